Context: an optimization exercise on an open-source flow, tuned for small area, a short achievable clock period and few clock cycles. The choices shown serve that exercise and are no tape-out recipe.
In this exercise RTL edits were held to simulation tests only and were not proved equivalent to the original.
Runs are listed by start time; runs that overlapped did not see each other's results, and the first one shown may already differ from the original design.
Not every run is shown, and edits may drop behaviour that the tests do not exercise.
Power and IR drop assume default switching activity.

[flow/run.sh]
#!/bin/bash
# synth_recipe.tcl (not shown) runs the flow's synth.tcl, then flattens the netlist and writes it again
# the make line also repeats each setting of config.mk as NAME=value (left out here)
make -C /OpenROAD-flow-scripts/flow DESIGN_CONFIG=/design/flow/config.mk WORK_HOME=/design/flow/orfs CLKGATE_MAP_FILE= SYNTH_SCRIPT=/design/flow/synth_recipe.tcl finish
[flow/config.mk]
export PLATFORM = sky130hd
export DESIGN_NAME = ccc_mc
export DESIGN_NICKNAME = ccc_mc
export VERILOG_FILES = /design/flow/design.v
export SDC_FILE = /design/flow/constraint.sdc
export NUM_CORES = 4
export LEC_CHECK = 0
export CAP_MARGIN = 20
export CORE_MARGIN = 2
export CORE_UTILIZATION = 50
export SETUP_SLACK_MARGIN = 3.5
export SLEW_MARGIN = 20
export SYNTH_HIERARCHICAL = 1
export SYNTH_MINIMUM_KEEP_SIZE = 0
[flow/constraint.sdc]
create_clock -name core_clock -period 8.0 [get_ports {clk}]
set_input_delay 1.6000 -clock core_clock [delete_from_list [all_inputs] [get_ports {clk}]]
set_output_delay 1.6000 -clock core_clock [all_outputs]
set_load 0.01 [all_outputs]
[flow/design.v]
module ccc_mc (
    input  wire        clk,
    input  wire        rst_n,        
    input  wire        host_en,      
    input  wire        host_we,      
    input  wire        host_wide,    
    input  wire [8:0]  host_addr,
    input  wire [31:0] host_wdata,
    output reg  [31:0] host_rdata    
);
    localparam [3:0] F_ILLEGAL_OPCODE   = 4'h1;
    localparam [3:0] F_RESERVED_NONZERO = 4'h2;
    localparam [3:0] F_BUF_RANGE        = 4'h3;
    localparam [3:0] F_BUF_UNWRITTEN    = 4'h4;
    localparam [3:0] F_MANCHESTER_PRE   = 4'h9;
    localparam [3:0] F_ODD_SIZE         = 4'hA;
    localparam [3:0] F_CMD_WHILE_BUSY   = 4'hB;
    localparam [3:0] F_BUF_WR_BUSY      = 4'hC;
    localparam [3:0] F_HOST_ACCESS      = 4'hD;
    localparam [3:0] F_ENCODE_OVERLAP   = 4'hE;
    localparam [7:0] OP_VALID  = 8'h50;
    localparam [7:0] OP_DECODE = 8'h51;
    localparam [7:0] OP_ENCODE = 8'h52;
    localparam [2:0] S_DONE = 3'd0;    
    localparam [2:0] S_SCAN = 3'd1;    
    localparam [2:0] S_EVAL = 3'd2;    
    localparam [2:0] S_WDEC = 3'd3;    
    localparam [2:0] S_WENC = 3'd4;    
    localparam [2:0] S_DRAIN = 3'd5;   
    reg [2047:0] mem;              
    reg [255:0]  wrf;              
    reg [31:0]  cmd_q;             
    reg         busy_q;
    reg         faulted_q;
    reg         c_dec_q;           
    reg         c_inv_q;           
    reg [8:0]   result_q;          
    reg [3:0]   cause_q;
    reg [31:0]  fcmd_q;
    reg         pend_q;
    reg         uf_q;
    reg         k_val, k_dec, k_enc;
    reg         k_cz, k_ovl;
    reg [7:0]   e_q;               
    reg [2:0]   st_q;
    reg         first_q;           
    reg [15:0]  p_oh;              
    reg [5:0]   rem_q;             
    reg [127:0] row_q;
    reg [15:0]  roww_q;
    reg         s2_scan, s2_dec, s2_enc;   
    reg         s2_first, s2_last;
    reg [1:0]   s2_quad;
    reg [3:0]   nrows_q;           
    reg [1:0]   quad_q;            
    reg [4:0]   wrow_q;            
    reg [2:0]   off_q;             
    reg         unwr_q, ill_q;
    reg         dn_fault;          
    reg [3:0]   dn_cause;
    reg [3:0]   carry_q;           
    reg         lt_v, wt_v;
    reg [7:0]   lt_lo, wt_lo;
    reg [8:0]   lt_hip1, wt_hip1;
    wire [7:0] fa = cmd_q[23:16];
    wire [7:0] fb = cmd_q[15:8];
    wire [7:0] fc = cmd_q[7:0];
    function legal_byte(input [7:0] b);
        legal_byte = (b[7] ^ b[6]) & (b[5] ^ b[4]) & (b[3] ^ b[2]) & (b[1] ^ b[0]);
    endfunction
    function [3:0] dec_byte(input [7:0] b);
        dec_byte = {b[7], b[5], b[3], b[1]};
    endfunction
    function [7:0] enc_nib(input [3:0] n);
        enc_nib = {n[3], ~n[3], n[2], ~n[2], n[1], ~n[1], n[0], ~n[0]};
    endfunction
    wire h_buf    = host_en && !host_addr[8];
    wire h_reg    = host_en &&  host_addr[8];
    wire h_regok  = h_reg && host_wide && (host_addr[1:0] == 2'b00) &&
                    (host_addr[7:0] <= 8'h10);
    wire h_badacc = (h_buf && host_wide) || (h_reg && !h_regok) ||
                    (h_regok && host_we && host_addr[7:0] != 8'h00);
    wire h_bufwr  = h_buf && !host_wide && host_we;
    wire h_bufrd  = h_buf && !host_wide && !host_we;
    wire h_cmdwr  = h_regok && host_we && host_addr[7:0] == 8'h00;
    wire flt_e    = faulted_q || uf_q;
    wire idle_ok  = !busy_q && !flt_e;
    wire accept   = idle_ok && h_cmdwr;
    reg [15:0]  rsel;
    wire [127:0] row_d;
    wire [15:0]  row_w;
    wire [7:0]   hbyte;
    wire         hwr;
    reg [15:0]  hlane;
    integer r;
    always @(*) begin
        for (r = 0; r < 16; r = r + 1) begin
            rsel[r]  = p_oh[r] | (!busy_q && host_addr[7:4] == r);
            hlane[r] = (host_addr[3:0] == r);
        end
    end
    ccc_mc_rdmux u_rd (.d(mem), .w(wrf), .sel(rsel), .row_d(row_d), .row_w(row_w));
    ccc_mc_bytesel u_bs (.row_d(row_d), .row_w(row_w), .sel(hlane), .b(hbyte), .w(hwr));
    wire h_unwr_rd     = idle_ok && h_bufrd && !hwr;
    wire h_fault_now   = idle_ok && h_badacc;
    wire h_misuse      = busy_q && (h_badacc || h_bufwr || h_cmdwr);
    wire [3:0] h_misuse_cause = h_badacc ? F_HOST_ACCESS :
                                h_cmdwr  ? F_CMD_WHILE_BUSY : F_BUF_WR_BUSY;
    wire [31:0] h_misuse_word = (h_cmdwr && !h_badacc) ? host_wdata : cmd_q;
    wire        pend_any = pend_q || h_misuse;
    wire [7:0] w_op = host_wdata[31:24];
    wire [7:0] w_a  = host_wdata[23:16];
    wire [7:0] w_b  = host_wdata[15:8];
    wire [7:0] w_c  = host_wdata[7:0];
    wire w_val = (w_op == OP_VALID);
    wire w_dec = (w_op == OP_DECODE);
    wire w_enc = (w_op == OP_ENCODE);
    wire w_cz  = (w_c == 8'd0);
    wire [8:0] w_bc  = {1'b0, w_b} + {1'b0, w_c};
    wire [8:0] w_ac  = {1'b0, w_a} + {1'b0, w_c};
    wire [9:0] w_b2c = {2'b0, w_b} + {1'b0, w_c, 1'b0};
    wire w_chkf = !(w_val || w_dec || w_enc) ||
                  (!w_enc && (w_a != 8'd0 || w_bc > 9'd256)) ||
                  (w_enc && (w_ac > 9'd256 || w_b2c > 10'd256));
    wire [3:0] w_chk_cause = !(w_val || w_dec || w_enc) ? F_ILLEGAL_OPCODE :
                             (!w_enc && w_a != 8'd0)    ? F_RESERVED_NONZERO :
                                                          F_BUF_RANGE;
    wire [7:0] w_base = w_enc ? w_a : w_b;
    wire [7:0] w_ea   = w_a + w_c - 8'd1;
    wire [7:0] w_eb   = w_b + w_c - 8'd1;
    wire [7:0] w_e    = w_enc ? w_ea : w_eb;
    wire w_ovl = !w_cz && (w_b < w_a) && (w_b2c > {2'b0, w_a});
    wire w_lth = w_cz || (lt_v && w_b >= lt_lo && w_bc <= lt_hip1);
    wire w_wth = w_cz || (wt_v && w_a >= wt_lo && w_ac <= wt_hip1);
    wire [1:0] w_e10 = w_a[1:0] + w_c[1:0] - 2'd1;
    wire [7:0] w_x0e = w_b + {w_c[6:0], 1'b0} + {5'b11111, ~w_e10, 1'b0};
    wire [7:0] base = k_enc ? fa : fb;
    wire p_last = (rem_q == 6'd0);                    
    reg [15:0] smask, sleg;
    integer l;
    always @(*) begin
        for (l = 0; l < 16; l = l + 1) begin
            smask[l] = s2_scan && (!s2_first || l >= base[3:0]) &&
                       (!s2_last || l <= e_q[3:0]);
            sleg[l]  = legal_byte(row_q[8*l +: 8]);
        end
    end
    wire unwr_t = unwr_q || |(smask & ~roww_q);
    wire ill_t  = ill_q  || |(smask & ~sleg);
    reg [63:0] dwin;
    reg [3:0]  dnib [0:15];
    wire [3:0] d_lo   = {1'b0, fb[3:1]} + {3'b0, fb[0]};         
    wire [3:0] d_hi_t = e_q[3:0] - 4'd1 + {3'b0, fb[0]};
    wire [2:0] d_hi   = d_hi_t[3:1];
    integer j;
    always @(*) begin
        for (j = 0; j < 16; j = j + 1)
            dnib[j] = dec_byte(row_q[8*j +: 8]);
        for (j = 0; j < 8; j = j + 1) begin
            if (fb[0])
                dwin[8*j +: 8] = {(j == 0) ? carry_q : dnib[2*j-1], dnib[2*j]};
            else
                dwin[8*j +: 8] = {dnib[2*j], dnib[2*j+1]};
        end
    end
    reg [63:0] ewin;
    reg [31:0] equad;
    integer i;
    always @(*) begin
        case (s2_quad)
            2'd0: equad = row_q[31:0];
            2'd1: equad = row_q[63:32];
            2'd2: equad = row_q[95:64];
            default: equad = row_q[127:96];
        endcase
        for (i = 0; i < 4; i = i + 1) begin
            ewin[16*i +: 16] = {enc_nib(equad[8*i +: 4]), enc_nib(equad[8*i+4 +: 4])};
        end
    end
    wire in_done = (st_q == S_DONE);
    wire in_scan = (st_q == S_SCAN);
    wire in_eval = (st_q == S_EVAL);
    wire in_wdec = (st_q == S_WDEC);
    wire in_wenc = (st_q == S_WENC);
    wire issue   = in_scan || in_wdec || in_wenc;
    wire dec_w   = s2_dec;
    wire enc_w   = s2_enc;
    wire ev_fault = unwr_t || (k_dec && (fc[0] || ill_t)) || (k_enc && k_ovl);
    wire [3:0] ev_cause = unwr_t ? F_BUF_UNWRITTEN :
                          k_dec  ? (fc[0] ? F_ODD_SIZE : F_MANCHESTER_PRE) :
                                   F_ENCODE_OVERLAP;
    wire ev_fin  = k_val || (k_enc && k_cz);
    wire seq_fault  = busy_q && ((in_done && dn_fault) || (in_eval && ev_fault));
    wire [3:0] seq_cause = in_done ? dn_cause : ev_cause;
    wire seq_finish = busy_q && ((in_done && !dn_fault) ||
                                 (in_eval && !ev_fault && ev_fin) ||
                                 ((dec_w || enc_w) && s2_last));
    wire       fin_dec = k_dec;
    wire       fin_inv = k_val && ill_t && in_eval;
    wire [8:0] fin_res = k_val ? {8'd0, !(ill_t && in_eval)} :
                         k_dec ? {1'b0, fc} >> 1 : {fc, 1'b0};
    wire seq_done = seq_fault || seq_finish;
    wire        host_store = idle_ok && h_bufwr;
    wire        seq_we     = dec_w || enc_w;
    wire [63:0] s_win  = dec_w ? dwin  : ewin;
    wire [3:0] ge_thr = k_dec ? d_lo : {1'b0, fa[1:0], 1'b0};
    wire [3:0] le_thr = k_dec ? {1'b0, d_hi} : {1'b0, e_q[1:0], 1'b1};
    wire use_ge = k_dec ? s2_first : s2_last;
    wire use_le = k_dec ? s2_last : s2_first;
    reg [7:0] m1, m2, wok, off_oh;
    reg [2:0] jk;
    integer k;
    always @(*) begin
        for (k = 0; k < 8; k = k + 1) begin
            jk      = k - off_q;
            wok[k]  = seq_we && (!use_ge || {1'b0, jk} >= ge_thr) &&
                      (!use_le || {1'b0, jk} <= le_thr);
            m1[k]   = busy_q ? (wok[k] && k >= off_q)
                             : (host_store && host_addr[2:0] == k);
            m2[k]   = wok[k] && k < off_q;
            off_oh[k] = (off_q == k);
        end
    end
    wire [63:0] lanes;
    ccc_mc_lanes u_ln (.win(s_win), .rot(off_oh), .busy(busy_q), .hdata(host_wdata[7:0]), .lanes(lanes));
    reg [31:0]  rs;
    wire [255:0] wen;
    integer x;
    always @(*) begin
        for (x = 0; x < 32; x = x + 1)
            rs[x] = busy_q ? (wrow_q == x) : (host_addr[7:3] == x);
    end
    ccc_mc_wen u_we (.rs(rs), .m1(m1), .m2(m2), .wen(wen));
    genvar g;
    generate
        for (g = 0; g < 256; g = g + 1) begin : g_byte
            always @(posedge clk) begin
                if (wen[g])
                    mem[8*g +: 8] <= lanes[8*(g & 7) +: 8];
            end
            always @(posedge clk) begin
                if (!rst_n)
                    wrf[g] <= 1'b0;
                else if (wen[g])
                    wrf[g] <= 1'b1;
            end
        end
    endgenerate
    wire       hd_legal = legal_byte(host_wdata[7:0]);
    wire [8:0] ha_p1    = {1'b0, host_addr[7:0]} + 9'd1;
    always @(posedge clk) begin
        if (!rst_n) begin
            lt_v <= 1'b0;
            wt_v <= 1'b0;
        end else begin
            if (host_store) begin
                if (!(wt_v && {1'b0, host_addr[7:0]} == wt_hip1)) begin
                    wt_v  <= 1'b1;
                    wt_lo <= host_addr[7:0];
                end
                wt_hip1 <= ha_p1;
                if (!hd_legal)
                    lt_v <= 1'b0;
                else if (!(lt_v && {1'b0, host_addr[7:0]} == lt_hip1)) begin
                    lt_v  <= 1'b1;
                    lt_lo <= host_addr[7:0];
                end
                lt_hip1 <= ha_p1;
            end
            if (seq_we)
                lt_v <= 1'b0;
        end
    end
    wire       st_busy = busy_q && !seq_done;
    wire       st_flt  = flt_e || seq_fault || (seq_finish && pend_q);
    wire       st_dec  = seq_finish ? fin_dec : c_dec_q;
    wire       st_inv  = seq_finish ? fin_inv : c_inv_q;
    reg [31:0] reg_rd;
    always @(*) begin
        case (host_addr[4:2])
            3'd0:    reg_rd = cmd_q;
            3'd1:    reg_rd = {22'd0, st_flt, st_busy,
                               st_flt | st_inv, {4{st_flt}},
                               st_flt | st_dec | st_inv,
                               st_flt | st_inv, st_flt};
            3'd2:    reg_rd = {23'd0, uf_q ? 9'd0 : result_q};
            3'd3:    reg_rd = {28'd0, uf_q ? F_BUF_UNWRITTEN : faulted_q ? cause_q : 4'h0};
            default: reg_rd = faulted_q ? fcmd_q : 32'd0;
        endcase
    end
    always @(posedge clk) begin
        host_rdata <= host_addr[8] ? reg_rd : {24'd0, hbyte};
    end
    always @(posedge clk) begin
        if (!rst_n) begin
            cmd_q     <= 32'd0;
            busy_q    <= 1'b0;
            faulted_q <= 1'b0;
            c_dec_q   <= 1'b0;
            c_inv_q   <= 1'b0;
            result_q  <= 9'd0;
            cause_q   <= 4'h0;
            fcmd_q    <= 32'd0;
            pend_q    <= 1'b0;
            uf_q      <= 1'b0;
        end else begin
            uf_q <= h_unwr_rd;
            if (uf_q) begin
                cause_q   <= F_BUF_UNWRITTEN;
                result_q  <= 9'd0;
                faulted_q <= 1'b1;
            end
            if (idle_ok) begin
                if (h_fault_now) begin
                    cause_q   <= F_HOST_ACCESS;
                    result_q  <= 9'd0;
                    faulted_q <= 1'b1;
                end else if (h_cmdwr) begin
                    cmd_q   <= host_wdata;
                    busy_q  <= 1'b1;
                end
            end else if (busy_q) begin
                if (h_misuse && !pend_q) begin
                    pend_q  <= 1'b1;
                    cause_q <= h_misuse_cause;
                    fcmd_q  <= h_misuse_word;
                end
                if (seq_fault) begin
                    cause_q   <= seq_cause;
                    fcmd_q    <= cmd_q;
                    result_q  <= 9'd0;
                    faulted_q <= 1'b1;
                    busy_q    <= 1'b0;
                    pend_q    <= 1'b0;
                end else if (seq_finish) begin
                    result_q  <= fin_res;
                    busy_q    <= 1'b0;
                    pend_q    <= 1'b0;
                    faulted_q <= pend_any;
                    c_dec_q   <= fin_dec;
                    c_inv_q   <= fin_inv;
                end
            end
        end
    end
    wire [7:0] w_nra   = {4'd0, w_a[3:0]} + w_c - 8'd1;
    wire [7:0] w_nrb   = {4'd0, w_b[3:0]} + w_c - 8'd1;
    wire [3:0] w_nrows = w_enc ? w_nra[7:4] : w_nrb[7:4];
    wire [7:0] w_nq    = {6'd0, w_a[1:0]} + w_c - 8'd1;
    wire [5:0] w_nquad = w_nq[7:2];
    wire       w_golt  = w_lth && !w_chkf;
    wire       w_gowt  = w_wth && !w_chkf;
    always @(posedge clk) begin
        if (!rst_n)
            p_oh <= 16'd0;
        else if (accept)
            p_oh <= !w_enc ? (16'd1 << w_b[7:4]) : w_wth ? (16'd1 << w_ea[7:4]) : (16'd1 << w_a[7:4]);
        else if (!busy_q || seq_done || (issue && p_last))
            p_oh <= 16'd0;
        else if (in_eval)
            p_oh <= k_dec ? (16'd1 << fb[7:4]) : (16'd1 << e_q[7:4]);
        else if (in_scan || in_wdec)
            p_oh <= {p_oh[14:0], 1'b0};
        else if (in_wenc && quad_q == 2'd0)
            p_oh <= {1'b0, p_oh[15:1]};
    end
    always @(posedge clk) begin
        if (!rst_n) begin
            s2_scan <= 1'b0;
            s2_dec  <= 1'b0;
            s2_enc  <= 1'b0;
        end else begin
            s2_scan <= busy_q && in_scan;
            s2_dec  <= busy_q && in_wdec;
            s2_enc  <= busy_q && in_wenc;
        end
    end
    always @(posedge clk) begin
        row_q    <= row_d;
        roww_q   <= row_w;
        s2_first <= first_q;
        s2_last  <= p_last;
        s2_quad  <= quad_q;
        carry_q  <= dnib[15];
        if (accept) begin
            k_val   <= w_val;
            k_dec   <= w_dec;
            k_enc   <= w_enc;
            k_cz    <= w_cz;
            k_ovl   <= w_ovl;
            e_q     <= w_e;
            first_q <= 1'b1;
            unwr_q  <= 1'b0;
            ill_q   <= 1'b0;
            nrows_q <= w_nrows;
            quad_q  <= w_e[3:2];
            rem_q   <= w_enc && w_wth ? w_nquad : {2'b0, w_nrows};
            dn_fault <= w_chkf || (w_dec && w_lth && w_c[0]) || (w_enc && w_wth && w_ovl);
            dn_cause <= w_chkf ? w_chk_cause : w_dec ? F_ODD_SIZE : F_ENCODE_OVERLAP;
            if (w_enc) begin
                wrow_q <= w_x0e[7:3];
                off_q  <= w_x0e[2:0];
            end else begin
                wrow_q <= {w_b[7:4], 1'b0};
                off_q  <= w_b[3:1];
            end
            if (w_chkf || (w_val && w_lth) || (w_dec && w_lth && (w_c[0] || w_cz)) ||
                (w_enc && w_wth && (w_ovl || w_cz)))
                st_q <= S_DONE;
            else if (w_dec && w_lth)
                st_q <= S_WDEC;
            else if (w_enc && w_wth)
                st_q <= S_WENC;
            else
                st_q <= S_SCAN;
        end else begin
            if (issue) begin
                first_q <= 1'b0;
                rem_q   <= rem_q - 6'd1;
                if (p_last)
                    st_q <= in_scan ? S_EVAL : S_DRAIN;
            end
            if (s2_scan) begin
                unwr_q <= unwr_t;
                ill_q  <= ill_t;
            end
            if (in_eval) begin
                first_q <= 1'b1;
                if (k_dec) begin
                    st_q  <= S_WDEC;
                    rem_q <= {2'b0, nrows_q};
                end else begin
                    st_q   <= S_WENC;
                    quad_q <= e_q[3:2];
                    rem_q  <= e_q[7:2] - fa[7:2];
                end
            end
            if (in_wenc)
                quad_q <= quad_q - 2'd1;
            if (dec_w)
                wrow_q <= wrow_q + 5'd1;
            if (enc_w)
                wrow_q <= wrow_q - 5'd1;
        end
    end
endmodule
module ccc_mc_rdmux (
    input  wire [2047:0] d,
    input  wire [255:0]  w,
    input  wire [15:0]   sel,
    output reg  [127:0]  row_d,
    output reg  [15:0]   row_w
);
    integer r;
    always @(*) begin
        row_d = 128'd0;
        row_w = 16'd0;
        for (r = 0; r < 16; r = r + 1) begin
            row_d = row_d | (d[r*128 +: 128] & {128{sel[r]}});
            row_w = row_w | (w[r*16 +: 16] & {16{sel[r]}});
        end
    end
endmodule
module ccc_mc_bytesel (
    input  wire [127:0] row_d,
    input  wire [15:0]  row_w,
    input  wire [15:0]  sel,
    output reg  [7:0]   b,
    output reg          w
);
    integer r;
    always @(*) begin
        b = 8'd0;
        w = 1'b0;
        for (r = 0; r < 16; r = r + 1) begin
            b = b | (row_d[8*r +: 8] & {8{sel[r]}});
            w = w | (row_w[r] & sel[r]);
        end
    end
endmodule
module ccc_mc_lanes (
    input  wire [63:0] win,
    input  wire [7:0]  rot,
    input  wire        busy,
    input  wire [7:0]  hdata,
    output reg  [63:0] lanes
);
    integer k, j;
    always @(*) begin
        for (k = 0; k < 8; k = k + 1) begin
            lanes[8*k +: 8] = busy ? 8'd0 : hdata;
            for (j = 0; j < 8; j = j + 1)
                lanes[8*k +: 8] = lanes[8*k +: 8] |
                                  (win[8*((k - j) & 7) +: 8] & {8{busy & rot[j]}});
        end
    end
endmodule
module ccc_mc_wen (
    input  wire [31:0]  rs,
    input  wire [7:0]   m1,
    input  wire [7:0]   m2,
    output reg  [255:0] wen
);
    integer x;
    always @(*) begin
        for (x = 0; x < 256; x = x + 1)
            wen[x] = (rs[x >> 3] && m1[x & 7]) || (rs[((x >> 3) + 31) & 31] && m2[x & 7]);
    end
endmodule
==> impl_results.md, run 1 <==
* Status: no timing/DRC/antenna violations
* Vias in the first global route at between 70000 and 80000
* Pins Over Slew Limit at 0
* Int Pwr at between 20 and 30 mW
* DR pass1 iterations at 11
* Overflow after GRT at 0
* Tmin final at between 4000 and 5000 ps
* Worst Reg-to-Reg Cells at 11
* Vias at 76000
* Cell count along the critical path at 12
* Root Driver: clkbuf_16
* CP dominant cell by count: nand4_1
* Register area share after synthesis at 0.668
* Syn Area/Cell at roughly 15 um^2
* Worst slew pin tran at approximately 1300 ps
* Peak supply drop at between 0.2 and 0.25 mV
* CTS clock-pin slew for the worst setup and hold paths at around 60 ps
* Hold Path Cell Cnt at 0
* Synth area leaders: edfxtp_1 (57%), dfxtp_1 (9.8%), a22o_1 (6.1%)
* Final setup viols at 0
* Max FO, Critical Path at 81
* Post-synth top area share at 0.570
* Fin Clk Skew at a little over 80 ps
* Synth unique cells at 93
* Crit-path slowest cell: a221oi_2
* Drt drc at 0
* Peak Freq at 0.213 GHz
* Top delay family on crit path: compound AO/OA/AOI/OAI gates
* Routed WL per cell at about 37 um
* Startpoint type of the worst setup path: input port
* Starting Density at 0.502
* Final ANT Viol Nets at 0
* PortBufs at 77
* Ports at about 80
* Die extent in x at around 480 um
* Switching share of total power at 0.289
* First-pass GRT wire length at between 500000 and 600000 um
* Critical path startpoint: host_addr[7]
* Worst setup endpoint: host_rdata[7]$_DFF_P_
* Setup TNS at 0 ps
* Crit-path cells: clkdlybuf4s50_1, buf_6, nor3_2, a31o_4, buf_12, a221oi_2, nand4_1, a22o_1, a221oi_4, nand4_1, nor2_1, a31oi_1
* Share of post-route cells with drive strength above 1 at 0.194
* RSZ-0062 raised after global routing: yes
* Nets@finish at between 7000 and 8000
* Max H-tree Level at 5
* Initial DRC Count at 11200
* NetSw at ~10 mW
* # clock sinks at ~2700
* Comb power frac at 0.176
* Row count at 173
* Top cell type by total area after synthesis: edfxtp_1
* CP required at slightly below 9000 ps
* Count leader, synth: edfxtp_1
* Fin area at between 100000 and 150000 um^2
* CP Class: in2reg
* Post-synth EDFFs at 2114
* DP Wirelength at 261000 um
* Power Density at approximately 280 nW/um^2
* Synthesized flop and latch total at around 2700
* Placed cell areas at 115000 um^2
* Leakage at between 40 and 50 nW
* Largest stage delay on the critical path at roughly 600 ps
* Non-Filler Instances at approximately 11000
* DP Cell Count at between 10000 and 15000
* Cell Area, Synth at about 110000 um^2
* Clock latency on the worst-skew pair at between 900 and 1000 ps
* Sequential power share at 0.455
* Worst path bufs/invs at 3
* Synth warn at 12
* Hold Crit Class: reg2reg
* Crit. End Element: register
* Die Y at roughly 480 um
* Post-CTS Hold Fix Bufs at 0
* Synth Instances at roughly 7600
* Maxcap violations at 0
* Cts bufs inserted at roughly 290
* Die ar. at 227000 um^2
* Synth-to-layout area growth at 15.0%
* CTS tree: done
* Largest net degree at the start of global routing at ~160
* RD Place Congestion at between 1 and 1.5
* Clock power frac at 0.369
* Worst flop-to-flop path startpoint: row_q[15]$_DFF_P_
* Gr usage total at 0.351
* Ys async rst share at 0
* Core Box Area at 222000 um^2
* Commonest cells in the synthesized netlist: edfxtp_1 (2114), a22o_1 (774), a221oi_1 (624)
* Final hold vios at 0
* Slew HR at 0.135
* Initial antenna violation count at 30
* R2R Path End: fcmd_q[3]$_SDFFE_PN0P_
* Clk buf depth at 4
* Worst R2R Setup Slack at about 3500 ps
* Worst EP arrival at between 5000 and 6000 ps
* Tcrit/Tclk final at 0.588
* Most used DFF post-synth: edfxtp_1
* Final WL at just over 400000 um
* Vias per cell at 6.98
power by group through the flow:
stage | Combinational [mW] | Sequential, mW | Clock [mW]
after floorplan | 2.86 | 16.1 | 0
after global placement | 5.23 | 16.5 | 0
after detailed placement | 5.27 | 16.4 | 0
after CTS | 5.89 | 16.2 | 13.2
after global routing | 6.40 | 16.2 | 13.7
final | 6.25 | 16.2 | 13.1
state kept, by name, summed over array words and instances (netlist names), 4 cells and up:
register	count
carry_q	4
cause_q	4
cmd_q	32
dn_cause	4
e_q	8
fcmd_q	32
host_rdata	32
lt_lo	8
mem	2048
nrows_q	4
p_oh	16
rem_q	6
result_q	9
row_q	128
roww_q	16
wrf	256
wrow_q	5
wt_hip1	9
wt_lo	8
metrics by stage:
stage	total power, mW	worst slack, ps	hold slack (ps)	util
global route	36.3	3410	388	0.577
floorplan	19.0	3060	331	-
CTS	35.3	3500	386	0.571
detailed placement	21.7	1410	366	0.518
finish	35.5	3290	388	0.577
global placement	21.7	1490	377	0.518
area by class of cell:
cell class              instances  area, um^2
inverters                     143         573
flip-flops and latches       2661       74400
fillers                     17300       93700
well taps                    2975        3720
diodes                         12        30.0
clock inverters                95         806
clock buffers                 416        8430
multi-input cells            4088       35200
repair buffers                502        4950
repair inverters                1        5.00
what timing repair did:
item                       CTS  global route
setup buffers              145            49
setup endpoints to repair  666           377
pin swaps                  143            96
gates resized for setup    248           145
gates cloned                13             3
worst reg2reg max path, delay by kind of cell (launching register included):
kind	cells	cell delay, ps
AO/OA/AOI/OAI	5	1500
AND/OR/NAND/NOR	4	1840
buffers and inverters	1	350
flip-flops	1	600
XOR/XNOR	1	130
modules after synthesis (local to each module, per instance):
module | flip-flops and latches | cells inside
ccc_mc_rdmux | 0 | 1552
ccc_mc_wen | 0 | 368
ccc_mc_bytesel | 0 | 97
ccc_mc_lanes | 0 | 456
ccc_mc | 2661 | 5088
layer usage:
metal  up-vias  share of wire  global-route usage
met3       883           0.11              0.0857
met4        16          0.055               0.174
li1      31200              -                   -
met5         -        0.00029                   0
met2      4665           0.44               0.512
met1     39300           0.40               0.490
worst min-delay path by stage:
stage / slack (ps) / from / to
after floorplan: 330 / first_q$_SDFFE_PP1P_ / s2_first$_DFF_P_
after global placement: 380 / first_q$_SDFFE_PP1P_ / s2_first$_DFF_P_
after detailed placement: 370 / quad_q[1]$_DFFE_PP_ / s2_quad[1]$_DFF_P_
after CTS: 390 / first_q$_SDFFE_PP1P_ / s2_first$_DFF_P_
after global routing: 390 / first_q$_SDFFE_PP1P_ / s2_first$_DFF_P_
final: 390 / quad_q[1]$_DFFE_PP_ / s2_quad[1]$_DFF_P_
layout by cell type (no fill, tap or decap), types with 33 or more instances in the layout:
cell and instances:
a21boi_0 38, a21o_1 33, a21oi_1 152, a221oi_1 507, a221oi_2 163, a222oi_1 66, a22o_1 766, a22o_2 165
a31oi_1 51, buf_12 45, buf_4 343, clkbuf_1 68, clkbuf_16 303, clkbuf_8 47, clkdlybuf4s50_1 50, clkinv_2 38
dfxtp_1 542, edfxtp_1 2114, ha_1 165, inv_1 134, mux2i_1 112, nand2_1 348, nand4_1 172, nor2_1 123
nor2b_1 50, nor3_1 35, o21a_1 271, o21ai_0 107, xnor2_1 109
logic make-up after synthesis:
| kind of cell | synth area share |
|---|---|
| other | 0.0000337 |
| and+or+nand+nor | 0.0435 |
| muxes | 0.0175 |
| xor gates and xnor gates | 0.0107 |
| adders and majority gates | 0.0217 |
| AOI/OAI and AO/OA | 0.196 |
| buffers and inverters | 0.0429 |
| DFF | 0.668 |
Testbench counts, summed over its fixed seeds: cycles 18,840.
==> inputs of run 2 (changes only) <==
--- a/flow/design.v
+++ b/flow/design.v
@@ -21,7 +21,7 @@
     localparam [7:0] OP_VALID  = 8'h50;
     localparam [7:0] OP_DECODE = 8'h51;
     localparam [7:0] OP_ENCODE = 8'h52;
-    localparam [2:0] S_DONE = 3'd0;    
+    localparam [2:0] S_DISP = 3'd0;    
     localparam [2:0] S_SCAN = 3'd1;    
     localparam [2:0] S_EVAL = 3'd2;    
     localparam [2:0] S_WDEC = 3'd3;    
@@ -41,6 +41,9 @@
     reg         uf_q;
     reg         k_val, k_dec, k_enc;
     reg         k_cz, k_ovl;
+    reg         k_bad, k_resv;     
+    reg         k_rngv, k_rnge;    
+    reg         k_lth, k_wth;      
     reg [7:0]   e_q;               
     reg [2:0]   st_q;
     reg         first_q;           
@@ -51,13 +54,11 @@
     reg         s2_scan, s2_dec, s2_enc;   
     reg         s2_first, s2_last;
     reg [1:0]   s2_quad;
-    reg [3:0]   nrows_q;           
+    reg [3:0]   scnt_q;            
     reg [1:0]   quad_q;            
     reg [4:0]   wrow_q;            
     reg [2:0]   off_q;             
     reg         unwr_q, ill_q;
-    reg         dn_fault;          
-    reg [3:0]   dn_cause;
     reg [3:0]   carry_q;           
     reg         lt_v, wt_v;
     reg [7:0]   lt_lo, wt_lo;
@@ -119,12 +120,6 @@
     wire [8:0] w_bc  = {1'b0, w_b} + {1'b0, w_c};
     wire [8:0] w_ac  = {1'b0, w_a} + {1'b0, w_c};
     wire [9:0] w_b2c = {2'b0, w_b} + {1'b0, w_c, 1'b0};
-    wire w_chkf = !(w_val || w_dec || w_enc) ||
-                  (!w_enc && (w_a != 8'd0 || w_bc > 9'd256)) ||
-                  (w_enc && (w_ac > 9'd256 || w_b2c > 10'd256));
-    wire [3:0] w_chk_cause = !(w_val || w_dec || w_enc) ? F_ILLEGAL_OPCODE :
-                             (!w_enc && w_a != 8'd0)    ? F_RESERVED_NONZERO :
-                                                          F_BUF_RANGE;
     wire [7:0] w_base = w_enc ? w_a : w_b;
     wire [7:0] w_ea   = w_a + w_c - 8'd1;
     wire [7:0] w_eb   = w_b + w_c - 8'd1;
@@ -135,13 +130,14 @@
     wire [1:0] w_e10 = w_a[1:0] + w_c[1:0] - 2'd1;
     wire [7:0] w_x0e = w_b + {w_c[6:0], 1'b0} + {5'b11111, ~w_e10, 1'b0};
     wire [7:0] base = k_enc ? fa : fb;
-    wire p_last = (rem_q == 6'd0);                    
+    wire lo_step = k_enc ? s2_last : s2_first;
+    wire hi_step = k_enc ? s2_first : s2_last;
     reg [15:0] smask, sleg;
     integer l;
     always @(*) begin
         for (l = 0; l < 16; l = l + 1) begin
-            smask[l] = s2_scan && (!s2_first || l >= base[3:0]) &&
-                       (!s2_last || l <= e_q[3:0]);
+            smask[l] = s2_scan && (!lo_step || l >= base[3:0]) &&
+                       (!hi_step || l <= e_q[3:0]);
             sleg[l]  = legal_byte(row_q[8*l +: 8]);
         end
     end
@@ -177,12 +173,21 @@
             ewin[16*i +: 16] = {enc_nib(equad[8*i +: 4]), enc_nib(equad[8*i+4 +: 4])};
         end
     end
-    wire in_done = (st_q == S_DONE);
-    wire in_scan = (st_q == S_SCAN);
+    wire in_disp = (st_q == S_DISP);
     wire in_eval = (st_q == S_EVAL);
-    wire in_wdec = (st_q == S_WDEC);
-    wire in_wenc = (st_q == S_WENC);
+    wire d_chkf = k_bad || (!k_enc && (k_resv || k_rngv)) || (k_enc && k_rnge);
+    wire [3:0] d_chk_cause = k_bad ? F_ILLEGAL_OPCODE :
+                             (!k_enc && k_resv) ? F_RESERVED_NONZERO : F_BUF_RANGE;
+    wire d_hit   = k_enc ? k_wth : k_lth;
+    wire d_fault = d_chkf || (d_hit && ((k_dec && fc[0]) || (k_enc && k_ovl)));
+    wire [3:0] d_cause = d_chkf ? d_chk_cause : k_dec ? F_ODD_SIZE : F_ENCODE_OVERLAP;
+    wire d_fin   = !d_fault && d_hit && (k_val || k_cz);
+    wire d_go    = in_disp && !d_fault && !d_fin;
+    wire in_scan = (st_q == S_SCAN) || (d_go && !d_hit);
+    wire in_wdec = (st_q == S_WDEC) || (d_go && d_hit && k_dec);
+    wire in_wenc = (st_q == S_WENC) || (d_go && d_hit && k_enc);
     wire issue   = in_scan || in_wdec || in_wenc;
+    wire p_last  = in_scan ? (scnt_q == 4'd0) : (rem_q == 6'd0);
     wire dec_w   = s2_dec;
     wire enc_w   = s2_enc;
     wire ev_fault = unwr_t || (k_dec && (fc[0] || ill_t)) || (k_enc && k_ovl);
@@ -190,9 +195,9 @@
                           k_dec  ? (fc[0] ? F_ODD_SIZE : F_MANCHESTER_PRE) :
                                    F_ENCODE_OVERLAP;
     wire ev_fin  = k_val || (k_enc && k_cz);
-    wire seq_fault  = busy_q && ((in_done && dn_fault) || (in_eval && ev_fault));
-    wire [3:0] seq_cause = in_done ? dn_cause : ev_cause;
-    wire seq_finish = busy_q && ((in_done && !dn_fault) ||
+    wire seq_fault  = busy_q && ((in_disp && d_fault) || (in_eval && ev_fault));
+    wire [3:0] seq_cause = in_disp ? d_cause : ev_cause;
+    wire seq_finish = busy_q && ((in_disp && d_fin) ||
                                  (in_eval && !ev_fault && ev_fin) ||
                                  ((dec_w || enc_w) && s2_last));
     wire       fin_dec = k_dec;
@@ -348,20 +353,18 @@
     wire [3:0] w_nrows = w_enc ? w_nra[7:4] : w_nrb[7:4];
     wire [7:0] w_nq    = {6'd0, w_a[1:0]} + w_c - 8'd1;
     wire [5:0] w_nquad = w_nq[7:2];
-    wire       w_golt  = w_lth && !w_chkf;
-    wire       w_gowt  = w_wth && !w_chkf;
     always @(posedge clk) begin
         if (!rst_n)
             p_oh <= 16'd0;
         else if (accept)
-            p_oh <= !w_enc ? (16'd1 << w_b[7:4]) : w_wth ? (16'd1 << w_ea[7:4]) : (16'd1 << w_a[7:4]);
+            p_oh <= w_enc ? (16'd1 << w_ea[7:4]) : (16'd1 << w_b[7:4]);
         else if (!busy_q || seq_done || (issue && p_last))
             p_oh <= 16'd0;
         else if (in_eval)
             p_oh <= k_dec ? (16'd1 << fb[7:4]) : (16'd1 << e_q[7:4]);
-        else if (in_scan || in_wdec)
+        else if ((in_scan && !k_enc) || in_wdec)
             p_oh <= {p_oh[14:0], 1'b0};
-        else if (in_wenc && quad_q == 2'd0)
+        else if ((in_scan && k_enc) || (in_wenc && quad_q == 2'd0))
             p_oh <= {1'b0, p_oh[15:1]};
     end
     always @(posedge clk) begin
@@ -392,11 +395,15 @@
             first_q <= 1'b1;
             unwr_q  <= 1'b0;
             ill_q   <= 1'b0;
-            nrows_q <= w_nrows;
+            scnt_q  <= w_nrows;
             quad_q  <= w_e[3:2];
-            rem_q   <= w_enc && w_wth ? w_nquad : {2'b0, w_nrows};
-            dn_fault <= w_chkf || (w_dec && w_lth && w_c[0]) || (w_enc && w_wth && w_ovl);
-            dn_cause <= w_chkf ? w_chk_cause : w_dec ? F_ODD_SIZE : F_ENCODE_OVERLAP;
+            rem_q   <= w_enc ? w_nquad : {2'b0, w_nrb[7:4]};
+            k_bad   <= !(w_val || w_dec || w_enc);
+            k_resv  <= (w_a != 8'd0);
+            k_rngv  <= (w_bc > 9'd256);
+            k_rnge  <= (w_ac > 9'd256 || w_b2c > 10'd256);
+            k_lth   <= w_lth;
+            k_wth   <= w_wth;
             if (w_enc) begin
                 wrow_q <= w_x0e[7:3];
                 off_q  <= w_x0e[2:0];
@@ -404,21 +411,18 @@
                 wrow_q <= {w_b[7:4], 1'b0};
                 off_q  <= w_b[3:1];
             end
-            if (w_chkf || (w_val && w_lth) || (w_dec && w_lth && (w_c[0] || w_cz)) ||
-                (w_enc && w_wth && (w_ovl || w_cz)))
-                st_q <= S_DONE;
-            else if (w_dec && w_lth)
-                st_q <= S_WDEC;
-            else if (w_enc && w_wth)
-                st_q <= S_WENC;
-            else
-                st_q <= S_SCAN;
+            st_q    <= S_DISP;
         end else begin
             if (issue) begin
                 first_q <= 1'b0;
-                rem_q   <= rem_q - 6'd1;
+                if (in_scan)
+                    scnt_q <= scnt_q - 4'd1;
+                else
+                    rem_q  <= rem_q - 6'd1;
                 if (p_last)
                     st_q <= in_scan ? S_EVAL : S_DRAIN;
+                else
+                    st_q <= in_scan ? S_SCAN : in_wdec ? S_WDEC : S_WENC;
             end
             if (s2_scan) begin
                 unwr_q <= unwr_t;
@@ -426,14 +430,7 @@
             end
             if (in_eval) begin
                 first_q <= 1'b1;
-                if (k_dec) begin
-                    st_q  <= S_WDEC;
-                    rem_q <= {2'b0, nrows_q};
-                end else begin
-                    st_q   <= S_WENC;
-                    quad_q <= e_q[3:2];
-                    rem_q  <= e_q[7:2] - fa[7:2];
-                end
+                st_q <= k_dec ? S_WDEC : S_WENC;
             end
             if (in_wenc)
                 quad_q <= quad_q - 2'd1;
--- a/flow/config.mk
+++ b/flow/config.mk
@@ -7,8 +7,10 @@
 export LEC_CHECK = 0
 export CAP_MARGIN = 20
 export CORE_MARGIN = 2
-export CORE_UTILIZATION = 50
-export SETUP_SLACK_MARGIN = 3.5
+export CORE_UTILIZATION = 60
+export CTS_CLUSTER_DIAMETER = 60
+export CTS_CLUSTER_SIZE = 30
+export SETUP_SLACK_MARGIN = 4.5
 export SLEW_MARGIN = 20
 export SYNTH_HIERARCHICAL = 1
 export SYNTH_MINIMUM_KEEP_SIZE = 0
==> run 2 against run 1 <==
  * Via count increased by 6.6%
  * Flip-flop and latch count increased by 1
  * Critical path depth increased by 3
==> impl_results.md, run 2 <==
* Status: no timing/DRC/antenna violations (unchanged)
* Switching share of total power at 0.279 (was 0.289)
* Simple-Gate Fraction of Synth Area at 0.0588 (was 0.0435)
* Row count at 157 (was 173)
* Synth warn at 12 (unchanged)
* Die ar. at 189000 um^2 (was 227000 um^2)
* Fillers at 11600 (was 17300)
* Startpoint type of the worst setup path: input port (unchanged)
* Int Pwr at 20.6 mW (was 25.3 mW)
* Final ANT Viol Nets at 0 (unchanged)
* Count leader, synth: edfxtp_1 (unchanged)
* Initial DRC Count at 14900 (was 11200)
* CTS tree: done (unchanged)
* Synth unique cells at 98 (was 93)
* Core Box Area at 183000 um^2 (was 222000 um^2)
* Worst EP arrival at 4800 ps (was 5460 ps)
* Final WL at 441000 um (was 406000 um)
* Overflow after GRT at 0 (unchanged)
* Reg with most FFs: mem (unchanged)
* Clk buf depth at 3 (was 4)
* XOR/XNOR Fraction of Synth Area at 0.0106 (was 0.0107)
* Peak Freq at 0.249 GHz (was 0.213 GHz)
* Comb power frac at 0.132 (was 0.176)
* First-pass GRT wire length at 592000 um (was 559000 um)
* Post-synth EDFFs at 2112 (was 2114)
* # clock sinks at 2662 (was 2661)
* Worst slew pin tran at 1320 ps (was 1300 ps)
* Tmin final at 4020 ps (was 4710 ps)
* Ports at 78 (unchanged)
* Clock power frac at 0.333 (was 0.369)
* Synth Instances at 7730 (was 7561)
* Synthesized flop and latch total at 2662 (was 2661)
* Setup TNS at 0 ps (unchanged)
* Final hold vios at 0 (unchanged)
* Fin Clk Skew at 68.3 ps (was 83.2 ps)
* Cell Area, Synth at 111000 um^2 (about the same)
* Maxcap violations at 0 (unchanged)
* Adder-Cell Fraction of Synth Area at 0.0211 (was 0.0217)
* Pins Over Slew Limit at 0 (unchanged)
* Vias in the first global route at 73800 (was 70600)
* Ys async rst share at 0 (unchanged)
* Commonest cells after routing, fill and taps aside: edfxtp_1 (2112), nor2_1 (672), a22o_1 (667) (was edfxtp_1 (2114), a22o_1 (766), dfxtp_1 (542))
* Max FFs per register at 2048 (unchanged)
* Largest family of logic cells by synthesized area: compound AO/OA/AOI/OAI gates (unchanged)
* CTS clock-pin slew for the worst setup and hold paths at 90 ps (was 60 ps)
* Largest net degree at the start of global routing at 144 (was 161)
* Power Density at 213 nW/um^2 (was 277 nW/um^2)
* Tcrit/Tclk final at 0.503 (was 0.588)
* RSZ-0062 raised after global routing: yes (unchanged)
* Final setup viols at 0 (unchanged)
* Clock latency on the worst-skew pair at 910 ps (was 980 ps)
* Vias per cell at 7.56 (was 6.98)
* Synth area leaders: edfxtp_1 (57%), dfxtp_1 (9.9%), a22o_1 (6.1%) (was edfxtp_1 (57%), dfxtp_1 (9.8%), a22o_1 (6.1%))
* Sequential power share at 0.536 (was 0.455)
* CP Class: in2reg (unchanged)
* Crit. End Element: register (unchanged)
* Cts bufs inserted at 159 (was 292)
* Synth-to-layout area growth at 20.8% (was 15.0%)
* Leakage at 45.3 nW (was 42.1 nW)
* Pre-CTS setup slack at 936 ps (was 1410 ps)
* Gr usage total at 0.455 (was 0.351)
* Most used DFF post-synth: edfxtp_1 (unchanged)
* DP Wirelength at 249000 um (was 261000 um)
* Register area share after synthesis at 0.670 (was 0.668)
* Initial antenna violation count at 36 (was 30)
* PortBufs at 77 (unchanged)
* Final hold slack at 361 ps (was 388 ps)
* Nets@finish at 8332 (was 7923)
* Die Y at 434 um (was 476 um)
* Hold Crit Class: reg2reg (unchanged)
* NetSw at 7.99 mW (was 10.3 mW)
* Non-Filler Instances at 10700 (was 10900)
* RD Place Congestion at 1.06 (was 1.03)
* DP Cell Count at 9810 (was 10100)
* CP required at 8780 ps (was 8760 ps)
* Post-synth top area share at 0.571 (was 0.570)
* Syn Area/Cell at 14.4 um^2 (was 14.7 um^2)
* Commonest cells in the synthesized netlist: edfxtp_1 (2112), nor2_1 (780), a22o_1 (775) (was edfxtp_1 (2114), a22o_1 (774), a221oi_1 (624))
* Vias at 81100 (was 76000)
* Die extent in x at 434 um (was 476 um)
* Drt drc at 0 (unchanged)
* DR pass1 iterations at 11 (unchanged)
* Setup WS post-layout at 3980 ps (was 3290 ps)
* Commonest non-fill, non-tap cell in the layout: edfxtp_1 (unchanged)
* Mux cell area share after synthesis at 0.0195 (was 0.0175)
* Share of post-route cells with drive strength above 1 at 0.282 (was 0.194)
* Root Driver: clkbuf_16 (unchanged)
* Worst Reg-to-Reg Cells at 13 (was 11)
* Top cell type by total area after synthesis: edfxtp_1 (unchanged)
* Slew HR at 0.118 (was 0.135)
* Starting Density at 0.606 (was 0.502)
* Max H-tree Level at 4 (was 5)
* Max FO, Critical Path at 36 (was 81)
* Routed WL per cell at 41.2 um (was 37.3 um)
* Peak supply drop at 0.228 mV (was 0.224 mV)
* Hold Path Cell Cnt at 0 (unchanged)
* Complex-gate fraction of the synthesized area at 0.178 (was 0.196)
* Largest registers: mem: 2048 flops, wrf: 256 flops, row_q: 128 flops (unchanged)
run 2: cells by family (layout without fill, tap and decap cells):
group / Yosys count / after routing
AOI/OAI and AO/OA: 2319 / 2361
xor gates and xnor gates: 134 / 134
adders and majority gates: 183 / 183
buffers and inverters: 808 / 1270
DFF: 2662 / 2662
muxes: 175 / 176
other: 1 / 19
and+or+nand+nor: 1448 / 1450
run 2: per-layer routing:
layer  share of wire  up-vias  track usage
met2            0.42     6705        0.640
met1            0.34    40700        0.588
met3            0.15     1562        0.167
met4           0.085       26        0.314
met5         0.00074        -      0.00410
li1                -    32100            -
run 2: area by class of cell:
type | instances | area, um^2 | area share
repair inverters | 2 | 16.3 | 0.000121
clock inverters | 116 | 1580 | 0.0118
diodes | 14 | 35.0 | 0.000261
inverters | 134 | 629 | 0.00469
clock buffers | 183 | 4190 | 0.0312
repair buffers | 835 | 9500 | 0.0708
flip-flops and latches | 2662 | 74500 | 0.555
well taps | 2464 | 3080 | 0.0230
multi-input cells | 4309 | 40700 | 0.303
run 2: critical path, stage by stage:
cell	delay [ps]
buf_12	110
nor2b_4	150
nor2b_4	150
buf_4	140
buf_12	150
a21o_4	300
buf_16	210
a221oi_2	440
nand4_1	220
buf_12	200
a22o_1	230
a221oi_4	390
nand4_1	180
nor2_1	140
a31oi_1	50
run 2: power groups by stage:
stage / logic, mW / clock network (mW) / registers [mW]
floorplan: 1.75 / 0 / 15.5
global placement: 2.73 / 0 / 15.6
detailed placement: 2.77 / 0 / 15.6
CTS: 3.38 / 9.50 / 15.3
global route: 3.81 / 9.97 / 15.3
finish: 3.77 / 9.52 / 15.3
run 2: per-stage QoR:
stage | area, um^2 | utilization | total power, mW
floorplan | 113000 | - | 17.2
global route | 134000 | 0.731 | 29.1
finish | 134000 | 0.731 | 28.6
global placement | 115000 | 0.628 | 18.3
detailed placement | 115000 | 0.628 | 18.4
CTS | 130000 | 0.709 | 28.2
run 2: final timing paths:
| kind | startpoint | slack, ps | endpoint |
|---|---|---|---|
| setup / recovery | host_addr[7] | 3980 | host_rdata[5]$_DFF_P_ |
| hold / removal | first_q$_SDFFE_PP1P_ | 360 | s2_first$_DFF_P_ |
| setup reg to reg | busy_q$_SDFFE_PN0P_ | 4270 | host_rdata[5]$_DFF_P_ |
| hold reg to reg | first_q$_SDFFE_PP1P_ | 360 | s2_first$_DFF_P_ |
run 2: what timing repair did:
item | CTS | global route
hold buffers | 0 | 0
gates resized for setup | 867 | 471
pin swaps | 319 | 150
setup endpoints to repair | 4238 | 2768
cloned | 68 | 24
setup buffers | 389 | 114
run 2: Yosys stat by module (local to each module, per instance):
module	area [um^2]	copies in the design
ccc_mc_bytesel	825	1
ccc_mc_wen	3650	1
ccc_mc_lanes	3740	1
ccc_mc	90500	1
ccc_mc_rdmux	12400	1
Testbench counts for the RTL of run 2, summed over its fixed seeds: cycles 18,840.
==> inputs of run 3 (changes only) <==
--- a/flow/design.v
+++ b/flow/design.v
@@ -52,6 +52,7 @@
     reg [127:0] row_q;
     reg [15:0]  roww_q;
     reg         s2_scan, s2_dec, s2_enc;   
+    reg         s2_w;              
     reg         s2_first, s2_last;
     reg [1:0]   s2_quad;
     reg [3:0]   scnt_q;            
@@ -220,20 +221,19 @@
             jk      = k - off_q;
             wok[k]  = seq_we && (!use_ge || {1'b0, jk} >= ge_thr) &&
                       (!use_le || {1'b0, jk} <= le_thr);
-            m1[k]   = busy_q ? (wok[k] && k >= off_q)
-                             : (host_store && host_addr[2:0] == k);
+            m1[k]   = (wok[k] && k >= off_q) || (host_store && host_addr[2:0] == k);
             m2[k]   = wok[k] && k < off_q;
             off_oh[k] = (off_q == k);
         end
     end
     wire [63:0] lanes;
-    ccc_mc_lanes u_ln (.win(s_win), .rot(off_oh), .busy(busy_q), .hdata(host_wdata[7:0]), .lanes(lanes));
+    ccc_mc_lanes u_ln (.win(s_win), .rot(off_oh), .busy(s2_w), .hdata(host_wdata[7:0]), .lanes(lanes));
     reg [31:0]  rs;
     wire [255:0] wen;
     integer x;
     always @(*) begin
         for (x = 0; x < 32; x = x + 1)
-            rs[x] = busy_q ? (wrow_q == x) : (host_addr[7:3] == x);
+            rs[x] = s2_w ? (wrow_q == x) : (host_addr[7:3] == x);
     end
     ccc_mc_wen u_we (.rs(rs), .m1(m1), .m2(m2), .wen(wen));
     genvar g;
@@ -372,10 +372,12 @@
             s2_scan <= 1'b0;
             s2_dec  <= 1'b0;
             s2_enc  <= 1'b0;
+            s2_w    <= 1'b0;
         end else begin
             s2_scan <= busy_q && in_scan;
             s2_dec  <= busy_q && in_wdec;
             s2_enc  <= busy_q && in_wenc;
+            s2_w    <= busy_q && (in_wdec || in_wenc);
         end
     end
     always @(posedge clk) begin
--- a/flow/config.mk
+++ b/flow/config.mk
@@ -10,7 +10,7 @@
 export CORE_UTILIZATION = 60
 export CTS_CLUSTER_DIAMETER = 60
 export CTS_CLUSTER_SIZE = 30
-export SETUP_SLACK_MARGIN = 4.5
+export SETUP_SLACK_MARGIN = 4.25
 export SLEW_MARGIN = 20
 export SYNTH_HIERARCHICAL = 1
 export SYNTH_MINIMUM_KEEP_SIZE = 0
==> run 3 against run 2 <==
  * Design area decreased by 4.6%
  * Clock skew hardly changed
  * Count of clock-buffer cells in the layout shrank 17
  * First-iteration DRC count fell by 2.9%
  * Worst setup slack better by 16 ps
  * Core utilization decreased by 3.4 points
  * Worst hold slack got worse by 5.7 ps
  * Critical path depth down 2
  * Die area shrank 0.19%
  * Global-route usage shrank 1.7 points
  * Critical path type unchanged
  * Largest power group unchanged
==> impl_results.md, run 3 <==
* Status: no timing/DRC/antenna violations (unchanged)
* Tmin final at 4000 ps (was 4020 ps)
* Setup TNS at 0 ps (unchanged)
* NetSw at 8.29 mW (was 7.99 mW)
* Post-synth EDFFs at 2112 (unchanged)
* Max FO, Critical Path at 45 (was 36)
* Largest stage delay on the critical path at 550 ps (was 440 ps)
* Top cell type by total area after synthesis: edfxtp_1 (unchanged)
* Synth unique cells at 93 (was 98)
* Nets@finish at 8124 (was 8332)
* Commonest cells after routing, fill and taps aside: edfxtp_1 (2112), nor2_1 (689), a22o_1 (660) (was edfxtp_1 (2112), nor2_1 (672), a22o_1 (667))
* Final hold slack at 355 ps (was 361 ps)
* Row count at 157 (unchanged)
* Syn Area/Cell at 14.3 um^2 (was 14.4 um^2)
* Synth area leaders: edfxtp_1 (57%), dfxtp_1 (9.9%), a22o_1 (6.1%) (unchanged)
* Most used DFF post-synth: edfxtp_1 (unchanged)
* Leakage at 42.5 nW (was 45.3 nW)
* Largest net degree at the start of global routing at 137 (was 144)
* Worst R2R Setup Slack at 4030 ps (was 4270 ps)
* Switching share of total power at 0.287 (was 0.279)
* Commonest non-fill, non-tap cell in the layout: edfxtp_1 (unchanged)
* Starting Density at 0.605 (was 0.606)
* Largest registers: mem: 2048 flops, wrf: 256 flops, row_q: 128 flops (unchanged)
* CTS tree: done (unchanged)
* Non-Filler Instances at 10500 (was 10700)
* CTS clock-pin slew for the worst setup and hold paths at 90 ps (about the same)
* Top delay family on crit path: compound AO/OA/AOI/OAI gates (unchanged)
* Commonest cells in the synthesized netlist: edfxtp_1 (2112), a22o_1 (778), nor2_1 (746) (was edfxtp_1 (2112), nor2_1 (780), a22o_1 (775))
* Vias at 79500 (was 81100)
* CP Class: in2reg (unchanged)
* Die Y at 434 um (about the same)
* RSZ-0062 raised after global routing: yes (unchanged)
* Fillers at 12300 (was 11600)
* Final WL at 426000 um (was 441000 um)
* Cell Area, Synth at 111000 um^2 (about the same)
* Comb power frac at 0.137 (was 0.132)
* Synth warn at 12 (unchanged)
* Clock latency on the worst-skew pair at 910 ps (about the same)
* Tcrit/Tclk final at 0.501 (was 0.503)
* Routed WL per cell at 40.5 um (was 41.2 um)
* RD Place Congestion at 1.06 (about the same)
* Worst Reg-to-Reg Cells at 14 (was 13)
* Max H-tree Level at 4 (unchanged)
* DP Wirelength at 248000 um (was 249000 um)
* Cts bufs inserted at 157 (was 159)
* Ys async rst share at 0 (unchanged)
* Sequential power share at 0.531 (was 0.536)
* CP required at 8750 ps (was 8780 ps)
* First-pass GRT wire length at 574000 um (was 592000 um)
* Post-synth top area share at 0.572 (was 0.571)
* Ports at 78 (unchanged)
* Pins Over Slew Limit at 0 (unchanged)
* Power Density at 225 nW/um^2 (was 213 nW/um^2)
* Fin Clk Skew at 68.1 ps (was 68.3 ps)
* Register area share after synthesis at 0.671 (was 0.670)
* Worst hold path startpoint: first_q$_SDFFE_PP1P_ (unchanged)
* Slew HR at 0.159 (was 0.118)
* Crit-path slowest cell: a221oi_4 (was a221oi_2)
* Worst slew pin tran at 1230 ps (was 1320 ps)
* Final ANT Viol Nets at 0 (unchanged)
* Final setup viols at 0 (unchanged)
* Int Pwr at 20.6 mW (about the same)
* Reg with most FFs: mem (unchanged)
* Hold Crit Class: reg2reg (unchanged)
* Die extent in x at 434 um (about the same)
* Hold Path Cell Cnt at 0 (unchanged)
* Crit. End Element: register (unchanged)
* Drt drc at 0 (unchanged)
* Worst hold path endpoint: s2_first$_DFF_P_ (unchanged)
* Synthesized flop and latch total at 2663 (was 2662)
* Worst flop-to-flop path startpoint: busy_q$_SDFFE_PN0P_ (unchanged)
* Core Box Area at 183000 um^2 (unchanged)
* Count leader, synth: edfxtp_1 (unchanged)
* Post-CTS Hold Fix Bufs at 0 (unchanged)
* Root Driver: clkbuf_16 (unchanged)
* Die ar. at 188000 um^2 (was 189000 um^2)
* Area occupied by multi-input gates at 37700 um^2 (was 40700 um^2)
* Crit-path cells: buf_12, nor3_4, a31o_4, buf_8, a22o_4, a221oi_4, nand4_1, buf_4, a22o_1, a221oi_4, nand4_1, o21ai_1, nand2_1 (was buf_12, nor2b_4, nor2b_4, buf_4, buf_12, a21o_4, buf_16, a221oi_2, nand4_1, buf_12, a22o_1, a221oi_4, nand4_1, nor2_1, a31oi_1)
* DR pass1 iterations at 14 (was 11)
* Share of post-route cells with drive strength above 1 at 0.225 (was 0.282)
* Peak supply drop at 0.245 mV (was 0.228 mV)
* Vias per cell at 7.57 (was 7.56)
* Worst EP arrival at 4760 ps (was 4800 ps)
* Worst path bufs/invs at 3 (was 5)
* Synth-to-layout area growth at 15.4% (was 20.8%)
* Final hold vios at 0 (unchanged)
* DP Cell Count at 9818 (was 9810)
* Overflow after GRT at 0 (unchanged)
* FF/Latch Area at 74500 um^2 (about the same)
* Synth Instances at 7746 (was 7730)
* Initial DRC Count at 14500 (was 14900)
* Peak Freq at 0.250 GHz (was 0.249 GHz)
* PortBufs at 77 (unchanged)
* Clk buf depth at 3 (unchanged)
* Gr usage total at 0.439 (was 0.455)
* Initial antenna violation count at 31 (was 36)
* Clock power frac at 0.332 (was 0.333)
* Max FFs per register at 2048 (unchanged)
* Maxcap violations at 0 (unchanged)
* Startpoint type of the worst setup path: input port (unchanged)
* R2R Path End: host_rdata[0]$_DFF_P_ (was host_rdata[5]$_DFF_P_)
* Vias in the first global route at 71800 (was 73800)
* # clock sinks at 2663 (was 2662)
## run 3: per-module statistics from Yosys, one instance, submodules excluded
module | cells | flops+latches | cell area [um^2] | copies in the design
ccc_mc_rdmux | 1552 | 0 | 12400 | 1
ccc_mc | 5273 | 2663 | 90300 | 1
ccc_mc_bytesel | 97 | 0 | 825 | 1
ccc_mc_lanes | 456 | 0 | 3740 | 1
ccc_mc_wen | 368 | 0 | 3650 | 1
## run 3: metrics by stage
step | instance area (um^2) | util | total power [mW] | worst slack, ps
after global routing | 128000 | 0.698 | 29.3 | 4030
after floorplan | 112000 | - | 17.5 | 3830
after global placement | 114000 | 0.623 | 18.8 | 1430
final | 128000 | 0.698 | 28.9 | 4000
after CTS | 125000 | 0.680 | 28.5 | 4120
after detailed placement | 114000 | 0.624 | 18.8 | 1380
## run 3: area by class of cell
cell class	count	share of cell area
antenna	15	0.000293
sequential	2663	0.582
inverter	136	0.00461
multi-input combinational	4319	0.294
clock inverter	130	0.0140
timing repair buffer	618	0.0495
clock buffer	166	0.0316
tap	2464	0.0241
## run 3: cells by family (layout without fill, tap and decap cells)
family | Yosys count | after routing | synth area share
muxes | 165 | 165 | 0.0186
adders and majority gates | 183 | 183 | 0.0212
xor gates and xnor gates | 134 | 134 | 0.0106
other | 1 | 20 | 0.0000338
buffers and inverters | 810 | 1050 | 0.0423
and+or+nand+nor | 1440 | 1444 | 0.0574
DFF | 2663 | 2663 | 0.671
AOI/OAI and AO/OA | 2350 | 2388 | 0.179
## run 3: worst reg2reg max path, cell delays in order (launching register included)
cell	delay [ps]
dfxtp_4	510
clkinv_4	260
nand2_4	160
nor2_4	80
buf_4	150
buf_4	200
a31o_4	420
a221oi_4	400
nand4_1	140
buf_4	210
a22o_1	240
a221oi_4	550
nand4_1	260
o21ai_1	180
nand2_1	80
## run 3: worst max path at each step
stage	startpoint	endpoint	slack [ps]	depth (start not counted)
after CTS	host_addr[5]	host_rdata[3]$_DFF_P_	4120	13
after global placement	host_addr[6]	host_rdata[2]$_DFF_P_	1430	12
after detailed placement	host_addr[6]	host_rdata[7]$_DFF_P_	1380	12
after global routing	host_addr[7]	host_rdata[0]$_DFF_P_	4030	13
final	host_addr[7]	host_rdata[0]$_DFF_P_	4000	13
after floorplan	host_wdata[1]	wrow_q[3]$_DFFE_PP_	3830	15
## run 3: metal layers
| layer | wire length (um) | up-vias | global-route usage | share of wire |
|---|---|---|---|---|
| met5 | 264 | - | 0 | 0.00062 |
| met4 | 33900 | 27 | 0.275 | 0.080 |
| met3 | 61900 | 1551 | 0.147 | 0.15 |
| met2 | 181000 | 6635 | 0.631 | 0.42 |
| met1 | 149000 | 39700 | 0.574 | 0.35 |
| li1 | - | 31600 | - | - |
## run 3: power by group through the flow
| stage | combinational [mW] | clock [mW] | sequential [mW] |
|---|---|---|---|
| 6_report | 3.94 | 9.58 | 15.3 |
| 5_1_grt | 3.99 | 10.0 | 15.3 |
| 4_1_cts | 3.59 | 9.59 | 15.3 |
| 3_5_place_dp | 3.16 | 0 | 15.6 |
| 3_3_place_gp | 3.13 | 0 | 15.6 |
| 2_1_floorplan | 2.03 | 0 | 15.5 |
## run 3: repair_timing
| item | 4_1_cts | 5_1_grt |
|---|---|---|
| gates cloned | 45 | 14 |
| setup endpoints to repair | 3126 | 2420 |
| gates resized for setup | 485 | 383 |
| pin swaps | 204 | 94 |
| setup buffers | 234 | 84 |
Testbench counts for the RTL of run 3, summed over its fixed seeds: cycles 18,840.
==> inputs of run 4 (changes only) <==
--- a/flow/design.v
+++ b/flow/design.v
@@ -52,7 +52,8 @@
     reg [127:0] row_q;
     reg [15:0]  roww_q;
     reg         s2_scan, s2_dec, s2_enc;   
-    reg         s2_w;              
+    reg [7:0]   roh_q;             
+    reg         hg_q;              
     reg         s2_first, s2_last;
     reg [1:0]   s2_quad;
     reg [3:0]   scnt_q;            
@@ -123,13 +124,9 @@
     wire [9:0] w_b2c = {2'b0, w_b} + {1'b0, w_c, 1'b0};
     wire [7:0] w_base = w_enc ? w_a : w_b;
     wire [7:0] w_ea   = w_a + w_c - 8'd1;
-    wire [7:0] w_eb   = w_b + w_c - 8'd1;
-    wire [7:0] w_e    = w_enc ? w_ea : w_eb;
     wire w_ovl = !w_cz && (w_b < w_a) && (w_b2c > {2'b0, w_a});
     wire w_lth = w_cz || (lt_v && w_b >= lt_lo && w_bc <= lt_hip1);
     wire w_wth = w_cz || (wt_v && w_a >= wt_lo && w_ac <= wt_hip1);
-    wire [1:0] w_e10 = w_a[1:0] + w_c[1:0] - 2'd1;
-    wire [7:0] w_x0e = w_b + {w_c[6:0], 1'b0} + {5'b11111, ~w_e10, 1'b0};
     wire [7:0] base = k_enc ? fa : fb;
     wire lo_step = k_enc ? s2_last : s2_first;
     wire hi_step = k_enc ? s2_first : s2_last;
@@ -213,7 +210,7 @@
     wire [3:0] le_thr = k_dec ? {1'b0, d_hi} : {1'b0, e_q[1:0], 1'b1};
     wire use_ge = k_dec ? s2_first : s2_last;
     wire use_le = k_dec ? s2_last : s2_first;
-    reg [7:0] m1, m2, wok, off_oh;
+    reg [7:0] m1, m2, wok;
     reg [2:0] jk;
     integer k;
     always @(*) begin
@@ -223,17 +220,16 @@
                       (!use_le || {1'b0, jk} <= le_thr);
             m1[k]   = (wok[k] && k >= off_q) || (host_store && host_addr[2:0] == k);
             m2[k]   = wok[k] && k < off_q;
-            off_oh[k] = (off_q == k);
         end
     end
     wire [63:0] lanes;
-    ccc_mc_lanes u_ln (.win(s_win), .rot(off_oh), .busy(s2_w), .hdata(host_wdata[7:0]), .lanes(lanes));
+    ccc_mc_lanes u_ln (.win(s_win), .rot(roh_q), .hsel(hg_q), .hdata(host_wdata[7:0]), .lanes(lanes));
     reg [31:0]  rs;
     wire [255:0] wen;
     integer x;
     always @(*) begin
         for (x = 0; x < 32; x = x + 1)
-            rs[x] = s2_w ? (wrow_q == x) : (host_addr[7:3] == x);
+            rs[x] = seq_we ? (wrow_q == x) : (host_addr[7:3] == x);
     end
     ccc_mc_wen u_we (.rs(rs), .m1(m1), .m2(m2), .wen(wen));
     genvar g;
@@ -367,19 +363,26 @@
         else if ((in_scan && k_enc) || (in_wenc && quad_q == 2'd0))
             p_oh <= {1'b0, p_oh[15:1]};
     end
+    wire [2:0] off_d = !in_disp ? off_q : k_enc ? c_x0e[2:0] : fb[3:1];
     always @(posedge clk) begin
         if (!rst_n) begin
             s2_scan <= 1'b0;
             s2_dec  <= 1'b0;
             s2_enc  <= 1'b0;
-            s2_w    <= 1'b0;
+            roh_q   <= 8'd0;
+            hg_q    <= 1'b1;
         end else begin
+            roh_q   <= (busy_q && (in_wdec || in_wenc)) ? (8'd1 << off_d) : 8'd0;
+            hg_q    <= !(busy_q && (in_wdec || in_wenc));
             s2_scan <= busy_q && in_scan;
             s2_dec  <= busy_q && in_wdec;
             s2_enc  <= busy_q && in_wenc;
-            s2_w    <= busy_q && (in_wdec || in_wenc);
         end
     end
+    wire [7:0] c_ea  = fa + fc - 8'd1;
+    wire [7:0] c_eb  = fb + fc - 8'd1;
+    wire [1:0] c_e10 = fa[1:0] + fc[1:0] - 2'd1;
+    wire [7:0] c_x0e = fb + {fc[6:0], 1'b0} + {5'b11111, ~c_e10, 1'b0};
     always @(posedge clk) begin
         row_q    <= row_d;
         roww_q   <= row_w;
@@ -393,12 +396,11 @@
             k_enc   <= w_enc;
             k_cz    <= w_cz;
             k_ovl   <= w_ovl;
-            e_q     <= w_e;
             first_q <= 1'b1;
             unwr_q  <= 1'b0;
             ill_q   <= 1'b0;
             scnt_q  <= w_nrows;
-            quad_q  <= w_e[3:2];
+            quad_q  <= w_ea[3:2];
             rem_q   <= w_enc ? w_nquad : {2'b0, w_nrb[7:4]};
             k_bad   <= !(w_val || w_dec || w_enc);
             k_resv  <= (w_a != 8'd0);
@@ -406,15 +408,18 @@
             k_rnge  <= (w_ac > 9'd256 || w_b2c > 10'd256);
             k_lth   <= w_lth;
             k_wth   <= w_wth;
-            if (w_enc) begin
-                wrow_q <= w_x0e[7:3];
-                off_q  <= w_x0e[2:0];
-            end else begin
-                wrow_q <= {w_b[7:4], 1'b0};
-                off_q  <= w_b[3:1];
-            end
             st_q    <= S_DISP;
         end else begin
+            if (in_disp) begin
+                e_q <= k_enc ? c_ea : c_eb;
+                if (k_enc) begin
+                    wrow_q <= c_x0e[7:3];
+                    off_q  <= c_x0e[2:0];
+                end else begin
+                    wrow_q <= {fb[7:4], 1'b0};
+                    off_q  <= fb[3:1];
+                end
+            end
             if (issue) begin
                 first_q <= 1'b0;
                 if (in_scan)
@@ -480,17 +485,17 @@
 module ccc_mc_lanes (
     input  wire [63:0] win,
     input  wire [7:0]  rot,
-    input  wire        busy,
+    input  wire        hsel,
     input  wire [7:0]  hdata,
     output reg  [63:0] lanes
 );
     integer k, j;
     always @(*) begin
         for (k = 0; k < 8; k = k + 1) begin
-            lanes[8*k +: 8] = busy ? 8'd0 : hdata;
+            lanes[8*k +: 8] = hdata & {8{hsel}};
             for (j = 0; j < 8; j = j + 1)
                 lanes[8*k +: 8] = lanes[8*k +: 8] |
-                                  (win[8*((k - j) & 7) +: 8] & {8{busy & rot[j]}});
+                                  (win[8*((k - j) & 7) +: 8] & {8{rot[j]}});
         end
     end
 endmodule
--- a/flow/config.mk
+++ b/flow/config.mk
@@ -7,7 +7,7 @@
 export LEC_CHECK = 0
 export CAP_MARGIN = 20
 export CORE_MARGIN = 2
-export CORE_UTILIZATION = 60
+export CORE_UTILIZATION = 50
 export CTS_CLUSTER_DIAMETER = 60
 export CTS_CLUSTER_SIZE = 30
 export SETUP_SLACK_MARGIN = 4.25
==> run 4 against run 3 <==
  * Core utilization is 11 points lower
  * Worst setup slack worse by 5.3 ps
  * Sequential power about the same
  * Critical path depth increased by 3
  * Critical path type unchanged
  * Count of clock-buffer cells in the layout rose by 9
  * Worst hold slack worse by 6.8 ps
==> impl_results.md, run 4 <==
* Status: no timing/DRC/antenna violations (unchanged)
* CP dominant cell by count: buf_12
* Switching share of total power at 0.289 (was 0.287)
* PortBufs at 77 (unchanged)
* RSZ-0062 raised after global routing: yes (unchanged)
* Fin Clk Skew at 65.1 ps (was 68.1 ps)
* Vias at 79000 (was 79500)
* Slew HR at 0.154 (was 0.159)
* Root Driver: clkbuf_16 (unchanged)
* Ports at 78 (unchanged)
* Power Density at 225 nW/um^2 (about the same)
* Maxcap violations at 0 (unchanged)
* DP Wirelength at 258000 um (was 248000 um)
* Crit-path slowest cell: a221oi_4 (unchanged)
* Most used DFF post-synth: edfxtp_1 (unchanged)
* Clock latency on the worst-skew pair at 920 ps (was 910 ps)
* Peak Freq at 0.249 GHz (was 0.250 GHz)
* Sequential power share at 0.528 (was 0.531)
* Setup TNS at 0 ps (unchanged)
* Synth area leaders: edfxtp_1 (57%), dfxtp_1 (10%), a22o_1 (6.1%) (was edfxtp_1 (57%), dfxtp_1 (9.9%), a22o_1 (6.1%))
* Synth warn at 12 (unchanged)
* Vias in the first global route at 72600 (was 71800)
* Comb power frac at 0.135 (was 0.137)
* Worst slew pin tran at 1230 ps (about the same)
* Crit. End Element: register (unchanged)
* Clk buf depth at 3 (unchanged)
* RD Place Congestion at 1.09 (was 1.06)
* Synth Instances at 7844 (was 7746)
* Initial DRC Count at 12500 (was 14500)
* Worst Reg-to-Reg Cells at 13 (was 14)
* DR pass1 iterations at 9 (was 14)
* Tcrit/Tclk final at 0.501 (about the same)
* Max H-tree Level at 4 (unchanged)
* Post-synth EDFFs at 2112 (unchanged)
* Commonest cells in the synthesized netlist: edfxtp_1 (2112), a22o_1 (776), nor2_1 (732) (was edfxtp_1 (2112), a22o_1 (778), nor2_1 (746))
* Final ANT Viol Nets at 0 (unchanged)
* Nets@finish at 8333 (was 8124)
* NetSw at 8.45 mW (was 8.29 mW)
* Pins Over Slew Limit at 0 (unchanged)
* Drt drc at 0 (unchanged)
* Cell Area, Synth at 112000 um^2 (was 111000 um^2)
* Routed WL per cell at 38.4 um (was 40.5 um)
* Commonest cells after routing, fill and taps aside: edfxtp_1 (2112), nor2_1 (680), a22o_1 (674) (was edfxtp_1 (2112), nor2_1 (689), a22o_1 (660))
* Core Box Area at 222000 um^2 (was 183000 um^2)
* Leakage at 43.5 nW (was 42.5 nW)
* Worst EP arrival at 4780 ps (was 4760 ps)
* Non-Filler Instances at 11200 (was 10500)
* Post-CTS Hold Fix Bufs at 0 (unchanged)
* Register area share after synthesis at 0.669 (was 0.671)
* Share of post-route cells with drive strength above 1 at 0.228 (was 0.225)
* Largest stage delay on the critical path at 430 ps (was 550 ps)
* Tmin final at 4010 ps (was 4000 ps)
* Final WL at 430000 um (was 426000 um)
* Final hold vios at 0 (unchanged)
* Max FO, Critical Path at 6 (was 45)
* Vias per cell at 7.04 (was 7.57)
* Top delay family on crit path: compound AO/OA/AOI/OAI gates (unchanged)
* Ys async rst share at 0 (unchanged)
* # clock sinks at 2671 (was 2663)
* Syn Area/Cell at 14.2 um^2 (was 14.3 um^2)
* Final setup viols at 0 (unchanged)
* Int Pwr at 20.8 mW (was 20.6 mW)
* Max FFs per register at 2048 (unchanged)
* Reg with most FFs: mem (unchanged)
* Die ar. at 227000 um^2 (was 188000 um^2)
* Starting Density at 0.502 (was 0.605)
* Commonest non-fill, non-tap cell in the layout: edfxtp_1 (unchanged)
* CTS clock-pin slew for the worst setup and hold paths at 90 ps (about the same)
* Synth-to-layout area growth at 16.4% (was 15.4%)
* Cell count along the critical path at 16 (was 13)
* Crit-path cells: buf_12, buf_12, clkinvlp_4, buf_6, nor2_4, a31o_4, buf_12, buf_12, a22o_4, a221oi_4, nand4_1, a22o_1, a221oi_4, nand4_1, nor2_1, a31oi_1 (was buf_12, nor3_4, a31o_4, buf_8, a22o_4, a221oi_4, nand4_1, buf_4, a22o_1, a221oi_4, nand4_1, o21ai_1, nand2_1)
* Die Y at 476 um (was 434 um)
* Hold Crit Class: reg2reg (unchanged)
* Top cell type by total area after synthesis: edfxtp_1 (unchanged)
* Hold Path Cell Cnt at 0 (unchanged)
* CP required at 8770 ps (was 8750 ps)
* CP Class: in2reg (unchanged)
* Peak supply drop at 0.295 mV (was 0.245 mV)
* Gr usage total at 0.364 (was 0.439)
* Count leader, synth: edfxtp_1 (unchanged)
* Clock power frac at 0.337 (was 0.332)
* Initial antenna violation count at 37 (was 31)
* Largest net degree at the start of global routing at 139 (was 137)
* Overflow after GRT at 0 (unchanged)
* Post-synth top area share at 0.568 (was 0.572)
* Cts bufs inserted at 163 (was 157)
* Startpoint type of the worst setup path: input port (unchanged)
* Largest registers: mem: 2048 flops, wrf: 256 flops, row_q: 128 flops (unchanged)
* CTS tree: done (unchanged)
* First-pass GRT wire length at 583000 um (was 574000 um)
* Synth unique cells at 86 (was 93)
* Synthesized flop and latch total at 2671 (was 2663)
* Die extent in x at 476 um (was 434 um)
* Worst path bufs/invs at 6 (was 3)
* Row count at 173 (was 157)
* DP Cell Count at 10500 (was 9818)
[run 4: power by group through the flow]
stage	clock, mW	combinational, mW	sequential, mW
floorplan	0	2.05	15.6
finish	9.87	3.96	15.4
detailed placement	0	3.19	15.7
global placement	0	3.15	15.7
CTS	9.92	3.62	15.4
global route	10.4	4.04	15.4
[run 4: worst reg2reg max path: stages (launching register included)]
cell	delay, ps
dfxtp_2	820
nor2_4	200
buf_6	170
a31o_4	340
buf_12	260
buf_12	140
a22o_4	220
a221oi_4	280
nand4_1	260
a22o_1	300
a221oi_4	430
nand4_1	210
nor2_1	140
a31oi_1	50
[run 4: logic make-up after synthesis]
logic type,synth area share
flip-flops,0.669
AO/OA/AOI/OAI,0.175
AND/OR/NAND/NOR,0.0585
buffers and inverters,0.0428
adder cells (fa/ha/maj),0.0233
multiplexers,0.0195
XOR/XNOR,0.0118
other,0.0000336
[run 4: path summary, 6_finish.rpt]
check	startpoint	to	slack, ps
worst max register to register	busy_q$_SDFFE_PN0P_	host_rdata[3]$_DFF_P_	4090
worst max-delay path	host_addr[6]	host_rdata[3]$_DFF_P_	3990
worst min-delay path	first_q$_SDFFE_PP1P_	s2_first$_DFF_P_	350
worst min register to register	first_q$_SDFFE_PP1P_	s2_first$_DFF_P_	350
[run 4: metal layers]
layer,global-route usage,part of all wire,up-vias
li1,-,-,32000
met1,0.484,0.37,40100
met2,0.538,0.43,5614
met3,0.109,0.13,1267
met4,0.198,0.071,26
met5,0,0.00053,-
[run 4: metrics by stage]
| step | util | area [um^2] | power (mW) | setup WS, ps | hold WS (ps) |
|---|---|---|---|---|---|
| global placement | 0.521 | 116000 | 18.9 | 1420 | 341 |
| CTS | 0.576 | 128000 | 29.0 | 4140 | 349 |
| floorplan | - | 113000 | 17.6 | 4010 | 330 |
| global route | 0.585 | 130000 | 29.9 | 4010 | 359 |
| finish | 0.585 | 130000 | 29.3 | 3990 | 349 |
| detailed placement | 0.522 | 116000 | 18.9 | 1490 | 341 |
[run 4: Yosys stat by module (local to each module, per instance)]
module          cells inside  flip-flops and latches  cell area (um^2)
ccc_mc_lanes             449                       0              3490
ccc_mc_rdmux            1552                       0             12400
ccc_mc_wen               368                       0              3650
ccc_mc                  5378                    2671             91200
ccc_mc_bytesel            97                       0               825
[run 4: final cells by class]
type | count | area, um^2
sequential | 2671 | 74700
clock inverter | 131 | 1900
inverter | 193 | 767
tap | 2975 | 3720
timing repair buffer | 719 | 7820
clock buffer | 175 | 4200
antenna | 15 | 37.5
fill | 17200 | 92200
multi-input combinational | 4337 | 36800
[run 4: what timing repair did]
item                                    in CTS  in global routing
cloned                                      40                 11
setup buffers                              293                 67
pin swaps                                  225                 99
endpoints found under the setup margin    2622               1642
resized for setup                          521                228
Testbench counts for the RTL of run 4, summed over its fixed seeds: cycles 18,840.
==> inputs of run 5 (changes only) <==
--- a/flow/config.mk
+++ b/flow/config.mk
@@ -7,7 +7,7 @@
 export LEC_CHECK = 0
 export CAP_MARGIN = 20
 export CORE_MARGIN = 2
-export CORE_UTILIZATION = 50
+export CORE_UTILIZATION = 56
 export CTS_CLUSTER_DIAMETER = 60
 export CTS_CLUSTER_SIZE = 30
 export SETUP_SLACK_MARGIN = 4.25
==> run 5 against run 4 <==
  * Synthesized cell count stayed put
  * Still clean
  * Maximum frequency up 2.5%
  * Count of clock-buffer cells in the layout rose by 7
  * Critical endpoint is now host_rdata[7]$_DFF_P_
  * Critical path type unchanged
  * Wire length down 0.93%
==> impl_results.md, run 5 <==
* Status: no timing/DRC/antenna violations (unchanged)
* Syn Area/Cell at 14.2 um^2 (unchanged)
* Clk buf depth at 3 (unchanged)
* Clock latency on the worst-skew pair at 910 ps (was 920 ps)
* Final setup viols at 0 (unchanged)
* Clock power frac at 0.342 (was 0.337)
* Max H-tree Level at 4 (unchanged)
* DR pass1 iterations at 12 (was 9)
* Initial DRC Count at 12400 (was 12500)
* Core Box Area at 198000 um^2 (was 222000 um^2)
* Tmin final at 3910 ps (was 4010 ps)
* Crit-path cells: buf_16, clkinv_8, nor2_4, a41o_4, buf_16, buf_8, clkbuf_16, a22o_1, a221oi_2, nand4_1, a22o_1, a221oi_4, nand4_1, o22a_1 (was buf_12, buf_12, clkinvlp_4, buf_6, nor2_4, a31o_4, buf_12, buf_12, a22o_4, a221oi_4, nand4_1, a22o_1, a221oi_4, nand4_1, nor2_1, a31oi_1)
* FF/Latch Area at 74700 um^2 (about the same)
* Largest stage delay on the critical path at 450 ps (was 430 ps)
* Most used DFF post-synth: edfxtp_1 (unchanged)
* Worst path bufs/invs at 5 (was 6)
* Design Power at 29.1 mW (was 29.3 mW)
* Cell Area, Synth at 112000 um^2 (unchanged)
* Commonest cells after routing, fill and taps aside: edfxtp_1 (2112), nor2_1 (685), a22o_1 (663) (was edfxtp_1 (2112), nor2_1 (680), a22o_1 (674))
* Area occupied by multi-input gates at 37200 um^2 (was 36800 um^2)
* Final ANT Viol Nets at 0 (unchanged)
* Hold Crit Class: reg2reg (unchanged)
* Gr usage total at 0.403 (was 0.364)
* Die ar. at 203000 um^2 (was 227000 um^2)
* Routed WL per cell at 39.4 um (was 38.4 um)
* Die extent in x at 450 um (was 476 um)
* Register area share after synthesis at 0.669 (unchanged)
* CTS clock-pin slew for the worst setup and hold paths at 80 ps (was 90 ps)
* Ports at 78 (unchanged)
* Overflow after GRT at 0 (unchanged)
* Vias per cell at 7.27 (was 7.04)
* First-pass GRT wire length at 575000 um (was 583000 um)
* Maxcap violations at 0 (unchanged)
* Sequential power share at 0.529 (was 0.528)
* Worst slew pin tran at 1260 ps (was 1230 ps)
* Reg with most FFs: mem (unchanged)
* Root Driver: clkbuf_16 (unchanged)
* Drt drc at 0 (unchanged)
* Ys async rst share at 0 (unchanged)
* Final hold vios at 0 (unchanged)
* Worst EP arrival at 4680 ps (was 4780 ps)
* Post-synth EDFFs at 2112 (unchanged)
* Count leader, synth: edfxtp_1 (unchanged)
* Tcrit/Tclk final at 0.489 (was 0.501)
* Top cell type by total area after synthesis: edfxtp_1 (unchanged)
* Synth-to-layout area growth at 15.6% (was 16.4%)
* RSZ-0062 raised after global routing: yes (unchanged)
* Fin area at 129000 um^2 (was 130000 um^2)
* Vias in the first global route at 71700 (was 72600)
* Row count at 163 (was 173)
* Max FO, Critical Path at 8 (was 6)
* CP Class: in2reg (unchanged)
* Crit. End Element: register (unchanged)
* Commonest non-fill, non-tap cell in the layout: edfxtp_1 (unchanged)
* RD Place Congestion at 1.05 (was 1.09)
* Crit-path slowest cell: a41o_4 (was a221oi_4)
* Peak Freq at 0.256 GHz (was 0.249 GHz)
* Largest registers: mem: 2048 flops, wrf: 256 flops, row_q: 128 flops (unchanged)
* # clock sinks at 2671 (unchanged)
* Pins Over Slew Limit at 0 (unchanged)
* Top delay family on crit path: compound AO/OA/AOI/OAI gates (unchanged)
* Peak supply drop at 0.284 mV (was 0.295 mV)
* Int Pwr at 20.9 mW (was 20.8 mW)
* CTS tree: done (unchanged)
* Synth Instances at 7844 (unchanged)
* DP Wirelength at 259000 um (was 258000 um)
* Startpoint type of the worst setup path: input port (unchanged)
* Fin Clk Skew at 51.2 ps (was 65.1 ps)
* DR WL met2 at 186000 um (was 185000 um)
* Initial antenna violation count at 23 (was 37)
* Synth warn at 12 (unchanged)
* Placed cell areas at 115000 um^2 (was 116000 um^2)
* Cts bufs inserted at 167 (was 163)
* Synth area leaders: edfxtp_1 (57%), dfxtp_1 (10%), a22o_1 (6.1%) (unchanged)
* PortBufs at 77 (unchanged)
* Met3 wire len at 52300 um (was 56100 um)
* Die Y at 450 um (was 476 um)
* NetSw at 8.23 mW (was 8.45 mW)
* Synthesized flop and latch total at 2671 (unchanged)
* Slew HR at 0.162 (was 0.154)
* Leakage at 43.6 nW (was 43.5 nW)
* Switching share of total power at 0.282 (was 0.289)
* Post-synth top area share at 0.568 (unchanged)
* Final WL at 426000 um (was 430000 um)
* Top layer in use: met5 (unchanged)
* Commonest cells in the synthesized netlist: edfxtp_1 (2112), a22o_1 (776), nor2_1 (732) (unchanged)
* CP required at 8770 ps (about the same)
* Fillers at 14200 (was 17200)
* Max FFs per register at 2048 (unchanged)
* Vias at 78700 (was 79000)
* Met1 wire length at 157000 um (was 159000 um)
* Post-CTS Hold Fix Bufs at 0 (unchanged)
* Comb power frac at 0.129 (was 0.135)
* Largest net degree at the start of global routing at 136 (was 139)
* Starting Density at 0.565 (was 0.502)
* Synth unique cells at 86 (unchanged)
* Setup TNS at 0 ps (unchanged)
* Nets@finish at 8279 (was 8333)
* Share of post-route cells with drive strength above 1 at 0.223 (was 0.228)
* Power Density at 226 nW/um^2 (was 225 nW/um^2)
==> run 5: cell count changes in the layout (fill, tap and decap cells not counted), sizes merged, moves of 5 or more <==
cell      before  now
bufbuf         6    1
diode         15   10
buf          637  584
clkinvlp      17   12
clkbuf       190  200
==> run 5: per-layer routing <==
layer / vias up / track usage
li1: 31900 / -
met1: 40000 / 0.545
met2: 5643 / 0.595
met3: 1191 / 0.101
met4: 22 / 0.233
met5: - / 0
==> run 5: power groups by stage <==
stage / sequential, mW / combinational, mW / clock [mW]
4_1_cts: 15.4 / 3.45 / 10.0
6_report: 15.4 / 3.75 / 9.97
3_3_place_gp: 15.7 / 3.12 / 0
3_5_place_dp: 15.7 / 3.15 / 0
5_1_grt: 15.4 / 3.83 / 10.5
2_1_floorplan: 15.6 / 2.05 / 0
==> run 5: cell type report <==
cell class,instances,share of cell area
diodes,10,0.000194
clock buffers,182,0.0342
clock inverters,132,0.0136
inverters,193,0.00587
multi-input cells,4336,0.288
flip-flops and latches,2671,0.579
well taps,2640,0.0256
repair buffers,662,0.0533
==> run 5: kinds of logic (layout without fill, tap and decap cells) <==
kind of cell / count (synthesis) / after routing / synth area share
AO/OA/AOI/OAI: 2347 / 2367 / 0.175
XOR/XNOR: 150 / 150 / 0.0118
adder cells (fa/ha/maj): 202 / 202 / 0.0233
buffers and inverters: 864 / 1169 / 0.0428
flip-flops: 2671 / 2671 / 0.669
multiplexers: 175 / 175 / 0.0195
other: 1 / 15 / 0.0000336
AND/OR/NAND/NOR: 1434 / 1437 / 0.0585
==> run 5: worst register-to-register path: stages (launching register included) <==
cell,delay (ps)
edfxtp_1,430
buf_4,170
buf_12,150
mux2i_4,240
buf_6,190
a311oi_2,230
o311ai_1,130
a211o_1,340
or4_4,490
nor2_4,240
o221a_4,290
nand3_4,160
or3b_4,500
o211a_1,240
==> run 5: worst paths after layout <==
path / cells past startpoint / to / from / slack (ps)
setup reg to reg: 13 / p_oh[0]$_SDFFE_PN0P_ / k_enc$_DFFE_PP_ / 4110
hold reg to reg: 0 / s2_quad[1]$_DFF_P_ / quad_q[1]$_DFFE_PP_ / 400
hold / removal: 0 / s2_quad[1]$_DFF_P_ / quad_q[1]$_DFFE_PP_ / 400
setup / recovery: 14 / host_rdata[7]$_DFF_P_ / host_addr[7] / 4090
==> run 5: stage by stage <==
stage          setup slack [ps]  hold WS, ps  utilization  cells
2_1_floorplan              4010          330            -   7848
3_3_place_gp               1210          377        0.583  10100
3_5_place_dp               1150          369        0.584  10100
4_1_cts                    4170          396        0.637  10700
5_1_grt                    4050          424        0.653  10800
6_report                   4090          403        0.653  10800
==> run 5: Yosys stat by module (local to each module, per instance) <==
module          area, um^2  cells inside  copies in the design
ccc_mc               91200          5378                     1
ccc_mc_rdmux         12400          1552                     1
ccc_mc_wen            3650           368                     1
ccc_mc_lanes          3490           449                     1
ccc_mc_bytesel         825            97                     1
==> run 5: timing repair <==
item | CTS | global route
gates resized for setup | 463 | 354
pin swaps | 176 | 71
setup buffers | 232 | 85
setup endpoints to repair | 2624 | 2695
cloned | 28 | 17
==> inputs of run 6 (changes only) <==
==> flow/design.v: back to that of run 3 <==
--- a/flow/config.mk
+++ b/flow/config.mk
@@ -7,10 +7,10 @@
 export LEC_CHECK = 0
 export CAP_MARGIN = 20
 export CORE_MARGIN = 2
-export CORE_UTILIZATION = 56
+export CORE_UTILIZATION = 60
 export CTS_CLUSTER_DIAMETER = 60
 export CTS_CLUSTER_SIZE = 30
-export SETUP_SLACK_MARGIN = 4.25
+export SETUP_SLACK_MARGIN = 4.1
 export SLEW_MARGIN = 20
 export SYNTH_HIERARCHICAL = 1
 export SYNTH_MINIMUM_KEEP_SIZE = 0
==> run 6 against run 5 <==
  * Still clean
  * Power shrank 2.2%
  * Count of clock-buffer cells in the layout fell by 5
  * Cell count shrank 3.2%
  * Clock power down 5.8%
  * Worst setup slack got worse by 170 ps
  * Largest cell class unchanged
  * Largest power group unchanged
==> impl_results.md, run 6 <==
* Final hold vios at 0 (unchanged)
* Fin Clk Skew at 57.9 ps (was 51.2 ps)
* Cell count along the critical path at 12 (was 14)
* Initial antenna violation count at 45 (was 23)
* Post-synth EDFFs at 2112 (unchanged)
* Slew HR at 0.160 (was 0.162)
* # clock sinks at 2663 (was 2671)
* Top delay family on crit path: compound AO/OA/AOI/OAI gates (unchanged)
* Nets@finish at 8078 (was 8279)
* CTS clock-pin slew for the worst setup and hold paths at 90 ps (was 80 ps)
* XOR/XNOR Fraction of Synth Area at 0.0106 (was 0.0118)
* Final WL at 422000 um (was 426000 um)
* Most used DFF post-synth: edfxtp_1 (unchanged)
* Largest net degree at the start of global routing at 129 (was 136)
* Hold Path Cell Cnt at 0 (unchanged)
* Startpoint type of the worst setup path: input port (unchanged)
* Design Power at 28.5 mW (was 29.1 mW)
* Worst R2R Setup Slack at 4020 ps (was 4110 ps)
* Setup TNS at 0 ps (unchanged)
* Synth area leaders: edfxtp_1 (57%), dfxtp_1 (9.9%), a22o_1 (6.1%) (was edfxtp_1 (57%), dfxtp_1 (10%), a22o_1 (6.1%))
* Pre-CTS setup slack at 1190 ps (was 1150 ps)
* Simple-Gate Fraction of Synth Area at 0.0574 (was 0.0585)
* Starting Density at 0.605 (was 0.565)
* Placed cell areas at 114000 um^2 (was 115000 um^2)
* Worst flop-to-flop path startpoint: s2_w$_SDFF_PN0_ (was k_enc$_DFFE_PP_)
* Core Box Area at 183000 um^2 (was 198000 um^2)
* Clk buf depth at 3 (unchanged)
* CP required at 8720 ps (was 8770 ps)
* Tcrit/Tclk final at 0.510 (was 0.489)
* Final ANT Viol Nets at 0 (unchanged)
* Adder-Cell Fraction of Synth Area at 0.0212 (was 0.0233)
* Root Driver: clkbuf_16 (unchanged)
* DP Wirelength at 251000 um (was 259000 um)
* Worst slew pin tran at 1220 ps (was 1260 ps)
* Commonest cells in the synthesized netlist: edfxtp_1 (2112), a22o_1 (778), nor2_1 (746) (was edfxtp_1 (2112), a22o_1 (776), nor2_1 (732))
* Vias in the first global route at 71200 (was 71700)
* Ys async rst share at 0 (unchanged)
* Final setup viols at 0 (unchanged)
* Clock latency on the worst-skew pair at 880 ps (was 910 ps)
* Max H-tree Level at 4 (unchanged)
* Max FO, Critical Path at 64 (was 8)
* Largest stage delay on the critical path at 350 ps (was 450 ps)
* Overflow after GRT at 0 (unchanged)
* Largest registers: mem: 2048 flops, wrf: 256 flops, row_q: 128 flops (unchanged)
* Power Density at 226 nW/um^2 (about the same)
* Cell Area, Synth at 111000 um^2 (was 112000 um^2)
* Hold Crit Class: reg2reg (unchanged)
* First-pass GRT wire length at 566000 um (was 575000 um)
* RD Place Congestion at 1.04 (was 1.05)
* Mux cell area share after synthesis at 0.0186 (was 0.0195)
* Synth warn at 12 (unchanged)
* Worst path bufs/invs at 2 (was 5)
* Vias at 78700 (about the same)
* Initial DRC Count at 14600 (was 12400)
* Synth unique cells at 93 (was 86)
* Commonest cells after routing, fill and taps aside: edfxtp_1 (2112), nor2_1 (690), a22o_1 (680) (was edfxtp_1 (2112), nor2_1 (685), a22o_1 (663))
* Commonest non-fill, non-tap cell in the layout: edfxtp_1 (unchanged)
* Complex-gate fraction of the synthesized area at 0.179 (was 0.175)
* Syn Area/Cell at 14.3 um^2 (was 14.2 um^2)
* Setup WS post-layout at 3920 ps (was 4090 ps)
* Crit. End Element: register (unchanged)
* Crit-path slowest cell: a221oi_4 (was a41o_4)
* CP Class: in2reg (unchanged)
* Count leader, synth: edfxtp_1 (unchanged)
* Share of post-route cells with drive strength above 1 at 0.210 (was 0.223)
* Top cell type by total area after synthesis: edfxtp_1 (unchanged)
* RSZ-0062 raised after global routing: yes (unchanged)
* PortBufs at 77 (unchanged)
* Drt drc at 0 (unchanged)
* Status: no timing/DRC/antenna violations (unchanged)
* Largest family of logic cells by synthesized area: compound AO/OA/AOI/OAI gates (unchanged)
* Fin area at 126000 um^2 (was 129000 um^2)
* Synth Instances at 7746 (was 7844)
* Maxcap violations at 0 (unchanged)
* Tmin final at 4080 ps (was 3910 ps)
* Peak supply drop at 0.208 mV (was 0.284 mV)
* Vias per cell at 7.51 (was 7.27)
* Worst hold path startpoint: quad_q[1]$_DFFE_PP_ (unchanged)
* Crit-path cells: buf_8, nor3_4, a31o_4, buf_12, a22o_1, a221oi_2, nand4_1, a22o_1, a221oi_4, nand4_1, nor2_1, a21oi_1 (was buf_16, clkinv_8, nor2_4, a41o_4, buf_16, buf_8, clkbuf_16, a22o_1, a221oi_2, nand4_1, a22o_1, a221oi_4, nand4_1, o22a_1)
* Max FFs per register at 2048 (unchanged)
* Routed WL per cell at 40.3 um (was 39.4 um)
* Critical path startpoint: host_addr[5] (was host_addr[7])
* Fillers at 12600 (was 14200)
* Worst Reg-to-Reg Cells at 5 (was 13)
* Cts bufs inserted at 160 (was 167)
* Synth-to-layout area growth at 13.5% (was 15.6%)
* Die extent in x at 434 um (was 450 um)
* Gr usage total at 0.434 (was 0.403)
* Die Y at 434 um (was 450 um)
* Ports at 78 (unchanged)
* Reg with most FFs: mem (unchanged)
* Pins Over Slew Limit at 0 (unchanged)
* Peak Freq at 0.245 GHz (was 0.256 GHz)
* CTS tree: done (unchanged)
* Row count at 157 (was 163)
* DR pass1 iterations at 13 (was 12)
* Post-synth top area share at 0.572 (was 0.568)
* Register area share after synthesis at 0.671 (was 0.669)
* Synthesized flop and latch total at 2663 (was 2671)
* Leakage at 41.2 nW (was 43.6 nW)
* Die ar. at 188000 um^2 (was 203000 um^2)
* Worst EP arrival at 4800 ps (was 4680 ps)
[run 6: cell families after synthesis]
logic type,Yosys count
and+or+nand+nor,1440
DFF,2663
buffers and inverters,810
AOI/OAI and AO/OA,2350
xor gates and xnor gates,134
other,1
muxes,165
adders and majority gates,183
[run 6: layout make-up]
cell class,instances,area [um^2],area share
Clock inverter,121,1400,0.0111
Multi-Input combinational cell,4310,36100,0.286
Inverter,136,594,0.00472
Sequential cell,2663,74500,0.592
Clock buffer,177,4290,0.0341
Timing Repair Buffer,578,5900,0.0469
Antenna cell,33,82.6,0.000656
Tap cell,2464,3080,0.0245
[run 6: layer usage]
metal,global-route usage,part of all wire,up-vias
met5,0,0.00054,-
met4,0.269,0.073,34
met3,0.144,0.15,1269
met2,0.618,0.43,6189
met1,0.577,0.35,39800
li1,-,-,31500
[run 6: power by group]
group	switching [mW]	total (mW)	internal (mW)
sequential	0.263	15.3	15.1
combinational	2.58	3.76	1.18
clock	5.12	9.39	4.27
total	7.97	28.5	20.5
[run 6: repair_timing]
| action | in CTS | in global routing |
|---|---|---|
| cloned | 32 | 14 |
| pin swaps | 150 | 96 |
| resized for setup | 435 | 269 |
| setup endpoints to repair | 3048 | 1799 |
| setup buffers | 195 | 60 |
| hold buffers | 0 | 0 |
[run 6: final timing paths]
kind | endpoint
worst min-delay path | s2_quad[1]$_DFF_P_
worst max-delay path | host_rdata[2]$_DFF_P_
worst max register to register | mem[1584]$_DFFE_PP_
worst min register to register | s2_quad[1]$_DFF_P_
[run 6: stage by stage]
step,hold WS (ps),std cells,utilization
3_3_place_gp,372,9843,0.620
2_1_floorplan,331,7750,-
3_5_place_dp,375,9844,0.621
5_1_grt,411,10500,0.686
4_1_cts,395,10400,0.673
6_report,394,10500,0.686
[run 6: per-module statistics from Yosys (local to each module, per instance)]
module,cells inside,cell area (um^2),flops+latches
ccc_mc_bytesel,97,825,0
ccc_mc_lanes,456,3740,0
ccc_mc_wen,368,3650,0
ccc_mc,5273,90300,2663
ccc_mc_rdmux,1552,12400,0
Testbench counts for the RTL of run 6, summed over its fixed seeds: cycles 18,840.

## re-timing with driven ports
The flow's constraints put no driver on any port. The routed layouts listed below were extracted and timed again, unchanged, in two steps.
Step 1 assumes that a clkbuf_16 drives the clock port and a buf_2 every other input.
Step 2, shift: input delay + t, output delay - t, t = (earliest + latest rising clock arrival at the registers) / 2. This alone moves slack from input paths to output paths.
Slacks: no drivers / after step 1 / after step 2; pairs: no drivers / after step 1.
run | t (ns) | setup slack, ns | hold slack, ns
run 1 | 1.018 | 3.294 / 3.357 / 2.340 | 0.388 / 0.388 / 0.388
run 2 | 0.972 | 3.980 / 3.900 / 2.928 | 0.361 / 0.361 / 0.361
run 3 | 0.965 | 3.996 / 3.977 / 3.013 | 0.355 / 0.355 / 0.355
run 4 | 0.969 | 3.991 / 4.024 / 3.055 | 0.349 / 0.349 / 0.349
run 5 | 0.984 | 4.089 / 3.992 / 3.008 | 0.403 / 0.403 / 0.403
run 6 | 0.954 | 3.919 / 3.802 / 2.848 | 0.394 / 0.394 / 0.394
After both steps setup and hold are still met in every run listed. For run 5, which loses most, drivers alone change the setup slack by -0.097 ns; drivers and shift together by -1.081 ns.
